What follows belongs to an exercise in optimizing a design on an open flow for small area; a production flow would make more cautious choices.
Where RTL was checked, it was by simulation tests only, not by an equivalence proof against the original.
Order is by start time. A run may have started before the one above it ended, and the first run may already hold edits.
Some runs may be left out. An edit can pass the tests and still lose a function that they never use.
Only the layout flow was run in runs 1 to 4 and 7; the RTL was not checked for function there.
In runs 7 to 9 the design's own scripts or RTL, not TritonCTS, make the clock network.
No driver is modelled on the clock port, so clock power and skew are understated where the tree is cut down; a real chip needs a root buffer or a tree.
Power is estimated from default activity; no workload was simulated.

==> design/flow/design.v <==
module wco_eval (
    input  wire [71:0] frame,           
    input  wire [7:0]  cfg_disc_push,
    input  wire [7:0]  cfg_disc_qa,
    input  wire        cfg_mask_high,
    input  wire        cfg_fault_en,
    input  wire        acc_push,
    input  wire        acc_qa,
    output reg         frame_valid,
    output reg         reading_valid,
    output reg  [2:0]  err,
    output reg         kind,
    output reg  [15:0] raw,
    output reg         fault
);
    localparam [2:0] ERR_NONE     = 3'd0;
    localparam [2:0] ERR_FRAMING  = 3'd1;
    localparam [2:0] ERR_CHECKSUM = 3'd2;
    localparam [2:0] ERR_RANGE    = 3'd4;
    localparam [15:0] RANGE_MAX   = 16'd5000;
    wire [7:0] f1 = frame[63:56];
    wire [7:0] f2 = frame[55:48];
    wire [7:0] f3 = frame[47:40];
    wire [7:0] f4 = frame[39:32];
    wire [7:0] f5 = frame[31:24];
    wire [7:0] f6 = frame[23:16];
    wire [7:0] f7 = frame[15:8];
    wire [7:0] f8 = frame[7:0];
    wire is_push  = (f1 == cfg_disc_push);
    wire is_qa    = (f1 == cfg_disc_qa);
    wire accepted = (is_push & acc_push) | (is_qa & acc_qa);
    wire [7:0] sum   = f1 + f2 + f3 + f4 + f5 + f6 + f7;
    wire [7:0] cksum = (~sum) + 8'd1;
    wire       cks_ok = (cksum == f8);
    wire [7:0]  hi = is_push ? f4 : f2;
    wire [7:0]  lo = is_push ? f5 : f3;
    wire [15:0] count = cfg_mask_high ? {3'b000, hi[4:0], lo} : {hi, lo};
    wire        in_range = (count <= RANGE_MAX);
    always @(*) begin
        frame_valid   = 1'b0;
        reading_valid = 1'b0;
        err           = ERR_NONE;
        kind          = 1'b0;
        raw           = 16'd0;
        fault         = 1'b0;
        if (!accepted) begin
            err = ERR_FRAMING;
        end else if (!cks_ok) begin
            err = ERR_CHECKSUM;
        end else begin
            frame_valid   = 1'b1;
            reading_valid = in_range;
            err           = in_range ? ERR_NONE : ERR_RANGE;
            kind          = is_qa;
            raw           = count;
            fault         = cfg_fault_en & hi[7];
        end
    end
endmodule
module wco_fsync (
    input  wire        clk,
    input  wire        rst_n,             
    input  wire [7:0]  cfg_start,
    input  wire [7:0]  cfg_disc_push,
    input  wire [7:0]  cfg_disc_qa,
    input  wire        cfg_early_disc,
    input  wire        cfg_mask_high,
    input  wire        cfg_fault_en,
    input  wire        rx_valid,
    input  wire [7:0]  rx_byte,
    input  wire        ctl_discard,
    input  wire        ctl_clr,
    input  wire        ctl_acc_push,
    input  wire        ctl_acc_qa,
    output reg         o_frame_valid,
    output reg         o_reading_valid,
    output reg  [2:0]  o_err,
    output reg         o_kind,
    output reg  [71:0] o_frame,
    output reg  [15:0] o_raw,
    output reg         o_fault,
    output wire [3:0]  o_idx
);
    localparam [2:0] ERR_FRAMING = 3'd1;
    reg [7:0] buf0, buf1, buf2, buf3, buf4, buf5, buf6, buf7;
    reg [3:0] idx;
    assign o_idx = idx;
    wire feed = !ctl_clr && rx_valid && !ctl_discard;
    wire b_is_start = (rx_byte == cfg_start);
    wire b_is_disc  = (rx_byte == cfg_disc_push) || (rx_byte == cfg_disc_qa);
    wire early_rej  = cfg_early_disc && !b_is_disc;
    wire [71:0] cand = {buf0, buf1, buf2, buf3, buf4, buf5, buf6, buf7, rx_byte};
    wire        ev_frame_valid, ev_reading_valid, ev_kind, ev_fault;
    wire [2:0]  ev_err;
    wire [15:0] ev_raw;
    wco_eval u_eval (
        .frame         (cand),
        .cfg_disc_push (cfg_disc_push),
        .cfg_disc_qa   (cfg_disc_qa),
        .cfg_mask_high (cfg_mask_high),
        .cfg_fault_en  (cfg_fault_en),
        .acc_push      (ctl_acc_push),
        .acc_qa        (ctl_acc_qa),
        .frame_valid   (ev_frame_valid),
        .reading_valid (ev_reading_valid),
        .err           (ev_err),
        .kind          (ev_kind),
        .raw           (ev_raw),
        .fault         (ev_fault)
    );
    always @(posedge clk) begin
        if (rst_n && feed) begin
            case (idx)
                4'd0: if (b_is_start) buf0 <= rx_byte;
                4'd1: buf1 <= rx_byte;
                4'd2: buf2 <= rx_byte;
                4'd3: buf3 <= rx_byte;
                4'd4: buf4 <= rx_byte;
                4'd5: buf5 <= rx_byte;
                4'd6: buf6 <= rx_byte;
                4'd7: buf7 <= rx_byte;
                default: ;
            endcase
        end
    end
    always @(posedge clk) begin
        if (!rst_n) begin
            idx             <= 4'd0;
            o_frame_valid   <= 1'b0;
            o_reading_valid <= 1'b0;
            o_err           <= 3'd0;
            o_kind          <= 1'b0;
            o_frame         <= 72'd0;
            o_raw           <= 16'd0;
            o_fault         <= 1'b0;
        end else begin
            o_frame_valid   <= 1'b0;
            o_reading_valid <= 1'b0;
            o_err           <= 3'd0;
            o_kind          <= 1'b0;
            o_frame         <= 72'd0;
            o_raw           <= 16'd0;
            o_fault         <= 1'b0;
            if (ctl_clr) begin
                idx <= 4'd0;
            end else if (feed) begin
                case (idx)
                    4'd0: if (b_is_start) idx <= 4'd1;
                    4'd1: begin
                        if (early_rej) begin
                            idx   <= 4'd0;
                            o_err <= ERR_FRAMING;
                        end else begin
                            idx <= 4'd2;
                        end
                    end
                    4'd8: begin
                        idx             <= 4'd0;
                        o_frame_valid   <= ev_frame_valid;
                        o_reading_valid <= ev_reading_valid;
                        o_err           <= ev_err;
                        o_kind          <= ev_kind;
                        o_frame         <= ev_frame_valid ? cand : 72'd0;
                        o_raw           <= ev_raw;
                        o_fault         <= ev_fault;
                    end
                    default: idx <= idx + 4'd1;
                endcase
            end
        end
    end
endmodule
==> design/flow/run.sh <==
#!/bin/bash
# synth_recipe.tcl (not shown) runs the flow's synth.tcl, then flattens the netlist and writes it again
# the make line also repeats each setting of config.mk as NAME=value (left out here)
make -C /OpenROAD-flow-scripts/flow DESIGN_CONFIG=/design/flow/config.mk WORK_HOME=/design/flow/orfs CLKGATE_MAP_FILE= SYNTH_SCRIPT=/design/flow/synth_recipe.tcl finish
==> design/flow/config.mk <==
export PLATFORM = sky130hd
export DESIGN_NAME = wco_fsync
export DESIGN_NICKNAME = wco_fsync
export VERILOG_FILES = /design/flow/design.v
export SDC_FILE = /design/flow/constraint.sdc
export NUM_CORES = 4
export LEC_CHECK = 0
export CAP_MARGIN = 20
export CORE_MARGIN = 2
export CORE_UTILIZATION = 40
export SLEW_MARGIN = 20
==> design/flow/constraint.sdc <==
create_clock -name core_clock -period 6.0 [get_ports {clk}]
set_input_delay 1.2000 -clock core_clock [delete_from_list [all_inputs] [get_ports {clk}]]
set_output_delay 1.2000 -clock core_clock [all_outputs]
set_load 0.01 [all_outputs]
==> results.yml, run 1 <==
run_status:
  status: "complete, no violations"
detailed_routing:
  final_antenna_net_count: 0
  route.vias.total: 5331
  post-route-drc-count: 0
  drt_iter0_markers: 348
  routed_wl_um: 20400
  wl_per_cell_um: 20.0
  vias_per_cell: 5.22
  drt-pass1-iter-count: 5
logic_synthesis:
  synthAdderAreaFrac_pct: 11.2
  yosys-mux-area-fraction_pct: 2.50
  syn_area_um2: 7260
  ys.flop_type: "dfxtp_1"
  synth_comb_area_leader: "simple AND/OR/NAND/NOR gates"
  seq_area_frac_synth_pct: 53.7
  yosys.area_share.simple_pct: 15.6
  yosysWarnings: 2
  synth_xor_xnor_area_share_pct: 8.35
  synth_cells: 649
  synth_compound_area_share_pct: 2.81
  synth_nets: 737
  avgSynthCellArea_um2: 11.2
  synth.distinct_cells: 43
  synth_edf_count: 64
  async_flop_share_pct: 0
  synth_seq_cells: 163
worst_setup_path:
  crit_top_cell: "fa_1"
  slowest_delay_ns: 0.57
  crit_slowest_cell: "fa_1"
  path_depth: 16
  critPathRequiredTime_ns: 6.31
  cp_max_fo: 48
  critPathKind: "reg2reg"
  end_kind: "flip-flop"
  worst-path-buf-inv: 4
  cp.arrival_ns: 6.00
  crit_path_start_kind: "flip-flop"
  ff2ff_path_depth: 16
  crit_chain: "fa_1 > inv_1 > fa_1 > fa_1 > inv_1 > fa_1 > inv_1 > fa_1 > nand2b_1 > a21oi_1 > xor3_1 > xor2_1 > o31ai_1 > nand3_4 > buf_4 > nor4_1"
  path_delay_family: "adder cells"
pwr:
  pwr-share-seq_pct: 50.4
  internal_power_w: 0.00176
  p_leak_nw: 3.21
  combPwrFrac_pct: 4.5
  p_switching_w: 0.000524
  netSwitchingFraction_pct: 23.0
  ir_drop_mv: 0.203
  power_density_nw_per_um2: 241
  p_clk_share_pct: 45.1
timing:
  max_freq_mhz: 176
  setup_tns_ns: 0
  post-route-period-util_pct: 94.9
  finClkSkew_ns: 0.0136
  fin_hold_ws_ns: 0.499
  fin_crit_ns: 5.69
  setup_violations: 0
  rsz0062_at_grt: "false"
  slew_violations: 0
  worstMarginPinSlew_ns: 1.08
  slew-limit-headroom_pct: 28.1
  final_hold_viol_count: 0
die:
  die-height_um: 139
  row_count: 49
  die_w_um: 139
  coreArea_um2: 17900
  die_area_um2: 19300
  io-pin-count: 141
  initial_utilization_pct: 40.6
layout:
  layout_common_cells: "clkdlybuf4s50_1 (140), dfxtp_1 (99), nor3_1 (78)"
  syn2layout_area_growth_pct: 30.1
  fillers: 1581
  antennaDiodeCount: 0
  drive_gt1_share_pct: 6.57
  final_common_cell: "clkdlybuf4s50_1"
  nets: 867
placement:
  port_buffers: 140
  gp_congestion: 0.915
  hpwl_um: 14600
cts:
  clk_pin_slew_ns: 0.06
  clk_path_buf_depth: 2
  insertion_delay_ns: 0.43
  cts_sinks: 163
  htreeDepth: 4
  tritoncts: "built"
  cts-root-buf: "clkbuf_16"
  postCtsSetupBuffers: 0
  cts_buffers: 17
grt:
  antenna_found_initial: 0
  grt_overflow: 0
  grt_pass1_vias: 5526
  gr-usage-all-layers_pct: 21.3
  grt_pass1_wl_um: 31300
  grt_max_degree: 49
hold_path:
  min_delay_path_depth: 2
  min-delay-path-class: "reg2reg"
job:
  maxCapViolations: 0
==> path summary, 6_finish.rpt <==
| check | endpoint | slack, ns | start |
|---|---|---|---|
| setup / recovery | o_raw[2] | 0.31 | buf1[2] |
| hold / removal | o_frame[65] | 0.50 | buf0[1] |
| setup reg to reg | o_raw[2] | 0.31 | buf1[2] |
| hold reg to reg | o_frame[65] | 0.50 | buf0[1] |
==> state kept, by name (all words and copies together) (netlist names), 3 cells and up <==
register  flops
idx           4
o_raw        16
o_frame      72
buf0          8
buf3          8
buf1          8
buf6          8
buf2          8
buf7          8
o_err         3
buf5          8
buf4          8
==> tightest hold or removal path, cell delays in order, from the launching register on <==
cell and delay [ns]:
edfxtp_1 0.36, nand2_1 0.07, nor3_1 0.04
==> stage by stage <==
stage	cell area, um^2	util [%]	total power, W	worst slack, ns	instances
3_3_place_gp	8860	49.5	0.00127	0.473	988
5_1_grt	9450	52.8	0.00233	0.00203	1021
4_1_cts	9410	52.5	0.00228	0.291	1020
6_report	9450	52.8	0.00228	0.308	1021
3_5_place_dp	8860	49.5	0.00127	0.315	988
2_1_floorplan	7260	-	0.00122	1.07	649
==> cells in the mapped netlist (9+ instances only) <==
| cell | n | area (um^2) |
|---|---|---|
| dfxtp_1 | 99 | 1980 |
| inv_1 | 54 | 203 |
| nor4_1 | 27 | 169 |
| xor2_1 | 16 | 140 |
| nand2_1 | 77 | 289 |
| ha_1 | 14 | 175 |
| nor2_1 | 12 | 45.0 |
| xnor2_1 | 46 | 403 |
| edfxtp_1 | 64 | 1920 |
| fa_1 | 32 | 641 |
| clkbuf_1 | 27 | 101 |
| a21oi_1 | 9 | 45.0 |
| mux2i_1 | 17 | 170 |
| nor3_1 | 78 | 390 |
==> layout make-up <==
cell class,count,area (um^2),share of cell area (%)
timing repair buffer,151,1500,15.8
clock inverter,13,95.1,1.01
sequential,163,3900,41.3
inverter,54,203,2.15
clock buffer,19,454,4.81
multi-input combinational,392,3010,31.9
tap,229,287,3.03
==> metal layers <==
metal | up-vias | global-route usage, % | share of wire [%]
met3 | 25 | 4.94 | 6.5
met4 | 0 | 6.43 | 1.7
met1 | 2629 | 28.3 | 44
li1 | 2463 | - | -
met5 | - | 0 | 0
met2 | 214 | 35.1 | 48
==> cell families after synthesis <==
family,Yosys count
adders and majority gates,46
DFF,163
buffers and inverters,95
AOI/OAI and AO/OA,30
and+or+nand+nor,232
xor gates and xnor gates,65
muxes,18
==> power groups by stage <==
stage                     Clock, W  Sequential, W  Combinational, W
after floorplan                  0        0.00117         0.0000474
after global placement           0        0.00117         0.0000967
after detailed placement         0        0.00117         0.0000989
after CTS                  0.00104        0.00115         0.0000995
after global routing       0.00107        0.00115          0.000109
final                      0.00103        0.00115          0.000102
==> what timing repair did <==
item                                    in CTS  in global routing
resized for setup                            0                  4
endpoints found under the setup margin       0                  7
hold buffers                                 0                  0
==> run 2, diff against run 1 <==
==> design/flow/design.v (replaced) <==
module wco_eval (
    input  wire [71:0] bn,              
    input  wire        fvn,             
    input  wire        kind,            
    input  wire        efr,             
    input  wire        eck,             
    input  wire        mask_high,
    input  wire        fault_en,
    output wire        frame_valid,
    output wire        reading_valid,
    output wire [2:0]  err,
    output wire        okind,
    output wire [71:0] frame,
    output wire [15:0] raw,
    output wire        fault
);
    localparam [15:0] RANGE_MAX = 16'd5000;
    wire fv = ~fvn;
    wire sp = fv & ~kind;
    wire sq = fv & kind;
    wire [7:0] hi = ({8{sp}} & ~bn[39:32]) | ({8{sq}} & ~bn[55:48]);
    wire [7:0] lo = ({8{sp}} & ~bn[31:24]) | ({8{sq}} & ~bn[47:40]);
    assign raw   = {hi[7:5] & {3{~mask_high}}, hi[4:0], lo};
    assign fault = hi[7] & fault_en;
    wire in_range = (raw <= RANGE_MAX);
    assign frame_valid   = fv;
    assign okind         = sq;
    assign frame         = ~(bn | {72{fvn}});
    assign reading_valid = fv & in_range;
    assign err           = {fv & ~in_range, eck, efr};
endmodule
module wco_fsync (
    input  wire        clk,
    input  wire        rst_n,             
    input  wire [7:0]  cfg_start,
    input  wire [7:0]  cfg_disc_push,
    input  wire [7:0]  cfg_disc_qa,
    input  wire        cfg_early_disc,
    input  wire        cfg_mask_high,
    input  wire        cfg_fault_en,
    input  wire        rx_valid,
    input  wire [7:0]  rx_byte,
    input  wire        ctl_discard,
    input  wire        ctl_clr,
    input  wire        ctl_acc_push,
    input  wire        ctl_acc_qa,
    output wire        o_frame_valid,
    output wire        o_reading_valid,
    output wire [2:0]  o_err,
    output wire        o_kind,
    output wire [71:0] o_frame,
    output wire [15:0] o_raw,
    output wire        o_fault,
    output wire [3:0]  o_idx
);
    reg [7:0] bn0, bn1, bn2, bn3, bn4, bn5, bn6, bn7;
    reg [7:0] accn;        
    reg       p1, q1;      
    reg [3:0] idx;
    reg       r_fvn, r_kind, r_efr, r_eck;  
    reg       r_mask, r_fen;              
    assign o_idx = idx;
    wire feed   = !ctl_clr && rx_valid && !ctl_discard;
    wire i0     = (idx == 4'd0);
    wire i1     = (idx == 4'd1);
    wire i8     = (idx == 4'd8);
    wire b_is_start = (rx_byte == cfg_start);
    wire b_is_push  = (rx_byte == cfg_disc_push);
    wire b_is_qa    = (rx_byte == cfg_disc_qa);
    wire early_rej  = cfg_early_disc && !(b_is_push || b_is_qa);
    wire shift = feed && !i8 && (!i0 || b_is_start);
    wire [7:0] acc_sum = (i1 ? 8'hFF : accn) + rx_byte;
    wire       cks_ok  = &acc_sum;
    wire       accepted = (p1 && ctl_acc_push) || (q1 && ctl_acc_qa);
    always @(posedge clk) begin
        if (rst_n && shift) begin
            bn0 <= bn1; bn1 <= bn2; bn2 <= bn3; bn3 <= bn4;
            bn4 <= bn5; bn5 <= bn6; bn6 <= bn7; bn7 <= ~rx_byte;
        end
        if (rst_n && feed && !i0 && !i8)
            accn <= acc_sum;
        if (rst_n && feed && i1) begin
            p1 <= b_is_push;
            q1 <= b_is_qa;
        end
        r_mask <= cfg_mask_high;
        r_fen  <= cfg_fault_en;
    end
    always @(posedge clk) begin
        if (!rst_n) begin
            idx    <= 4'd0;
            r_fvn  <= 1'b1;
            r_kind <= 1'b0;
            r_efr  <= 1'b0;
            r_eck  <= 1'b0;
        end else begin
            r_fvn  <= 1'b1;
            r_kind <= 1'b0;
            r_efr  <= 1'b0;
            r_eck  <= 1'b0;
            if (ctl_clr) begin
                idx <= 4'd0;
            end else if (feed) begin
                if (i0) begin
                    if (b_is_start) idx <= 4'd1;
                end else if (i1) begin
                    if (early_rej) begin
                        idx   <= 4'd0;
                        r_efr <= 1'b1;
                    end else begin
                        idx <= 4'd2;
                    end
                end else if (i8) begin
                    idx    <= 4'd0;
                    r_efr  <= !accepted;
                    r_eck  <= accepted && !cks_ok;
                    r_fvn  <= !(accepted && cks_ok);
                    r_kind <= q1;
                end else begin
                    idx <= idx + 4'd1;
                end
            end
        end
    end
    wco_eval u_eval (
        .bn            ({bn0, bn1, bn2, bn3, bn4, bn5, bn6, bn7, accn}),
        .fvn           (r_fvn),
        .kind          (r_kind),
        .efr           (r_efr),
        .eck           (r_eck),
        .mask_high     (r_mask),
        .fault_en      (r_fen),
        .frame_valid   (o_frame_valid),
        .reading_valid (o_reading_valid),
        .err           (o_err),
        .okind         (o_kind),
        .frame         (o_frame),
        .raw           (o_raw),
        .fault         (o_fault)
    );
endmodule
==> design/flow/flow/run.sh (new file) <==
#!/bin/bash
# Standard layout (standard.sh: standard synthesis, floorplan, power grid,
# placement, CTS, routing), with two changes:
#  - port buffers use the smallest buffer cell instead of the resizer's pick;
#  - CTS without dummy loads.
# make's full output goes to flow_make.log in the work folder; ORFS keeps each
# step's own log under orfs/logs/.
set -euo pipefail
cd "$(dirname "$0")/.."
bash standard.sh \
  "BUFFER_PORTS_ARGS=-buffer_cell sky130_fd_sc_hd__buf_1" \
  "CTS_ARGS=-sink_clustering_enable -repair_clock_nets -dont_use_dummy_load ${CTS_EXTRA:-}" \
  finish > flow_make.log 2>&1
==> design/flow/standard.sh (new file) <==
#!/bin/bash
# synth_recipe.tcl (not shown) runs the flow's synth.tcl, then flattens the netlist and writes it again
# the make line also repeats each setting of config.mk as NAME=value (left out here)
make -C /OpenROAD-flow-scripts/flow DESIGN_CONFIG=/design/flow/config.mk WORK_HOME=/design/flow/orfs CLKGATE_MAP_FILE= SYNTH_SCRIPT=/design/flow/synth_recipe.tcl "${@:-finish}"
removed: design/flow/run.sh
==> run 2 against run 1 <==
Effect of this change: final cell count fell by 37%; total power fell by 57%; clock-buffer cell count fell by 10; critical path depth fell by 10; clock power fell by 71%; still clean on timing, DRC and antenna; critical endpoint is now o_reading_valid; sequential power fell by 45%; global-route usage fell by 4.3 points; largest power group unchanged; core utilization fell by 4.5 points; clock skew rose by 0.017 ns; critical path type is now reg2out; die area fell by 41%.
==> results.yml, run 2 <==
cts:
  postCtsSetupBuffers: 0
  tritoncts: "built"
  insertion_delay_ns: 0.34
  cts-root-buf: "clkbuf_8"
  clk_pin_slew_ns: 0.08
  ctsHoldBuffers: 0
  cts-resized-gates: 0
  cts_sinks: 84
  cts_buffers: 9
  clk_path_buf_depth: 2
  htreeDepth: 3
worst_setup_path:
  cp.arrival_ns: 2.59
  regToRegStartpoint: "idx[0]"
  ff2ff_path_depth: 9
  slowest_delay_ns: 0.88
  r2r_slack_ns: 2.60
  worst-path-buf-inv: 2
  critical_path.startpoint: "r_fvn"
  path_depth: 6
  critPathRequiredTime_ns: 4.80
  crit_chain: "buf_4 > a2111oi_0 > or2_1 > nor3_1 > o21a_1 > buf_1"
  cp_max_fo: 46
  critical_path.reg2reg.endpoint: "r_fvn"
  crit_slowest_cell: "dfxtp_2"
  crit_path_start_kind: "flip-flop"
  end_kind: "primary output"
  critPathKind: "reg2out"
  cp-endpoint: "o_reading_valid"
  path_delay_family: "flip-flops"
logic_synthesis:
  ys.flop_type: "edfxtp_1"
  syn_area_um2: 4190
  synth_comb_area_leader: "simple AND/OR/NAND/NOR gates"
  synth_seq_cells: 84
  synth_top_area_cell: "edfxtp_1"
  yosys.area_share.simple_pct: 17.6
  avgSynthCellArea_um2: 11.3
  yosys-mux-area-fraction_pct: 1.31
  synth_cells: 372
  yosysWarnings: 1
  synth_nets: 426
  synth_xor_xnor_area_share_pct: 5.23
  synth.area.top_cells: "edfxtp_1 (53%), nor2_1 (7.1%), dfxtp_1 (4.8%)"
  synth_compound_area_share_pct: 9.82
  async_flop_share_pct: 0
  synthTopCellsByCount: "nor2_1 (79), edfxtp_1 (74), inv_1 (23), xnor2_1 (17), nor2b_1 (16)"
  synth_edf_count: 74
  synth.most_common_cell: "nor2_1"
  seq_area_frac_synth_pct: 57.8
  synth.distinct_cells: 64
  synth.top_cell.area_share_pct: 53.0
  synthAdderAreaFrac_pct: 3.76
grt:
  grt_max_degree: 47
  grt_pass1_wl_um: 14900
  antenna_found_initial: 0
  grt_overflow: 0
  grt_pass1_vias: 2956
  gr-usage-all-layers_pct: 17.0
layout:
  fin_area_um2: 4940
  antennaDiodeCount: 0
  drive_gt1_share_pct: 6.35
  final_common_cell: "buf_1"
  nets: 560
  layout_common_cells: "buf_1 (140), nor2_1 (79), edfxtp_1 (74)"
  syn2layout_area_growth_pct: 17.8
detailed_routing:
  route.vias.total: 3225
  drt_iter0_markers: 131
  drt-pass1-iter-count: 4
  wl_per_cell_um: 15.2
  vias_per_cell: 5.04
  routed_wl_um: 9700
  final_antenna_net_count: 0
  post-route-drc-count: 0
pwr:
  power_density_nw_per_um2: 200
  p_leak_nw: 1.67
  ir_drop_mv: 0.0881
die:
  coreArea_um2: 10200
  die_w_um: 106
  row_count: 37
  die_area_um2: 11300
  die-height_um: 106
  io-pin-count: 141
  initial_utilization_pct: 41.0
timing:
  rsz0062_at_grt: "false"
  fin_crit_ns: 3.79
  slew-limit-headroom_pct: 41.1
  finClkSkew_ns: 0.0307
  slew_violations: 0
  setup_violations: 0
  worstMarginPinSlew_ns: 0.861
  max_freq_mhz: 264
  setup_tns_ns: 0
  final_hold_viol_count: 0
  post-route-period-util_pct: 63.1
placement:
  gp_congestion: 0.855
  dpl_cell_area_um2: 4810
  port_buffers: 140
  hpwl_um: 7440
run_status:
  status: "complete, no violations"
job:
  maxCapViolations: 0
hold_path:
  min-delay-path-class: "reg2reg"
  worstHoldStart: "bn1[0]"
-- run 2: logic make-up (layout without fill, tap and decap cells) --
kind of cell	after synthesis	in the layout
XOR/XNOR	25	25
adder cells (fa/ha/maj)	12	12
buffers and inverters	43	175
multiplexers	5	5
AND/OR/NAND/NOR	150	150
flip-flops	84	84
AO/OA/AOI/OAI	53	53
-- run 2: worst reg2reg max path, cell delays in order, from the launching register on --
cell	delay, ns
dfxtp_1	0.47
ha_1	0.20
nor3b_2	0.61
or2_2	0.25
ha_1	0.26
a21oi_2	0.22
a21oi_1	0.14
or4_4	0.56
a2111oi_2	0.42
nand3_1	0.12
-- run 2: layout make-up --
type	count	area (um^2)
clock buffer	9	124
multi-input combinational	245	1580
timing repair buffer	143	548
fill	1013	5300
tap	136	170
inverter	23	86.3
sequential	84	2420
-- run 2: power breakdown --
part           switching (W)  internal [W]
Combinational      0.0000313     0.0000256
Clock               0.000169      0.000134
Sequential       0.000000418      0.000629
-- run 2: stage by stage --
| step | hold WS [ns] | instances | power, W | utilization, % | worst slack (ns) |
|---|---|---|---|---|---|
| 2_1_floorplan | 0.427 | 372 | 0.000677 | - | 2.02 |
| 3_3_place_gp | 0.433 | 631 | 0.000698 | 47.0 | 2.24 |
| 3_5_place_dp | 0.438 | 631 | 0.000699 | 47.0 | 2.11 |
| 4_1_cts | 0.446 | 640 | 0.000999 | 48.2 | 2.17 |
| 5_1_grt | 0.456 | 640 | 0.00103 | 48.2 | 1.92 |
| 6_report | 0.443 | 640 | 0.000989 | 48.2 | 2.21 |
-- run 2: worst min path at each step --
stage | end | slack, ns | cells after the start
after floorplan | bn0[0] | 0.43 | 0
after global placement | bn6[0] | 0.43 | 0
after detailed placement | bn5[7] | 0.44 | 0
after CTS | bn0[0] | 0.45 | 0
after global routing | bn5[7] | 0.46 | 0
final | bn0[0] | 0.44 | 0
-- run 2: per-layer routing --
layer / global-route usage [%] / share of wire [%]
met5: 0 / 0
met4: 6.02 / 1.6
met3: 4.60 / 8.7
met2: 26.4 / 46
met1: 23.0 / 44
==> run 3, diff against run 2 <==
--- a/design/flow/design.v
+++ b/design/flow/design.v
@@ -57,7 +57,7 @@
     reg [7:0] accn;        
     reg       p1, q1;      
     reg [3:0] idx;
-    reg       r_fvn, r_kind, r_efr, r_eck;  
+    reg       r_fvn, r_efr, r_eck;  
     reg       r_mask, r_fen;              
     assign o_idx = idx;
     wire feed   = !ctl_clr && rx_valid && !ctl_discard;
@@ -90,12 +90,10 @@
         if (!rst_n) begin
             idx    <= 4'd0;
             r_fvn  <= 1'b1;
-            r_kind <= 1'b0;
             r_efr  <= 1'b0;
             r_eck  <= 1'b0;
         end else begin
             r_fvn  <= 1'b1;
-            r_kind <= 1'b0;
             r_efr  <= 1'b0;
             r_eck  <= 1'b0;
             if (ctl_clr) begin
@@ -115,7 +113,6 @@
                     r_efr  <= !accepted;
                     r_eck  <= accepted && !cks_ok;
                     r_fvn  <= !(accepted && cks_ok);
-                    r_kind <= q1;
                 end else begin
                     idx <= idx + 4'd1;
                 end
@@ -125,7 +122,7 @@
     wco_eval u_eval (
         .bn            ({bn0, bn1, bn2, bn3, bn4, bn5, bn6, bn7, accn}),
         .fvn           (r_fvn),
-        .kind          (r_kind),
+        .kind          (q1),      
         .efr           (r_efr),
         .eck           (r_eck),
         .mask_high     (r_mask),
--- a/design/flow/flow/run.sh
+++ b/design/flow/flow/run.sh
@@ -9,5 +9,5 @@
 cd "$(dirname "$0")/.."
 bash standard.sh \
   "BUFFER_PORTS_ARGS=-buffer_cell sky130_fd_sc_hd__buf_1" \
-  "CTS_ARGS=-sink_clustering_enable -repair_clock_nets -dont_use_dummy_load ${CTS_EXTRA:-}" \
+  "CTS_ARGS=-sink_clustering_enable -repair_clock_nets -dont_use_dummy_load -sink_clustering_size 30 -sink_clustering_max_diameter 200 -buf_list {sky130_fd_sc_hd__clkbuf_4 sky130_fd_sc_hd__clkbuf_8}" \
   finish > flow_make.log 2>&1
==> run 3 against run 2 <==
Effect of this change: clock skew down 0.0039 ns; worst setup slack gained 0.091 ns; global-route usage is 0.72 points higher; cell area is 1.0% lower; total power is 0.51% lower; maximum frequency up 2.5%; register-to-register slack gained 0.03 ns; synthesized area fell by 2.0%; core utilization is 1.3 points higher; combinational power up 5.1%; sequential share of layout area up 0.093 points; critical path type is now in2reg; largest cell class unchanged.
==> results.yml, run 3 <==
worst_setup_path:
  crit_slowest_cell: "nor2_4"
  path_delay_family: "simple AND/OR/NAND/NOR gates"
  critPathKind: "in2reg"
  cp.arrival_ns: 3.69
  end_kind: "flip-flop"
  critPathRequiredTime_ns: 5.99
  worst-path-buf-inv: 2
  cp_max_fo: 36
  crit_path_start_kind: "input pin"
  crit_chain: "buf_1 > xor2_1 > nor4_1 > a31oi_1 > nor2_4 > buf_4"
  slowest_delay_ns: 0.85
timing:
  max_freq_mhz: 270
  setup_violations: 0
  fin_crit_ns: 3.70
  slew-limit-headroom_pct: 35.3
  slew_violations: 0
  post-route-period-util_pct: 61.6
  final_hold_viol_count: 0
  finClkSkew_ns: 0.0268
  setup_tns_ns: 0
  rsz0062_at_grt: "false"
  worstMarginPinSlew_ns: 0.968
layout:
  syn2layout_area_growth_pct: 19.0
  antennaDiodeCount: 0
  layout_common_cells: "buf_1 (140), nor2_1 (80), edfxtp_1 (74)"
  nets: 555
  drive_gt1_share_pct: 7.41
  final_common_cell: "buf_1"
  fin_area_um2: 4890
cts:
  cts_sinks: 83
  insertion_delay_ns: 0.35
  postCtsSetupBuffers: 0
  clk_pin_slew_ns: 0.09
  htreeDepth: 3
  ctsHoldBuffers: 0
  tritoncts: "built"
  cts_buffers: 9
  cts-root-buf: "clkbuf_8"
  clk_path_buf_depth: 2
  cts-resized-gates: 0
logic_synthesis:
  synth.area.top_cells: "edfxtp_1 (54%), nor2_1 (7.4%), dfxtp_1 (4.4%)"
  synth_top_area_cell: "edfxtp_1"
  synth.top_cell.area_share_pct: 54.1
  synth_cells: 363
  yosysWarnings: 1
  synth_edf_count: 74
  synth_seq_cells: 83
  syn_area_um2: 4110
  synth_nets: 417
  synth_comb_area_leader: "simple AND/OR/NAND/NOR gates"
  synth_xor_xnor_area_share_pct: 5.33
  async_flop_share_pct: 0
  yosys-mux-area-fraction_pct: 2.65
  synth.distinct_cells: 52
  synthTopCellsByCount: "nor2_1 (81), edfxtp_1 (74), inv_1 (23), xnor2_1 (17)"
  synth_compound_area_share_pct: 8.44
  synth.most_common_cell: "nor2_1"
  ys.flop_type: "edfxtp_1"
  seq_area_frac_synth_pct: 58.5
  avgSynthCellArea_um2: 11.3
  synthAdderAreaFrac_pct: 3.84
  yosys.area_share.simple_pct: 17.3
placement:
  gp_congestion: 0.910
  hpwl_um: 7590
  port_buffers: 140
  dpl_cell_area_um2: 4760
detailed_routing:
  routed_wl_um: 9860
  drt-pass1-iter-count: 4
  final_antenna_net_count: 0
  routed-wl-met2_um: 4700
  vias_per_cell: 4.99
  routed.top_layer: "met4"
  post-route-drc-count: 0
  wl_per_cell_um: 15.6
  wl_met3_um: 693
  met1_length_um: 4320
  drt_iter0_markers: 225
  route.vias.total: 3153
grt:
  antenna_found_initial: 0
  grt_pass1_vias: 3043
  grt_pass1_wl_um: 15300
  grt_overflow: 0
  grt_max_degree: 37
  gr-usage-all-layers_pct: 17.7
pwr:
  ir_drop_mv: 0.0866
  p_leak_nw: 1.65
  power_density_nw_per_um2: 201
die:
  die_w_um: 105
  initial_utilization_pct: 41.6
  row_count: 36
  die_area_um2: 11100
  io-pin-count: 141
  die-height_um: 105
  coreArea_um2: 9860
hold_path:
  min-delay-path-class: "reg2reg"
run_status:
  status: "complete, no violations"
job:
  maxCapViolations: 0
==> run 3: cell count changes after synthesis, sizes merged, moves of 3 or more <==
cell	previous run	this run
buf	14	9
mux2	4	7
a31oi	1	4
a211oi	11	6
nor2b	16	11
o211ai	2	5
==> run 3: worst paths after layout <==
kind	endpoint	slack (ns)	startpoint	cells past startpoint
hold / removal	bn5[6]	0.43	bn6[6]	0
setup / recovery	bn6[6]	2.30	rx_byte[5]	6
setup reg to reg	r_fvn	2.63	idx[0]	9
hold reg to reg	bn5[6]	0.43	bn6[6]	0
==> run 3: worst register-to-register path, cell delays in order, from the launching register on <==
cell       delay (ns)
dfxtp_1          0.45
ha_1             0.18
nor3b_2          0.63
or2_2            0.23
ha_1             0.30
a211oi_1         0.27
o21bai_1         0.13
or4_4            0.54
a2111oi_4        0.39
nand3_1          0.11
==> run 3: cell type report <==
| cell class | instances | area [um^2] |
|---|---|---|
| Timing Repair Buffer | 144 | 556 |
| Fill cell | 941 | 4980 |
| Tap cell | 133 | 166 |
| Multi-Input combinational cell | 240 | 1550 |
| Sequential cell | 83 | 2400 |
| Clock buffer | 9 | 124 |
| Inverter | 23 | 86.3 |
==> run 3: stage by stage <==
step                utilization (%)  worst slack (ns)  power [W]  hold WS, ns  cells
finish                         49.5              2.30   0.000984        0.428    632
floorplan                         -             0.830   0.000671        0.427    363
CTS                            49.5              2.29   0.000993        0.434    632
global placement               48.3              2.04   0.000694        0.433    623
detailed placement             48.3              1.93   0.000695        0.434    623
global route                   49.5              2.13    0.00102        0.435    632
==> run 3: kinds of logic after synthesis <==
| logic type | Yosys count |
|---|---|
| AOI/OAI and AO/OA | 45 |
| DFF | 83 |
| muxes | 10 |
| adders and majority gates | 12 |
| and+or+nand+nor | 148 |
| buffers and inverters | 40 |
| xor gates and xnor gates | 25 |
==> run 3: where the power goes <==
part / internal, W / leakage (nW) / total, W / switching, W
sequential: 0.000622 / 0.734 / 0.000623 / 0.000000449
combinational: 0.0000262 / 0.849 / 0.0000597 / 0.0000335
clock: 0.000134 / 0.0647 / 0.000302 / 0.000168
==> run 3: per-layer routing <==
metal	track usage (%)	vias up
met4	6.57	0
met3	3.53	13
met5	0	-
met2	30.0	145
li1	-	1550
met1	22.4	1445
==> run 4, diff against run 3 <==
--- a/design/flow/flow/run.sh
+++ b/design/flow/flow/run.sh
@@ -9,5 +9,5 @@
 cd "$(dirname "$0")/.."
 bash standard.sh \
   "BUFFER_PORTS_ARGS=-buffer_cell sky130_fd_sc_hd__buf_1" \
-  "CTS_ARGS=-sink_clustering_enable -repair_clock_nets -dont_use_dummy_load -sink_clustering_size 30 -sink_clustering_max_diameter 200 -buf_list {sky130_fd_sc_hd__clkbuf_4 sky130_fd_sc_hd__clkbuf_8}" \
+  "CTS_ARGS=-sink_clustering_enable -repair_clock_nets -dont_use_dummy_load -sink_clustering_size 90 -sink_clustering_max_diameter 500 -buf_list {sky130_fd_sc_hd__clkbuf_16}" \
   finish > flow_make.log 2>&1
==> run 4 against run 3 <==
Effect of this change: maximum frequency down 0.53%; clock power grew 49%; routed wire length up 0.77%; sequential share of layout area decreased by 1.0 points; worst hold slack better by 0.0082 ns; clock-buffer cell count stayed put.
==> results.yml, run 4 <==
pwr:
  power_density_nw_per_um2: 227
  ir_drop_mv: 0.121
  finalPower_w: 0.00113
  p_leak_nw: 1.69
job:
  maxCapViolations: 0
cts:
  clk_path_buf_depth: 2
  cts_sinks: 83
  insertion_delay_ns: 0.34
  tritoncts: "built"
  cts-resized-gates: 0
  ctsHoldBuffers: 0
  cts-root-buf: "clkbuf_16"
  htreeDepth: 3
  cts_buffers: 9
  clk_pin_slew_ns: 0.06
  postCtsSetupBuffers: 0
detailed_routing:
  vias_per_cell: 5.00
  routed_wl_um: 9940
  drt_iter0_markers: 226
  post-route-drc-count: 0
  final_antenna_net_count: 0
  route.vias.total: 3160
  drt-pass1-iter-count: 6
  wl_per_cell_um: 15.7
logic_synthesis:
  async_flop_share_pct: 0
  synth_cells: 363
  synth.area.top_cells: "edfxtp_1 (54%), nor2_1 (7.4%), dfxtp_1 (4.4%)"
  synth_edf_count: 74
  synth_seq_cells: 83
  ys.flop_type: "edfxtp_1"
  synth_top_area_cell: "edfxtp_1"
  synth.distinct_cells: 52
  avgSynthCellArea_um2: 11.3
  synth_nets: 417
  synth.top_cell.area_share_pct: 54.1
  synth.most_common_cell: "nor2_1"
  synthTopCellsByCount: "nor2_1 (81), edfxtp_1 (74), inv_1 (23), xnor2_1 (17)"
  yosysWarnings: 1
  syn_area_um2: 4110
  seq_area_frac_synth_pct: 58.5
grt:
  antenna_found_initial: 0
  gr-usage-all-layers_pct: 18.0
  grt_overflow: 0
  grt_pass1_wl_um: 15400
  grt_pass1_vias: 3029
  grt_max_degree: 37
die:
  die-height_um: 105
  io-pin-count: 141
  die_w_um: 105
  initial_utilization_pct: 41.6
  coreArea_um2: 9860
  row_count: 36
  die_area_um2: 11100
worst_setup_path:
  cp_max_fo: 36
  worst-path-buf-inv: 2
  crit_chain: "buf_1 > xor2_1 > nor4_1 > a31oi_1 > nor2_4 > buf_4"
  slowest_delay_ns: 0.86
  end_kind: "flip-flop"
  cp.arrival_ns: 3.71
  critPathRequiredTime_ns: 5.99
  path_delay_family: "simple AND/OR/NAND/NOR gates"
  crit_path_start_kind: "input pin"
  critPathKind: "in2reg"
  crit_slowest_cell: "nor2_4"
timing:
  slew-limit-headroom_pct: 35.2
  rsz0062_at_grt: "false"
  finClkSkew_ns: 0.0174
  final_hold_viol_count: 0
  max_freq_mhz: 269
  post-route-period-util_pct: 62.0
  setup_violations: 0
  worstMarginPinSlew_ns: 0.969
  fin_crit_ns: 3.72
  setup_tns_ns: 0
  slew_violations: 0
  setup_slack_ns: 2.28
layout:
  syn2layout_area_growth_pct: 21.5
  fillers: 936
  antennaDiodeCount: 0
  layout_common_cells: "buf_1 (140), nor2_1 (80), edfxtp_1 (74)"
  drive_gt1_share_pct: 7.41
  final_common_cell: "buf_1"
  nets: 555
  fin_area_um2: 4990
placement:
  port_buffers: 140
  dpl_cell_area_um2: 4760
  gp_congestion: 0.910
  dpl_worst_slack_ns: 1.93
  hpwl_um: 7590
run_status:
  status: "complete, no violations"
hold_path:
  min-delay-path-class: "reg2reg"
==> run 4: cell counts after synthesis <==
No cell type changed its count.
==> run 4: cells by family after synthesis <==
| logic type | count (synthesis) | synth area share, % |
|---|---|---|
| multiplexers | 10 | 2.65 |
| XOR/XNOR | 25 | 5.33 |
| AND/OR/NAND/NOR | 148 | 17.3 |
| buffers and inverters | 40 | 3.93 |
| AO/OA/AOI/OAI | 45 | 8.44 |
| flip-flops | 83 | 58.5 |
| adder cells (fa/ha/maj) | 12 | 3.84 |
==> run 4: area by class of cell <==
| cell class | instances | area [um^2] | share of cell area, % |
|---|---|---|---|
| timing repair buffer | 144 | 556 | 11.1 |
| tap | 133 | 166 | 3.34 |
| inverter | 23 | 86.3 | 1.73 |
| sequential | 83 | 2400 | 48.2 |
| clock buffer | 9 | 225 | 4.52 |
| multi-input combinational | 240 | 1550 | 31.1 |
==> run 4: layer usage <==
layer | wire [um] | global-route usage (%)
met5 | 0 | 0
met4 | 194 | 7.71
met3 | 699 | 3.53
met2 | 4720 | 30.3
met1 | 4330 | 22.6
==> run 4: report_power, final <==
group	switching [W]	internal, W	leakage [nW]
Combinational	0.0000336	0.0000262	0.849
Clock	0.000187	0.000263	0.111
Sequential	0.000000458	0.000624	0.734
Total	0.000221	0.000913	1.69
==> run 4: worst paths after layout <==
check / startpoint / endpoint / slack, ns / cells after the start
worst max register to register: idx[0] / r_eck / 2.63 / 9
worst min-delay path: bn6[6] / bn5[6] / 0.44 / 0
worst min register to register: bn6[6] / bn5[6] / 0.44 / 0
worst max-delay path: rx_byte[5] / bn7[3] / 2.28 / 6
==> run 4: per-stage QoR <==
| stage | instances | hold WS, ns | util, % |
|---|---|---|---|
| finish | 632 | 0.436 | 50.6 |
| global route | 632 | 0.440 | 50.6 |
| CTS | 632 | 0.439 | 50.6 |
| detailed placement | 623 | 0.434 | 48.3 |
| global placement | 623 | 0.433 | 48.3 |
| floorplan | 363 | 0.427 | - |
==> run 5, diff against run 4 <==
==> design/flow/design.v (replaced) <==
module wco_eval (
    input  wire [71:0] bn,              
    input  wire        fvn,             
    input  wire        kind,            
    input  wire        efr,             
    input  wire        eck,             
    input  wire        mask_high,
    input  wire        fault_en,
    output wire        frame_valid,
    output wire        reading_valid,
    output wire [2:0]  err,
    output wire        okind,
    output wire [71:0] frame,
    output wire [15:0] raw,
    output wire        fault
);
    wire fv = ~fvn;
    wire spn  = fvn | kind;
    wire sqn  = fvn | ~kind;
    wire spmn = spn | mask_high;
    wire sqmn = sqn | mask_high;
    wire hi7;
    wco_sel #(.W(13)) u_sel_lo (.spn(spn), .sqn(sqn),
        .pn({bn[36:32], bn[31:24]}), .qn({bn[52:48], bn[47:40]}), .y(raw[12:0]));
    wco_sel #(.W(3)) u_sel_hi (.spn(spmn), .sqn(sqmn),
        .pn(bn[39:37]), .qn(bn[55:53]), .y(raw[15:13]));
    wco_sel #(.W(1)) u_sel_f (.spn(spn), .sqn(sqn),
        .pn(bn[39]), .qn(bn[55]), .y(hi7));
    assign fault = hi7 & fault_en;
    wire in_range;
    wco_range u_range (.count(raw), .in_range(in_range));
    wco_gate #(.W(72)) u_gate (.bn(bn), .fvn(fvn), .y(frame));
    assign frame_valid   = fv;
    assign okind         = fv & kind;
    assign reading_valid = fv & in_range;
    assign err           = {~in_range, eck, efr};
endmodule
module wco_sel #(parameter W = 8) (
    input  wire         spn,
    input  wire         sqn,
    input  wire [W-1:0] pn,
    input  wire [W-1:0] qn,
    output wire [W-1:0] y
);
    assign y = ~(({W{spn}} | pn) & ({W{sqn}} | qn));
endmodule
module wco_gate #(parameter W = 8) (
    input  wire [W-1:0] bn,
    input  wire         fvn,
    output wire [W-1:0] y
);
    assign y = ~(bn | {W{fvn}});
endmodule
module wco_range (
    input  wire [15:0] count,
    output wire        in_range
);
    assign in_range = (count <= 16'd5000);
endmodule
module wco_fsync (
    input  wire        clk,
    input  wire        rst_n,             
    input  wire [7:0]  cfg_start,
    input  wire [7:0]  cfg_disc_push,
    input  wire [7:0]  cfg_disc_qa,
    input  wire        cfg_early_disc,
    input  wire        cfg_mask_high,
    input  wire        cfg_fault_en,
    input  wire        rx_valid,
    input  wire [7:0]  rx_byte,
    input  wire        ctl_discard,
    input  wire        ctl_clr,
    input  wire        ctl_acc_push,
    input  wire        ctl_acc_qa,
    output wire        o_frame_valid,
    output wire        o_reading_valid,
    output wire [2:0]  o_err,
    output wire        o_kind,
    output wire [71:0] o_frame,
    output wire [15:0] o_raw,
    output wire        o_fault,
    output wire [3:0]  o_idx
);
    reg [7:0] bn0, bn1, bn2, bn3, bn4, bn5, bn6, bn7;
    reg [7:0] accn;        
    reg       p1, q1;      
    reg [3:0] idx;         
    reg       r_fvn, r_efr, r_eck;  
    reg       r_mask, r_fen;        
    assign o_idx = idx;
    wire b_is_start, b_is_push, b_is_qa;
    wco_eq8 u_eq_start (.a(rx_byte), .b(cfg_start),     .eq(b_is_start));
    wco_eq8 u_eq_push  (.a(rx_byte), .b(cfg_disc_push), .eq(b_is_push));
    wco_eq8 u_eq_qa    (.a(rx_byte), .b(cfg_disc_qa),   .eq(b_is_qa));
    wire feed = !ctl_clr && rx_valid && !ctl_discard;
    wire i0   = (idx == 4'd0);
    wire i1   = (idx[2:0] == 3'd1);   
    wire i8   = idx[3];               
    wire early_rej = cfg_early_disc && !(b_is_push || b_is_qa);
    wire adv = feed && (i0 ? b_is_start : (i1 ? !early_rej : !i8));
    wire [7:0] acc_sum;
    wire       cks_ok;
    wco_acc u_acc (.accn(accn), .b(rx_byte), .init(i1), .sum(acc_sum), .ok(cks_ok));
    wire accepted = (p1 && ctl_acc_push) || (q1 && ctl_acc_qa);
    wire ev = feed && i8;
    always @(posedge clk) begin
        if (rst_n && adv) begin
            bn0 <= bn1; bn1 <= bn2; bn2 <= bn3; bn3 <= bn4;
            bn4 <= bn5; bn5 <= bn6; bn6 <= bn7; bn7 <= ~rx_byte;
            accn <= acc_sum;
        end
        if (rst_n && adv && i1) begin
            p1 <= b_is_push;
            q1 <= b_is_qa;
        end
        r_mask <= cfg_mask_high;
        r_fen  <= cfg_fault_en;
    end
    always @(posedge clk) begin
        if (!rst_n || ctl_clr) idx <= 4'd0;
        else if (adv)          idx <= idx + 4'd1;
        else if (feed)         idx <= 4'd0;
        r_fvn <= !(rst_n && ev && accepted && cks_ok);
        r_efr <= rst_n && feed && ((i1 && early_rej) || (i8 && !accepted));
        r_eck <= rst_n && ev && accepted && !cks_ok;
    end
    wco_eval u_eval (
        .bn            ({bn0, bn1, bn2, bn3, bn4, bn5, bn6, bn7, accn}),
        .fvn           (r_fvn),
        .kind          (q1),      
        .efr           (r_efr),
        .eck           (r_eck),
        .mask_high     (r_mask),
        .fault_en      (r_fen),
        .frame_valid   (o_frame_valid),
        .reading_valid (o_reading_valid),
        .err           (o_err),
        .okind         (o_kind),
        .frame         (o_frame),
        .raw           (o_raw),
        .fault         (o_fault)
    );
endmodule
module wco_eq8 (
    input  wire [7:0] a,
    input  wire [7:0] b,
    output wire       eq
);
    assign eq = (a == b);
endmodule
module wco_acc (
    input  wire [7:0] accn,
    input  wire [7:0] b,
    input  wire       init,
    output wire [7:0] sum,
    output wire       ok
);
    wire [7:0] a = accn | {8{init}};
    wire [8:0] c;
    assign c[0] = 1'b0;
    genvar i;
    generate
        for (i = 0; i < 8; i = i + 1) begin : g_bit
            assign sum[i]   = a[i] ^ b[i] ^ c[i];
            assign c[i + 1] = (a[i] & b[i]) | (c[i] & (a[i] ^ b[i]));
        end
    endgenerate
    assign ok = &sum;
endmodule
--- a/design/flow/flow/run.sh
+++ b/design/flow/flow/run.sh
@@ -9,5 +9,5 @@
 cd "$(dirname "$0")/.."
 bash standard.sh \
   "BUFFER_PORTS_ARGS=-buffer_cell sky130_fd_sc_hd__buf_1" \
-  "CTS_ARGS=-sink_clustering_enable -repair_clock_nets -dont_use_dummy_load -sink_clustering_size 90 -sink_clustering_max_diameter 500 -buf_list {sky130_fd_sc_hd__clkbuf_16}" \
+  "CTS_ARGS=-sink_clustering_enable -repair_clock_nets -dont_use_dummy_load -buf_list {sky130_fd_sc_hd__clkbuf_8}" \
   finish > flow_make.log 2>&1
--- a/design/flow/config.mk
+++ b/design/flow/config.mk
@@ -9,3 +9,5 @@
 export CORE_MARGIN = 2
 export CORE_UTILIZATION = 40
 export SLEW_MARGIN = 20
+export SYNTH_HIERARCHICAL = 1
+export SYNTH_MINIMUM_KEEP_SIZE = 0
==> run 5 against run 4 <==
Effect of this change: worst setup slack got worse by 0.67 ns; total power decreased by 14%; worst hold slack improved by 0.0020 ns; clock power decreased by 33%; via count decreased by 12%.
==> results.yml, run 5 <==
run_status:
  status: "complete, no violations"
layout:
  syn2layout_area_growth_pct: 18.6
  antennaDiodeCount: 0
  nets: 499
  final_common_cell: "buf_1"
  layout_common_cells: "buf_1 (140), nor2_1 (79), edfxtp_1 (74)"
  seqCellArea_um2: 2400
  multi_input_area_um2: 1240
  fillers: 910
  drive_gt1_share_pct: 5.84
timing:
  finClkSkew_ns: 0.0198
  slew_violations: 0
  post-route-period-util_pct: 73.1
  fin_crit_ns: 4.39
  slew-limit-headroom_pct: 34.9
  rsz0062_at_grt: "false"
  setup_slack_ns: 1.61
  setup_tns_ns: 0
  setup_violations: 0
  final_hold_viol_count: 0
  max_freq_mhz: 228
  worstMarginPinSlew_ns: 0.974
cts:
  clk_path_buf_depth: 2
  cts_buffers: 9
  cts_sinks: 83
  postCtsSetupBuffers: 0
  insertion_delay_ns: 0.33
  cts-root-buf: "clkbuf_8"
  htreeDepth: 3
  tritoncts: "built"
  cts-resized-gates: 0
  clk_pin_slew_ns: 0.09
  ctsHoldBuffers: 0
logic_synthesis:
  avgSynthCellArea_um2: 12.5
  ys.flop_type: "edfxtp_1"
  synth_cells: 307
  synth_seq_cells: 83
  synth_top_area_cell: "edfxtp_1"
  synth.most_common_cell: "nor2_1"
  yosysWarnings: 7
  synth_edf_count: 74
  syn_area_um2: 3850
  seq_area_frac_synth_pct: 62.4
  async_flop_share_pct: 0
  synth_nets: 359
  synth.distinct_cells: 42
  synth.area.top_cells: "edfxtp_1 (58%), nor2_1 (7.8%), xnor2_1 (5.7%)"
  synthTopCellsByCount: "nor2_1 (80), edfxtp_1 (74), xnor2_1 (25), inv_1 (22), o22ai_1 (17)"
  synth.top_cell.area_share_pct: 57.7
worst_setup_path:
  cp.arrival_ns: 4.59
  crit_slowest_cell: "fa_1"
  crit_path_start_kind: "flip-flop"
  critical_path.reg2reg.endpoint: "r_fvn"
  crit_chain: "inv_1 > ha_1 > and2b_2 > or2_1 > ha_1 > fa_1 > fa_1 > fa_1 > fa_1 > inv_1 > fa_1 > inv_1 > fa_1 > xor2_1 > xnor2_1 > and2_1 > nand4_1"
  crit_top_cell: "fa_1"
  critPathKind: "reg2reg"
  end_kind: "flip-flop"
  critPathRequiredTime_ns: 6.20
  cp_max_fo: 10
  slowest_delay_ns: 0.40
  r2r_slack_ns: 1.61
  ff2ff_path_depth: 17
  regToRegStartpoint: "idx[1]"
grt:
  grt_pass1_wl_um: 13300
  gr-usage-all-layers_pct: 16.8
  grt_overflow: 0
  grt_pass1_vias: 2704
  grt_max_degree: 78
  antenna_found_initial: 0
pwr:
  power_density_nw_per_um2: 213
  p_leak_nw: 1.50
  ir_drop_mv: 0.0819
detailed_routing:
  wl_per_cell_um: 15.3
  drt-pass1-iter-count: 4
  post-route-drc-count: 0
  final_antenna_net_count: 0
  vias_per_cell: 4.86
  drt_iter0_markers: 104
  routed_wl_um: 8770
  route.vias.total: 2790
die:
  row_count: 35
  die_w_um: 102
  io-pin-count: 141
  initial_utilization_pct: 41.5
  die-height_um: 102
  coreArea_um2: 9280
  die_area_um2: 10400
hold_path:
  holdPathEnd: "bn6[4]"
  min_delay_path_depth: 0
  worstHoldStart: "bn7[4]"
  min-delay-path-class: "reg2reg"
placement:
  gp_congestion: 0.870
  hpwl_um: 6500
  port_buffers: 140
  dpl_worst_slack_ns: 1.41
job:
  maxCapViolations: 0
[run 5: cell types whose count changed in the layout (fill, tap and decap cells not counted), sizes merged, moves of 5 or more]
cell | previous run | this run
o22ai | 1 | 17
nor2b | 11 | 1
xnor2 | 17 | 25
ha | 11 | 4
mux2 | 7 | 0
xor2 | 8 | 1
a211oi | 6 | 0
nand2 | 8 | 2
fa | 1 | 6
[run 5: metal layers]
layer  share of wire, %  GRT usage [%]  routed length [um]
met5                  0              0                   0
met2                 46           26.8                4020
met1                 44           22.2                3900
met3                8.0           3.76                 704
met4                1.7           6.97                 150
[run 5: cells by family after synthesis]
kind of cell,count (synthesis),synth area share (%)
buffers and inverters,35,5.56
XOR/XNOR,26,5.91
adder cells (fa/ha/maj),10,4.42
AO/OA/AOI/OAI,29,6.07
AND/OR/NAND/NOR,124,15.7
flip-flops,83,62.4
[run 5: worst max path at each step]
stage | startpoint | to
2_1_floorplan | cfg_disc_qa[2] | accn[0]
3_3_place_gp | rx_byte[0] | r_fvn
3_5_place_dp | rx_byte[0] | r_fvn
4_1_cts | idx[1] | r_fvn
5_1_grt | idx[1] | r_fvn
6_report | idx[1] | r_fvn
[run 5: area by class of cell]
cell class / instances / share of cell area, %
repair buffers: 142 / 12.1
flip-flops and latches: 83 / 52.6
inverters: 22 / 1.81
well taps: 129 / 3.53
multi-input cells: 189 / 27.2
clock buffers: 9 / 2.71
[run 5: critical path, delay by kind of cell, from the launching register on]
kind                       cells  cell delay, ns
xor gates and xnor gates       2            0.39
adders and majority gates      8            2.48
buffers and inverters          3            0.22
DFF                            1            0.39
and+or+nand+nor                4            0.78
[run 5: metrics by stage]
step                total power (W)  instance area (um^2)  hold slack [ns]  std cells  utilization, %
finish                     0.000971                  4570            0.438        574            49.2
global route                0.00101                  4570            0.465        574            49.2
CTS                        0.000982                  4570            0.439        574            49.2
detailed placement         0.000684                  4440            0.433        565            47.9
global placement           0.000682                  4440            0.434        565            47.9
floorplan                  0.000662                  3850            0.427        307               -
[run 5: modules after synthesis (local to each module, per instance), a selection]
module	times used	cell area [um^2]
wco_acc	1	234
wco_eq8	3	86.3
wco_eval	1	76.3
wco_fsync	1	2730
wco_range	1	67.6
[run 5: power by group]
group          leakage [nW]  total (W)  internal [W]  switching (W)
logic                 0.697  0.0000478     0.0000233      0.0000245
registers             0.734   0.000623      0.000623    0.000000305
clock network        0.0647   0.000301      0.000134       0.000166
==> run 6, diff against run 5 <==
--- a/design/flow/flow/run.sh
+++ b/design/flow/flow/run.sh
@@ -9,5 +9,5 @@
 cd "$(dirname "$0")/.."
 bash standard.sh \
   "BUFFER_PORTS_ARGS=-buffer_cell sky130_fd_sc_hd__buf_1" \
-  "CTS_ARGS=-sink_clustering_enable -repair_clock_nets -dont_use_dummy_load -buf_list {sky130_fd_sc_hd__clkbuf_8}" \
+  "CTS_ARGS=-sink_clustering_enable -repair_clock_nets -dont_use_dummy_load -buf_list {sky130_fd_sc_hd__clkbuf_4}" \
   finish > flow_make.log 2>&1
--- a/design/flow/config.mk
+++ b/design/flow/config.mk
@@ -7,7 +7,8 @@
 export LEC_CHECK = 0
 export CAP_MARGIN = 20
 export CORE_MARGIN = 2
-export CORE_UTILIZATION = 40
+export CORE_UTILIZATION = 60
+export PLACE_DENSITY = 0.8
 export SLEW_MARGIN = 20
 export SYNTH_HIERARCHICAL = 1
 export SYNTH_MINIMUM_KEEP_SIZE = 0
==> run 6 against run 5 <==
Effect of this change: final cell count is 9.1% lower; synthesized cell count stayed put; clock-buffer cell count stayed put; maximum frequency is 1.4% lower; combinational power is 0.8% lower; clock power is 25% lower; worst hold slack better by 0.021 ns; critical endpoint unchanged; critical path depth stayed put; routed wire length is 5.4% lower; non-clock buffer count stayed put.
==> results.yml, run 6 <==
timing:
  worstMarginPinSlew_ns: 0.757
  post-route-period-util_pct: 74.1
  slew_violations: 0
  final_hold_viol_count: 0
  fin_crit_ns: 4.45
  slew-limit-headroom_pct: 49.0
  finClkSkew_ns: 0.0345
  rsz0062_at_grt: "false"
  max_freq_mhz: 225
  setup_tns_ns: 0
  setup_violations: 0
detailed_routing:
  route.vias.total: 2877
  final_antenna_net_count: 0
  routed_wl_um: 8300
  drt-pass1-iter-count: 5
  post-route-drc-count: 0
  drt_iter0_markers: 225
  vias_per_cell: 5.51
  wl_per_cell_um: 15.9
cts:
  ctsHoldBuffers: 0
  clk_path_buf_depth: 2
  cts-resized-gates: 0
  cts_buffers: 9
  tritoncts: "built"
  postCtsSetupBuffers: 0
  insertion_delay_ns: 0.42
  clk_pin_slew_ns: 0.09
  cts_sinks: 83
  cts-root-buf: "clkbuf_4"
  htreeDepth: 3
worst_setup_path:
  crit_path_start_kind: "flip-flop"
  crit_top_cell: "fa_1"
  end_kind: "flip-flop"
  critical_path.startpoint: "idx[1]"
  critical_path.reg2reg.endpoint: "r_fvn"
  r2r_slack_ns: 1.55
  slowest_delay_ns: 0.41
  crit_slowest_cell: "dfxtp_1"
  path_delay_family: "adder cells"
  regToRegStartpoint: "idx[1]"
  cp.arrival_ns: 4.70
  crit_chain: "inv_1 > ha_1 > and2b_2 > or2_1 > ha_1 > fa_1 > fa_1 > fa_1 > fa_1 > inv_1 > fa_1 > inv_1 > fa_1 > xor2_1 > xnor2_1 > and2_1 > nand4_1"
  cp_max_fo: 10
  critPathKind: "reg2reg"
  worst-path-buf-inv: 3
  ff2ff_path_depth: 17
  path_depth: 17
  critPathRequiredTime_ns: 6.25
die:
  die_area_um2: 7080
  row_count: 29
  initial_utilization_pct: 61.4
  die-height_um: 84.1
  io-pin-count: 141
  die_w_um: 84.1
  coreArea_um2: 6280
pwr:
  power_density_nw_per_um2: 202
  p_leak_nw: 1.47
  ir_drop_mv: 0.149
  finalPower_w: 0.000897
hold_path:
  worstHoldStart: "bn6[7]"
  min_delay_path_depth: 0
  holdPathEnd: "bn5[7]"
  min-delay-path-class: "reg2reg"
logic_synthesis:
  synth_cells: 307
  syn_area_um2: 3850
  yosysWarnings: 7
  synth_edf_count: 74
  ys.flop_type: "edfxtp_1"
  synth.distinct_cells: 42
  async_flop_share_pct: 0
  synth.top_cell.area_share_pct: 57.7
  synth_top_area_cell: "edfxtp_1"
  seq_area_frac_synth_pct: 62.4
  synthTopCellsByCount: "nor2_1 (80), edfxtp_1 (74), xnor2_1 (25), inv_1 (22), o22ai_1 (17)"
  synth_seq_cells: 83
  avgSynthCellArea_um2: 12.5
  synth.area.top_cells: "edfxtp_1 (58%), nor2_1 (7.8%), xnor2_1 (5.7%)"
  synth.most_common_cell: "nor2_1"
  synth_nets: 359
grt:
  grt_overflow: 0
  gr-usage-all-layers_pct: 23.4
  grt_max_degree: 59
  antenna_found_initial: 0
  grt_pass1_vias: 2594
  grt_pass1_wl_um: 12700
layout:
  final_common_cell: "buf_1"
  layout_common_cells: "buf_1 (140), nor2_1 (79), edfxtp_1 (74)"
  multi_input_area_um2: 1240
  fillers: 463
  drive_gt1_share_pct: 5.84
  nets: 499
  syn2layout_area_growth_pct: 15.1
  antennaDiodeCount: 0
  seqCellArea_um2: 2400
placement:
  port_buffers: 140
  gp_congestion: 0.821
  hpwl_um: 6290
run_status:
  status: "complete, no violations"
job:
  maxCapViolations: 0
-- run 6: cell counts after synthesis --
Identical to the previous run, type by type.
-- run 6: per-layer routing --
layer | global-route usage, % | share of wire, % | vias to the layer above
met3 | 5.24 | 9.3 | 14
met2 | 39.3 | 50 | 165
met5 | 0 | 0 | -
met1 | 29.4 | 38 | 1351
met4 | 9.53 | 2.2 | 0
li1 | - | - | 1347
-- run 6: worst max path at each step --
stage          endpoint  slack (ns)
2_1_floorplan   accn[0]        0.66
3_3_place_gp      r_fvn        1.50
3_5_place_dp      r_fvn        1.35
4_1_cts           r_fvn        1.56
5_1_grt           r_fvn        1.37
6_report          r_fvn        1.55
-- run 6: per-stage QoR --
stage	instances	util, %	setup WS [ns]	hold WS (ns)	cell area (um^2)
after floorplan	307	-	0.660	0.427	3850
after global placement	513	69.5	1.50	0.431	4370
after detailed placement	513	69.5	1.35	0.433	4370
after CTS	522	70.6	1.56	0.459	4430
after global routing	522	70.6	1.37	0.474	4430
final	522	70.6	1.55	0.459	4430
-- run 6: per-module statistics from Yosys (local to each module, per instance), a selection --
module	cells	times used	area, um^2	flops+latches
wco_fsync	130	1	2730	83
wco_acc	25	1	234	0
wco_eq8	11	3	86.3	0
wco_eval	11	1	76.3	0
wco_range	9	1	67.6	0
-- run 6: cell families after synthesis --
group | Yosys count | synth area share [%]
flip-flops | 83 | 62.4
AO/OA/AOI/OAI | 29 | 6.07
AND/OR/NAND/NOR | 124 | 15.7
buffers and inverters | 35 | 5.56
XOR/XNOR | 26 | 5.91
adder cells (fa/ha/maj) | 10 | 4.42
-- run 6: area by class of cell --
| type | count | area share (%) |
|---|---|---|
| flip-flops and latches | 83 | 54.2 |
| multi-input cells | 189 | 28.0 |
| repair buffers | 142 | 12.2 |
| well taps | 77 | 2.17 |
| inverters | 22 | 1.86 |
| clock buffers | 9 | 1.52 |
-- run 6: report_power, final --
part / switching (W) / leakage [nW] / total [W] / internal (W)
Clock: 0.000157 / 0.0414 / 0.000227 / 0.0000700
Combinational: 0.0000241 / 0.694 / 0.0000474 / 0.0000233
Sequential: 0.000000278 / 0.734 / 0.000622 / 0.000622
==> run 7, diff against run 6 <==
--- a/design/flow/design.v
+++ b/design/flow/design.v
@@ -1,5 +1,6 @@
 module wco_eval (
-    input  wire [71:0] bn,              
+    input  wire [7:0]  start,           
+    input  wire [63:0] bn,              
     input  wire        fvn,             
     input  wire        kind,            
     input  wire        efr,             
@@ -29,7 +30,8 @@
     assign fault = hi7 & fault_en;
     wire in_range;
     wco_range u_range (.count(raw), .in_range(in_range));
-    wco_gate #(.W(72)) u_gate (.bn(bn), .fvn(fvn), .y(frame));
+    wco_gate #(.W(64)) u_gate (.bn(bn), .fvn(fvn), .y(frame[63:0]));
+    assign frame[71:64] = start & {8{fv}};
     assign frame_valid   = fv;
     assign okind         = fv & kind;
     assign reading_valid = fv & in_range;
@@ -81,7 +83,8 @@
     output wire        o_fault,
     output wire [3:0]  o_idx
 );
-    reg [7:0] bn0, bn1, bn2, bn3, bn4, bn5, bn6, bn7;
+    reg [7:0] r_start;
+    reg [7:0] bn1, bn2, bn3, bn4, bn5, bn6, bn7;
     reg [7:0] accn;        
     reg       p1, q1;      
     reg [3:0] idx;         
@@ -105,7 +108,7 @@
     wire ev = feed && i8;
     always @(posedge clk) begin
         if (rst_n && adv) begin
-            bn0 <= bn1; bn1 <= bn2; bn2 <= bn3; bn3 <= bn4;
+            bn1 <= bn2; bn2 <= bn3; bn3 <= bn4;
             bn4 <= bn5; bn5 <= bn6; bn6 <= bn7; bn7 <= ~rx_byte;
             accn <= acc_sum;
         end
@@ -113,6 +116,7 @@
             p1 <= b_is_push;
             q1 <= b_is_qa;
         end
+        r_start <= cfg_start;
         r_mask <= cfg_mask_high;
         r_fen  <= cfg_fault_en;
     end
@@ -125,7 +129,8 @@
         r_eck <= rst_n && ev && accepted && !cks_ok;
     end
     wco_eval u_eval (
-        .bn            ({bn0, bn1, bn2, bn3, bn4, bn5, bn6, bn7, accn}),
+        .start         (r_start),
+        .bn            ({bn1, bn2, bn3, bn4, bn5, bn6, bn7, accn}),
         .fvn           (r_fvn),
         .kind          (q1),      
         .efr           (r_efr),
==> design/flow/flow/run.sh (replaced) <==
#!/bin/bash
# Standard layout (standard.sh: standard synthesis, floorplan, power grid,
# placement, routing, finish), with these changes:
#  - port buffers use the smallest buffer cell instead of the resizer's pick;
#  - the clock tree is built by flow/cts_tree.tcl (ORFS's PRE_CTS_TCL hook)
#    instead of TritonCTS: 8-9 leaf clock buffers over compact groups of
#    registers and one root buffer driven by the clock port.
# make's full output goes to flow_make.log in the work folder; ORFS keeps each
# step's own log under orfs/logs/.
set -euo pipefail
cd "$(dirname "$0")/.."
export PRE_CTS_TCL="$PWD/flow/cts_tree.tcl"
export CTS_LEAF_CELL=sky130_fd_sc_hd__clkbuf_4
export CTS_ROOT_CELL=sky130_fd_sc_hd__clkbuf_4
export CTS_GROUP_SIZE=10
export BUFFER_PORTS_ARGS="-buffer_cell sky130_fd_sc_hd__buf_1"
bash standard.sh finish > flow_make.log 2>&1
==> design/flow/flow/cts_tree.tcl (new file) <==
# Clock tree built by hand (sourced as ORFS's PRE_CTS_TCL hook, in place of
# TritonCTS, which always makes one leaf buffer per 15 sinks): the register
# clock pins are split into compact groups by k-means on their placed
# locations, each group gets one leaf clock buffer at its centre, and one root
# buffer at the centre of the leaves is the only cell the clock port drives.
# All registers sit two buffers from the port.

set cts_leaf_cell  $::env(CTS_LEAF_CELL)
set cts_root_cell  $::env(CTS_ROOT_CELL)
set cts_group_size $::env(CTS_GROUP_SIZE)

set block [ord::get_db_block]
set clk_net [$block findNet clk]
set sinks {}
foreach it [$clk_net getITerms] {
  if { [$it isInputSignal] || [[$it getMTerm] getSigType] == "CLOCK" || [$it isInput] } {
    set inst [$it getInst]
    set bb [$inst getBBox]
    lappend sinks [list $it [expr {([$bb xMin] + [$bb xMax]) / 2.0}] [expr {([$bb yMin] + [$bb yMax]) / 2.0}]]
  }
}
set n [llength $sinks]
set k [expr {int(ceil(double($n) / $cts_group_size))}]
puts "cts_tree: $n sinks, $k groups"

# k-means, seeded with sinks spread along the sorted x order
set sorted [lsort -real -index 1 $sinks]
set cents {}
for {set i 0} {$i < $k} {incr i} {
  set s [lindex $sorted [expr {int(($i + 0.5) * $n / $k)}]]
  lappend cents [list [lindex $s 1] [lindex $s 2]]
}
for {set iter 0} {$iter < 50} {incr iter} {
  set groups {}
  for {set i 0} {$i < $k} {incr i} { lappend groups {} }
  foreach s $sinks {
    set best -1; set bd 1e30
    for {set i 0} {$i < $k} {incr i} {
      set c [lindex $cents $i]
      set d [expr {abs([lindex $s 1] - [lindex $c 0]) + abs([lindex $s 2] - [lindex $c 1])}]
      if { $d < $bd && [llength [lindex $groups $i]] < $cts_group_size } { set bd $d; set best $i }
    }
    lset groups $best [concat [lindex $groups $best] [list $s]]
  }
  set new {}
  foreach g $groups {
    set sx 0; set sy 0
    foreach s $g { set sx [expr {$sx + [lindex $s 1]}]; set sy [expr {$sy + [lindex $s 2]}] }
    set m [llength $g]
    if { $m == 0 } { lappend new [list 0 0] } else { lappend new [list [expr {$sx / $m}] [expr {$sy / $m}]] }
  }
  set cents $new
}

set dbu [$block getDbUnitsPerMicron]
set lx 0; set ly 0; set nl 0
for {set i 0} {$i < $k} {incr i} {
  set g [lindex $groups $i]
  if { [llength $g] == 0 } { continue }
  set pins {}
  foreach s $g {
    set it [lindex $s 0]
    lappend pins [get_pins [[$it getInst] getName]/[[$it getMTerm] getName]]
  }
  set c [lindex $cents $i]
  set x [expr {[lindex $c 0] / $dbu}]; set y [expr {[lindex $c 1] / $dbu}]
  insert_buffer -buffer_cell $cts_leaf_cell -net clk -load_pins $pins \
    -location [list $x $y] -buffer_name clkleaf_$i -net_name clknet_leaf_$i
  set lx [expr {$lx + $x}]; set ly [expr {$ly + $y}]; incr nl
  puts "cts_tree: group $i: [llength $g] sinks at $x $y"
}
insert_buffer -buffer_cell $cts_root_cell -net clk \
  -location [list [expr {$lx / $nl}] [expr {$ly / $nl}]] -buffer_name clkroot -net_name clknet_root
foreach net [$block getNets] {
  if { [string match clknet_* [$net getName]] } { $net setSigType CLOCK }
}
$clk_net setSigType CLOCK

# TritonCTS is not run; the tree above is the clock tree.
proc clock_tree_synthesis { args } {
  puts "clock_tree_synthesis skipped: tree built by cts_tree.tcl"
  set_propagated_clock [all_clocks]
}
--- a/design/flow/config.mk
+++ b/design/flow/config.mk
@@ -7,8 +7,7 @@
 export LEC_CHECK = 0
 export CAP_MARGIN = 20
 export CORE_MARGIN = 2
-export CORE_UTILIZATION = 60
-export PLACE_DENSITY = 0.8
+export CORE_UTILIZATION = 40
 export SLEW_MARGIN = 20
 export SYNTH_HIERARCHICAL = 1
 export SYNTH_MINIMUM_KEEP_SIZE = 0
==> run 7 against run 6 <==
Effect of this change: still clean on timing, DRC and antenna; register-to-register slack gained 0.15 ns; core utilization shrank 23 points; critical path depth shrank 10; worst setup slack lost 0.11 ns; combinational power grew 4%; sequential share of layout area shrank 1.3 points; final cell count grew 7.9%; synthesized cell count grew 2.0%; total power grew 1.7%; synthesized area shrank 2.2%; first-iteration DRC count shrank 57%.
==> results.yml, run 7 <==
grt:
  grt_max_degree: 45
  grt_pass1_vias: 2632
  grt_overflow: 0
  gr-usage-all-layers_pct: 15.9
  antenna_found_initial: 0
  grt_pass1_wl_um: 13200
hold_path:
  holdPathEnd: "bn5[2]"
  min-delay-path-class: "reg2reg"
  min_delay_path_depth: 0
  worstHoldStart: "bn6[2]"
detailed_routing:
  routed-wl-met2_um: 3950
  wl_met3_um: 662
  drt_iter0_markers: 96
  drt-pass1-iter-count: 4
  post-route-drc-count: 0
  final_antenna_net_count: 0
  vias_per_cell: 4.97
  wl_per_cell_um: 15.2
  routed_wl_um: 8530
  met1_length_um: 3770
  routed.top_layer: "met4"
  route.vias.total: 2799
worst_setup_path:
  critPathKind: "reg2out"
  worst-path-buf-inv: 1
  critical_path.reg2reg.endpoint: "r_fvn"
  path_delay_family: "simple AND/OR/NAND/NOR gates"
  slowest_delay_ns: 0.71
  critPathRequiredTime_ns: 4.80
  cp_max_fo: 36
  regToRegStartpoint: "idx[1]"
  end_kind: "primary output"
  crit_path_start_kind: "flip-flop"
  crit_chain: "nand2b_1 > o22ai_1 > or4_1 > o2bb2ai_1 > a2111oi_2 > nor2b_1 > buf_1"
  cp.arrival_ns: 3.35
  ff2ff_path_depth: 18
  r2r_slack_ns: 1.70
  crit_slowest_cell: "dfxtp_2"
layout:
  fillers: 908
  multi_input_area_um2: 1240
  final_common_cell: "buf_1"
  seqCellArea_um2: 2320
  layout_common_cells: "buf_1 (140), nor2_1 (73), edfxtp_1 (66)"
  drive_gt1_share_pct: 4.43
  syn2layout_area_growth_pct: 16.5
  nets: 505
  fin_cells: 563
logic_synthesis:
  yosys.area_share.simple_pct: 17.2
  synth.top_cell.area_share_pct: 52.6
  synth_seq_cells: 83
  synth_comb_area_leader: "simple AND/OR/NAND/NOR gates"
  async_flop_share_pct: 0
  synth_edf_count: 66
  synth_top_area_cell: "edfxtp_1"
  syn_area_um2: 3770
  synth.distinct_cells: 39
  synthAdderAreaFrac_pct: 4.52
  synth_nets: 365
  seq_area_frac_synth_pct: 61.6
  synth_compound_area_share_pct: 4.92
  synth_cells: 313
  synth.most_common_cell: "nor2_1"
  ys.flop_type: "edfxtp_1"
  synth_xor_xnor_area_share_pct: 6.04
  yosysWarnings: 7
  synth.area.top_cells: "edfxtp_1 (53%), dfxtp_1 (9.0%), nor2_1 (7.4%)"
  synthTopCellsByCount: "nor2_1 (74), edfxtp_1 (66), xnor2_1 (25)"
  yosys-mux-area-fraction_pct: 0
  avgSynthCellArea_um2: 12.0
timing:
  post-route-period-util_pct: 75.9
  slew_violations: 0
  slew-limit-headroom_pct: 56.1
  setup_tns_ns: 0
  final_hold_viol_count: 0
  finClkSkew_ns: 0.0425
  setup_slack_ns: 1.45
  worstMarginPinSlew_ns: 0.656
  setup_violations: 0
  fin_crit_ns: 4.55
  rsz0062_at_grt: "false"
  max_freq_mhz: 220
pwr:
  p_leak_nw: 1.43
  ir_drop_mv: 0.0993
  power_density_nw_per_um2: 208
placement:
  dpl_worst_slack_ns: 1.34
  post-place-cells: 552
  gp_congestion: 0.846
  port_buffers: 140
  hpwl_um: 6380
cts:
  clk_pin_slew_ns: 0.11
  postCtsSetupBuffers: 0
  insertion_delay_ns: 0.44
  ctsHoldBuffers: 0
  cts-resized-gates: 0
die:
  initial_utilization_pct: 41.0
  row_count: 35
  die_area_um2: 10200
  coreArea_um2: 9200
  io-pin-count: 141
  die-height_um: 101
  die_w_um: 101
job:
  maxCapViolations: 0
run_status:
  status: "complete, no violations"
run 7: cell count changes in the layout (fill, tap and decap cells not counted), sizes merged, moves of 3 or more:
cell    delta
edfxtp     -8
nand2      +4
nand2b     +3
dfxtp      +8
nor2       -6
inv        -3
nor2b     +10
run 7: cells by family after synthesis:
kind of cell             after synthesis
AO/OA/AOI/OAI                         28
XOR/XNOR                              26
adder cells (fa/ha/maj)               10
buffers and inverters                 33
flip-flops                            83
AND/OR/NAND/NOR                      133
run 7: Yosys stat by module (local to each module, per instance), a selection:
module	area (um^2)	cells inside	flip-flops and latches
wco_acc	234	25	0
wco_fsync	2630	136	83
wco_eval	130	20	0
wco_range	67.6	9	0
wco_eq8	86.3	11	0
run 7: final cells by class, without the clock buffers:
class	instances	share of cell area (%)
antenna	1	0.0570
inverter	19	1.62
timing repair buffer	142	12.3
tap	111	3.16
multi-input combinational	197	28.2
sequential	83	52.9
run 7: metal layers:
layer  global-route usage [%]  vias up
met5                        0        -
met4                     3.12        0
met3                     2.64       15
met2                     25.8      122
met1                     22.6     1308
li1                         -     1354
run 7: worst max path at each step:
stage	startpoint	to	slack [ns]	cells past startpoint
after floorplan	cfg_disc_qa[2]	accn[0]	0.99	7
final	r_fvn	o_reading_valid	1.45	7
after CTS	r_fvn	o_reading_valid	1.40	7
after global placement	rx_byte[0]	r_fvn	1.44	14
after global routing	r_fvn	o_reading_valid	1.19	7
after detailed placement	rx_byte[0]	r_fvn	1.34	14
run 7: per-stage QoR:
step	area, um^2	power (W)	util [%]	hold slack (ns)
after detailed placement	4310	0.000682	46.9	0.436
after floorplan	3770	0.000658	-	0.427
after CTS	4390	0.000925	47.7	0.440
final	4390	0.000912	47.7	0.444
after global placement	4310	0.000680	46.9	0.435
after global routing	4390	0.000955	47.7	0.463
run 7: power by group:
part / leakage (nW) / switching [W] / internal (W)
Combinational: 0.646 / 0.0000259 / 0.0000234
Sequential: 0.738 / 0.000000790 / 0.000618
Clock: 0.0460 / 0.000167 / 0.0000773
==> run 8, diff against run 7 <==
--- a/design/flow/design.v
+++ b/design/flow/design.v
@@ -95,24 +95,27 @@
     wco_eq8 u_eq_start (.a(rx_byte), .b(cfg_start),     .eq(b_is_start));
     wco_eq8 u_eq_push  (.a(rx_byte), .b(cfg_disc_push), .eq(b_is_push));
     wco_eq8 u_eq_qa    (.a(rx_byte), .b(cfg_disc_qa),   .eq(b_is_qa));
-    wire feed = !ctl_clr && rx_valid && !ctl_discard;
-    wire i0   = (idx == 4'd0);
-    wire i1   = (idx[2:0] == 3'd1);   
-    wire i8   = idx[3];               
-    wire early_rej = cfg_early_disc && !(b_is_push || b_is_qa);
-    wire adv = feed && (i0 ? b_is_start : (i1 ? !early_rej : !i8));
     wire [7:0] acc_sum;
     wire       cks_ok;
+    wire       adv, i1, pq_en;
+    wire [3:0] idx_next;
+    wire       fvn_next, efr_next, eck_next;
+    wco_ctl u_ctl (
+        .idx(idx), .rst_n(rst_n), .clr(ctl_clr), .valid(rx_valid), .discard(ctl_discard),
+        .b_is_start(b_is_start), .b_is_push(b_is_push), .b_is_qa(b_is_qa),
+        .early_disc(cfg_early_disc), .acc_push(ctl_acc_push), .acc_qa(ctl_acc_qa),
+        .p1(p1), .q1(q1), .cks_ok(cks_ok),
+        .adv(adv), .i1(i1), .pq_en(pq_en), .idx_next(idx_next),
+        .fvn_next(fvn_next), .efr_next(efr_next), .eck_next(eck_next)
+    );
     wco_acc u_acc (.accn(accn), .b(rx_byte), .init(i1), .sum(acc_sum), .ok(cks_ok));
-    wire accepted = (p1 && ctl_acc_push) || (q1 && ctl_acc_qa);
-    wire ev = feed && i8;
     always @(posedge clk) begin
-        if (rst_n && adv) begin
+        if (adv) begin
             bn1 <= bn2; bn2 <= bn3; bn3 <= bn4;
             bn4 <= bn5; bn5 <= bn6; bn6 <= bn7; bn7 <= ~rx_byte;
             accn <= acc_sum;
         end
-        if (rst_n && adv && i1) begin
+        if (pq_en) begin
             p1 <= b_is_push;
             q1 <= b_is_qa;
         end
@@ -121,12 +124,10 @@
         r_fen  <= cfg_fault_en;
     end
     always @(posedge clk) begin
-        if (!rst_n || ctl_clr) idx <= 4'd0;
-        else if (adv)          idx <= idx + 4'd1;
-        else if (feed)         idx <= 4'd0;
-        r_fvn <= !(rst_n && ev && accepted && cks_ok);
-        r_efr <= rst_n && feed && ((i1 && early_rej) || (i8 && !accepted));
-        r_eck <= rst_n && ev && accepted && !cks_ok;
+        idx   <= idx_next;
+        r_fvn <= fvn_next;
+        r_efr <= efr_next;
+        r_eck <= eck_next;
     end
     wco_eval u_eval (
         .start         (r_start),
@@ -146,6 +147,46 @@
         .fault         (o_fault)
     );
 endmodule
+module wco_ctl (
+    input  wire [3:0] idx,
+    input  wire       rst_n,
+    input  wire       clr,
+    input  wire       valid,
+    input  wire       discard,
+    input  wire       b_is_start,
+    input  wire       b_is_push,
+    input  wire       b_is_qa,
+    input  wire       early_disc,
+    input  wire       acc_push,
+    input  wire       acc_qa,
+    input  wire       p1,
+    input  wire       q1,
+    input  wire       cks_ok,
+    output wire       adv,         
+    output wire       i1,
+    output wire       pq_en,       
+    output wire [3:0] idx_next,
+    output wire       fvn_next,
+    output wire       efr_next,
+    output wire       eck_next
+);
+    wire feed = valid & ~discard & ~clr;
+    wire i0   = ~(idx[3] | idx[2] | idx[1] | idx[0]);
+    assign i1 = ~idx[2] & ~idx[1] & idx[0];    
+    wire i8   = idx[3];                        
+    wire rej  = early_disc & ~(b_is_push | b_is_qa);
+    wire go   = rst_n & feed;
+    assign adv   = go & (i0 ? b_is_start : (i1 ? ~rej : ~i8));
+    assign pq_en = adv & i1;
+    wire keep = rst_n & ~clr & (adv | ~feed);
+    wire [3:0] step = {adv & idx[2] & idx[1] & idx[0], adv & idx[1] & idx[0], adv & idx[0], adv};
+    assign idx_next = {4{keep}} & (idx ^ step);
+    wire accepted = (p1 & acc_push) | (q1 & acc_qa);
+    wire ev = go & i8;
+    assign fvn_next = ~(ev & accepted & cks_ok);
+    assign efr_next = go & ((i1 & rej) | (i8 & ~accepted));
+    assign eck_next = ev & accepted & ~cks_ok;
+endmodule
 module wco_eq8 (
     input  wire [7:0] a,
     input  wire [7:0] b,
==> design/flow/flow/run.sh (replaced) <==
#!/bin/bash
# Standard layout (standard.sh: standard synthesis, floorplan, power grid,
# placement, routing, finish), with these changes:
#  - port buffers use the smallest buffer cell instead of the resizer's pick;
#  - combinational gates go back to their smallest size after floorplan
#    (flow/downsize.tcl, ORFS POST_FLOORPLAN_TCL hook), before placement repair;
#  - the clock tree is built by flow/cts_tree.tcl (ORFS's PRE_CTS_TCL hook)
#    instead of TritonCTS: leaf clock buffers (upsized where the estimated slew is high) over groups of
#    registers and one root buffer driven by the clock port.
# make's full output goes to flow_make.log in the work folder; ORFS keeps each
# step's own log under orfs/logs/.
set -euo pipefail
cd "$(dirname "$0")/.."
export PRE_CTS_TCL="$PWD/flow/cts_tree.tcl"
export POST_FLOORPLAN_TCL="$PWD/flow/downsize.tcl"
export CTS_LEAF_CELL=sky130_fd_sc_hd__clkbuf_4
export CTS_ROOT_CELL=sky130_fd_sc_hd__clkbuf_4
export CTS_GROUP_SIZE=12
export CTS_UPSIZE_SLEW=0.095
export CTS_UPSIZE_CELLS="sky130_fd_sc_hd__clkbuf_8 sky130_fd_sc_hd__clkbuf_16"
export BUFFER_PORTS_ARGS="-buffer_cell sky130_fd_sc_hd__buf_1"
bash standard.sh finish > flow_make.log 2>&1
--- a/design/flow/flow/cts_tree.tcl
+++ b/design/flow/flow/cts_tree.tcl
@@ -38,7 +38,7 @@
     for {set i 0} {$i < $k} {incr i} {
       set c [lindex $cents $i]
       set d [expr {abs([lindex $s 1] - [lindex $c 0]) + abs([lindex $s 2] - [lindex $c 1])}]
-      if { $d < $bd && [llength [lindex $groups $i]] < $cts_group_size } { set bd $d; set best $i }
+      if { $d < $bd } { set bd $d; set best $i }
     }
     lset groups $best [concat [lindex $groups $best] [list $s]]
   }
@@ -76,6 +76,24 @@
 }
 $clk_net setSigType CLOCK
 
+# Upsize the leaf buffers whose registers would see a slow clock edge, one
+# step up the ladder at a time, until the estimated slew is low enough.
+set_propagated_clock [all_clocks]
+foreach b [get_cells clkleaf_*] {
+  foreach up $::env(CTS_UPSIZE_CELLS) {
+    estimate_parasitics -placement
+    set worst 0
+    foreach p [get_pins -of_objects [get_nets -of_objects [get_pins [get_name $b]/X]] -filter "direction == input"] {
+      set s [get_property $p slew_max]
+      if { $s > $worst } { set worst $s }
+    }
+    puts "cts_tree: [get_name $b] ([get_property $b ref_name]) worst sink slew $worst"
+    if { $worst <= $::env(CTS_UPSIZE_SLEW) } { break }
+    replace_cell $b $up
+    puts "cts_tree: [get_name $b] upsized to $up"
+  }
+}
+
 # TritonCTS is not run; the tree above is the clock tree.
 proc clock_tree_synthesis { args } {
   puts "clock_tree_synthesis skipped: tree built by cts_tree.tcl"
==> design/flow/flow/downsize.tcl (new file) <==
# ORFS POST_FLOORPLAN_TCL hook: Yosys/ABC maps with a delay target far below
# the clock period and upsizes many gates. Put every combinational gate back
# to its smallest drive strength here; placement's repair_design then sizes
# and buffers whatever needs it for slew, capacitance and fanout, and the
# later timing repair fixes any setup path.
set n 0
foreach inst [[ord::get_db_block] getInsts] {
  set m [[$inst getMaster] getName]
  if { ![regexp {^sky130_fd_sc_hd__([a-z0-9]+)_([0-9]+)$} $m -> fn sz] } { continue }
  if { $sz <= 1 } { continue }
  if { [regexp {^(df|edf|sdf|sedf|dl|clk|tap|fill|decap|conb|lpflow|probe|diode|ebuf|einv)} $fn] } { continue }
  foreach s {1 0} {
    set cand sky130_fd_sc_hd__${fn}_$s
    set lc [get_lib_cells -quiet */$cand]
    if { $lc != "" && ![get_property $lc dont_use] } {
      replace_cell [get_cells [$inst getName]] $cand
      incr n
      break
    }
  }
}
puts "downsize: $n gates set to their smallest size"
--- a/design/flow/config.mk
+++ b/design/flow/config.mk
@@ -7,7 +7,8 @@
 export LEC_CHECK = 0
 export CAP_MARGIN = 20
 export CORE_MARGIN = 2
-export CORE_UTILIZATION = 40
+export CORE_UTILIZATION = 65
+export PLACE_DENSITY = 0.85
 export SLEW_MARGIN = 20
 export SYNTH_HIERARCHICAL = 1
 export SYNTH_MINIMUM_KEEP_SIZE = 0
==> run 8 against run 7 <==
Effect of this change: synthesized area shrank 1.3%; worst setup slack worse by 0.012 ns; clock skew is 0.032 ns lower; highest routed layer unchanged.
==> results.yml, run 8 <==
die:
  row_count: 27
  coreArea_um2: 5510
  initial_utilization_pct: 67.5
  io-pin-count: 141
  die_area_um2: 6340
  die_w_um: 79.6
  die-height_um: 79.6
logic_synthesis:
  synth.distinct_cells: 39
  synth_cells: 301
  synth_seq_cells: 83
  synth.top_cell.area_share_pct: 53.3
  seq_area_frac_synth_pct: 62.5
  synth_edf_count: 66
  avgSynthCellArea_um2: 12.3
  synth.most_common_cell: "nor2_1"
  async_flop_share_pct: 0
  synth.area.top_cells: "edfxtp_1 (53%), dfxtp_1 (9.2%), nor2_1 (7.6%)"
  synth_top_area_cell: "edfxtp_1"
  synth_nets: 351
  yosysWarnings: 7
  syn_area_um2: 3720
  ys.flop_type: "edfxtp_1"
  synthTopCellsByCount: "nor2_1 (75), edfxtp_1 (66), xnor2_1 (26), dfxtp_1 (17), o22ai_1 (17)"
cts:
  postCtsSetupBuffers: 0
  ctsHoldBuffers: 0
  clk_pin_slew_ns: 0.07
  cts-resized-gates: 0
  insertion_delay_ns: 0.42
grt:
  gr-usage-all-layers_pct: 24.6
  grt_pass1_wl_um: 12300
  grt_max_degree: 65
  grt_overflow: 0
  grt_pass1_vias: 2575
  antenna_found_initial: 0
worst_setup_path:
  cp.arrival_ns: 3.37
  critPathRequiredTime_ns: 4.80
  critPathKind: "reg2out"
  end_kind: "primary output"
  cp_max_fo: 36
  crit_slowest_cell: "dfxtp_2"
  crit_chain: "or2_1 > o22ai_1 > or4_1 > o2bb2ai_1 > a2111oi_1 > nor2b_1 > buf_1"
  slowest_delay_ns: 0.70
  crit_path_start_kind: "flip-flop"
  r2r_slack_ns: 1.80
detailed_routing:
  drt_iter0_markers: 262
  route.vias.total: 2819
  routed_wl_um: 7970
  post-route-drc-count: 0
  final_antenna_net_count: 0
  vias_per_cell: 5.53
  wl_per_cell_um: 15.6
  drt-pass1-iter-count: 5
timing:
  slew-limit-headroom_pct: 31.6
  finClkSkew_ns: 0.0101
  rsz0062_at_grt: "false"
  max_freq_mhz: 219
  post-route-period-util_pct: 76.1
  slew_violations: 0
  final_hold_viol_count: 0
  setup_tns_ns: 0
  setup_violations: 0
  fin_crit_ns: 4.57
  worstMarginPinSlew_ns: 1.02
pwr:
  ir_drop_mv: 0.154
  p_leak_nw: 1.42
  power_density_nw_per_um2: 219
placement:
  gp_congestion: 0.899
  hpwl_um: 5700
  port_buffers: 140
layout:
  drive_gt1_share_pct: 2.74
  syn2layout_area_growth_pct: 15.4
  final_common_cell: "buf_1"
  layout_common_cells: "buf_1 (140), nor2_1 (76), edfxtp_1 (66)"
  final_core_util_pct: 77.9
  nets: 490
  antennaDiodeCount: 0
job:
  maxCapViolations: 0
hold_path:
  min-delay-path-class: "reg2reg"
run_status:
  status: "complete, no violations"
[run 8: changes by cell type after synthesis, sizes merged, moves of 2 or more]
cell,before,now
o21ai,3,1
nand4,10,8
ha,4,2
nand3,4,1
and3,0,2
inv,19,16
nand2,6,1
nand3b,2,0
nor3,3,6
a211oi,0,2
nor3b,1,3
[run 8: logic make-up after synthesis]
| family | Yosys count | share of synthesized area, % |
|---|---|---|
| xor gates and xnor gates | 27 | 6.36 |
| DFF | 83 | 62.5 |
| AOI/OAI and AO/OA | 26 | 4.68 |
| and+or+nand+nor | 128 | 17.3 |
| buffers and inverters | 29 | 5.25 |
| adders and majority gates | 8 | 3.90 |
[run 8: report_power, final]
part / internal, W / leakage [nW] / switching, W
Sequential: 0.000618 / 0.729 / 0.000000882
Combinational: 0.0000232 / 0.633 / 0.0000251
Clock: 0.000111 / 0.0549 / 0.000163
[run 8: stage by stage]
| step | total power [W] | std cells | instance area (um^2) | hold slack, ns | setup WS [ns] |
|---|---|---|---|---|---|
| 3_5_place_dp | 0.000680 | 502 | 4190 | 0.435 | 1.26 |
| 5_1_grt | 0.000968 | 510 | 4290 | 0.458 | 1.14 |
| 4_1_cts | 0.000942 | 510 | 4290 | 0.454 | 1.41 |
| 6_report | 0.000941 | 510 | 4290 | 0.448 | 1.43 |
| 2_1_floorplan | 0.000659 | 301 | 3720 | 0.427 | 0.738 |
| 3_3_place_gp | 0.000677 | 502 | 4190 | 0.433 | 1.46 |
[run 8: Yosys stat by module, one instance, submodules excluded, excerpt]
module     cells  flops+latches  cell area (um^2)  times used
wco_fsync     91             83              2350           1
wco_ctl       34              0               230           1
wco_range      9              0              67.6           1
wco_acc       24              0               234           1
wco_eq8       11              0              86.3           3
wco_eval      20              0               130           1
[run 8: worst paths after layout]
kind,from,end,depth (start not counted)
setup / recovery,r_fvn,o_reading_valid,7
setup reg to reg,idx[2],r_fvn,15
hold reg to reg,bn6[6],bn5[6],0
hold / removal,bn6[6],bn5[6],0
[run 8: final cells by class, without the clock buffers]
| class | instances | area (um^2) |
|---|---|---|
| Sequential cell | 83 | 2320 |
| Fill cell | 373 | 1220 |
| Multi-Input combinational cell | 189 | 1170 |
| Timing Repair Buffer | 142 | 541 |
| Tap cell | 72 | 90.1 |
| Inverter | 16 | 60.1 |
[run 8: worst max-delay path, delay by kind of cell (launching register included)]
| kind | cells | cell delay (ns) |
|---|---|---|
| AND/OR/NAND/NOR | 3 | 1.22 |
| AO/OA/AOI/OAI | 3 | 0.86 |
| buffers and inverters | 1 | 0.16 |
| flip-flops | 1 | 0.70 |
[run 8: per-layer routing]
metal  global-route usage, %  vias to the layer above  routed length (um)
met5                       0                        -                   0
met4                    5.34                        0                 140
met3                    2.04                       20                 640
met2                    43.2                      169                3990
met1                    33.8                     1322                3190
li1                        -                     1308                   -
==> run 9, diff against run 8 <==
--- a/design/flow/config.mk
+++ b/design/flow/config.mk
@@ -7,8 +7,8 @@
 export LEC_CHECK = 0
 export CAP_MARGIN = 20
 export CORE_MARGIN = 2
-export CORE_UTILIZATION = 65
-export PLACE_DENSITY = 0.85
+export CORE_UTILIZATION = 80
+export PLACE_DENSITY = 0.92
 export SLEW_MARGIN = 20
 export SYNTH_HIERARCHICAL = 1
 export SYNTH_MINIMUM_KEEP_SIZE = 0
==> run 9 against run 8 <==
Effect of this change: combinational power is 22% higher; critical endpoint unchanged; routed wire length grew 68%; global-route usage grew 29 points; maximum frequency decreased by 12%; worst hold slack better by 0.019 ns; synthesized cell count is the same; still clean; worst setup slack worse by 0.64 ns; clock skew grew 0.025 ns.
==> results.yml, run 9 <==
run_status:
  status: "complete, no violations"
die:
  row_count: 24
  coreArea_um2: 4410
  die_w_um: 72.2
  die_area_um2: 5210
  die-height_um: 72.2
  initial_utilization_pct: 84.2
  io-pin-count: 141
worst_setup_path:
  cp.arrival_ns: 4.01
  critPathKind: "reg2out"
  ff2ff_path_depth: 15
  critical_path.startpoint: "r_fvn"
  cp_max_fo: 38
  critPathRequiredTime_ns: 4.80
  r2r_slack_ns: 1.35
  end_kind: "primary output"
  crit_path_start_kind: "flip-flop"
  slowest_delay_ns: 0.80
  crit_slowest_cell: "dfxtp_2"
  critical_path.reg2reg.endpoint: "r_fvn"
  regToRegStartpoint: "idx[2]"
  crit_chain: "nand2b_1 > o22ai_1 > or4_1 > o2bb2ai_1 > a2111oi_1 > nor2b_1 > buf_1"
layout:
  fillers: 81
  drive_gt1_share_pct: 2.97
  antennaDiodeCount: 0
  nets: 490
  final_common_cell: "buf_1"
  syn2layout_area_growth_pct: 14.7
  layout_common_cells: "buf_1 (140), nor2_1 (76), edfxtp_1 (66)"
  fin_cells: 490
placement:
  gp_congestion: 0.942
  hpwl_um: 7510
  port_buffers: 140
  post-place-cells: 482
logic_synthesis:
  synth_nets: 351
  seq_area_frac_synth_pct: 62.5
  synth_top_area_cell: "edfxtp_1"
  synth.top_cell.area_share_pct: 53.3
  synth_cells: 301
  synth.area.top_cells: "edfxtp_1 (53%), dfxtp_1 (9.2%), nor2_1 (7.6%)"
  synth.most_common_cell: "nor2_1"
  synth_edf_count: 66
  yosysWarnings: 7
  synthTopCellsByCount: "nor2_1 (75), edfxtp_1 (66), xnor2_1 (26), dfxtp_1 (17), o22ai_1 (17)"
  avgSynthCellArea_um2: 12.3
  syn_area_um2: 3720
  synth.distinct_cells: 39
  ys.flop_type: "edfxtp_1"
  synth_seq_cells: 83
  async_flop_share_pct: 0
grt:
  antenna_found_initial: 0
  grt_pass1_wl_um: 20000
  grt_pass1_vias: 3501
  gr-usage-all-layers_pct: 53.3
  grt_overflow: 0
  grt_max_degree: 63
timing:
  setup_violations: 0
  setup_tns_ns: 0
  rsz0062_at_grt: "false"
  fin_crit_ns: 5.21
  max_freq_mhz: 192
  slew-limit-headroom_pct: 47.9
  post-route-period-util_pct: 86.9
  final_hold_viol_count: 0
  slew_violations: 0
  finClkSkew_ns: 0.0354
  worstMarginPinSlew_ns: 0.782
detailed_routing:
  route.vias.total: 3517
  vias_per_cell: 7.18
  post-route-drc-count: 0
  wl_per_cell_um: 27.3
  final_antenna_net_count: 0
  drt_iter0_markers: 666
  drt-pass1-iter-count: 6
  routed_wl_um: 13400
hold_path:
  min-delay-path-class: "reg2reg"
  holdPathEnd: "bn5[4]"
  min_delay_path_depth: 0
  worstHoldStart: "bn6[4]"
job:
  maxCapViolations: 0
pwr:
  p_leak_nw: 1.42
  power_density_nw_per_um2: 228
  ir_drop_mv: 0.227
cts:
  cts-resized-gates: 0
  ctsHoldBuffers: 0
  postCtsSetupBuffers: 0
  clk_pin_slew_ns: 0.09
  insertion_delay_ns: 0.49
[run 9: cell counts after synthesis]
Identical to the previous run, type by type.
[run 9: cell type report, without the clock buffers]
class	instances	area [um^2]	share of cell area, %
sequential	83	2320	54.5
timing repair buffer	142	541	12.7
tap	52	65.1	1.53
multi-input combinational	189	1180	27.6
inverter	16	60.1	1.41
[run 9: worst max-delay path: cells and delay by family, from the launching register on]
kind | cells | cell delay, ns
buffers and inverters | 1 | 0.17
DFF | 1 | 0.80
AOI/OAI and AO/OA | 3 | 1.14
and+or+nand+nor | 3 | 1.43
[run 9: logic make-up (layout without fill, tap and decap cells)]
logic type	after synthesis	in the layout	synth area share [%]
AO/OA/AOI/OAI	26	26	4.68
adder cells (fa/ha/maj)	8	8	3.90
flip-flops	83	83	62.5
buffers and inverters	29	166	5.25
AND/OR/NAND/NOR	128	128	17.3
XOR/XNOR	27	27	6.36
[run 9: Yosys stat by module, one instance, submodules excluded, excerpt]
module / flops+latches / cells / cell area, um^2 / copies in the design
wco_fsync: 83 / 91 / 2350 / 1
wco_eval: 0 / 20 / 130 / 1
wco_eq8: 0 / 11 / 86.3 / 3
wco_ctl: 0 / 34 / 230 / 1
wco_range: 0 / 9 / 67.6 / 1
wco_acc: 0 / 24 / 234 / 1
[run 9: layer usage]
| layer | GRT usage (%) | wire length [um] |
|---|---|---|
| met1 | 55.6 | 3670 |
| met2 | 85.4 | 6200 |
| met3 | 22.4 | 2010 |
| met4 | 39.8 | 1480 |
| met5 | 0 | 0 |
[run 9: power by group]
part | internal, W | switching (W) | leakage, nW | total (W)
registers | 0.000618 | 0.00000164 | 0.729 | 0.000619
logic | 0.0000241 | 0.0000346 | 0.637 | 0.0000587
clock network | 0.000104 | 0.000191 | 0.0523 | 0.000296
total | 0.000746 | 0.000227 | 1.42 | 0.000973
[run 9: through the flow]
step                      total power, W  hold slack [ns]  util [%]  instance area (um^2)  setup WS [ns]
after CTS                       0.000952            0.470      96.5                  4260           1.09
final                           0.000973            0.468      96.6                  4260          0.788
after global routing            0.000977            0.489      96.6                  4260          0.817
after floorplan                 0.000659            0.427         -                  3720          0.738
after detailed placement        0.000683            0.440      94.2                  4160           1.16
after global placement          0.000678            0.430      94.2                  4160           1.47
[run 9: worst max-delay path by stage]
stage                     cells past startpoint         endpoint
after detailed placement                     14            r_fvn
after floorplan                               9           idx[0]
after global routing                          7  o_reading_valid
after CTS                                     7  o_reading_valid
final                                         7  o_reading_valid
after global placement                       14            r_fvn

==> static timing again, ports no longer ideal <==
How much do the figures lean on ideal ports? The routed layouts below were timed once more, with nothing changed but the port constraints. Step 1 (the two cells are an assumption about what drives the block):
set clk [get_ports {clk}]
set_driving_cell -lib_cell sky130_fd_sc_hd__clkbuf_16 $clk
set_driving_cell -lib_cell sky130_fd_sc_hd__buf_2 [delete_from_list [all_inputs] $clk]
Step 2 adds t to the input delays and takes it off the output delays; t is the mean of the earliest and latest rising clock arrival at the registers after step 1. Input paths then give back, and output paths get back, about the clock's delay inside the block. Three values: ideal ports, drivers, drivers and shift; two values: the first two.
run | t, ns | slack for setup (ns) | clock arrival spread, ns | worst register clock-pin slew, ns
run 1 | 0.468 | 0.308 / 0.308 / 0.308 | 0.014 / 0.014 | 0.07 / 0.07
run 2 | 0.360 | 2.211 / 2.178 / 2.157 | 0.031 / 0.031 | 0.08 / 0.08
run 3 | 0.367 | 2.302 / 2.313 / 1.945 | 0.027 / 0.027 | 0.09 / 0.09
run 4 | 0.369 | 2.282 / 2.301 / 1.932 | 0.017 / 0.018 | 0.06 / 0.06
run 5 | 0.357 | 1.613 / 1.613 / 1.415 | 0.027 / 0.028 | 0.09 / 0.09
run 6 | 0.426 | 1.553 / 1.553 / 1.321 | 0.034 / 0.035 | 0.13 / 0.13
run 7 | 0.454 | 1.445 / 1.412 / 1.367 | 0.044 / 0.044 | 0.12 / 0.12
run 8 | 0.447 | 1.433 / 1.401 / 1.248 | 0.011 / 0.011 | 0.08 / 0.08
run 9 | 0.503 | 0.788 / 0.756 / 0.805 | 0.036 / 0.036 | 0.12 / 0.12
After both steps every run listed still meets setup and hold. The setup slack of run 3, which loses most, moves by +0.011 ns with the drivers and by -0.357 ns with both steps.
